From an optimization exercise on the open Yosys and OpenROAD flow, aimed at small area; shortcuts taken in it are not production practice. At most, simulation tests tie the RTL to the original design; equivalence was not proved. Runs are listed by start time; runs that overlapped did not see each other's results, and the first one shown may already differ from the original design. Not every run is shown, and edits may drop behaviour that the tests do not exercise. For runs 2 and 3, only the layout was checked, not whether the RTL still works.

### config.mk
export PLATFORM = sky130hd
export DESIGN_NAME = lpc_synth
export DESIGN_NICKNAME = lpc_synth
export VERILOG_FILES = /design/flow/design.v
export SDC_FILE = /design/flow/constraint.sdc
export NUM_CORES = 4
export LEC_CHECK = 0
export CAP_MARGIN = 20
export CORE_MARGIN = 2
export CORE_UTILIZATION = 40
export SLEW_MARGIN = 20
### constraint.sdc
create_clock -name core_clock -period 12.0 [get_ports {clk}]
set_input_delay 2.4000 -clock core_clock [delete_from_list [all_inputs] [get_ports {clk}]]
set_output_delay 2.4000 -clock core_clock [all_outputs]
set_load 0.01 [all_outputs]
### design.v
module lpc_mul (
    input  wire [4:0]  d,
    input  wire        top,         
    input  wire [9:0]  k,
    output wire [16:0] p            
);
    wire signed [5:0]  ds   = {top & d[4], d};
    wire signed [15:0] prod = ds * $signed(k);
    assign p = top ? {prod, 1'b0} : {prod[15], prod};
endmodule
module lpc_excitation (
    input  wire       clk,
    input  wire       rst,
    input  wire       step,
    input  wire       unvoiced,
    input  wire [7:0] pitch,       
    output reg  [7:0] exc          
);
    localparam [12:0] LFSR_SEED = 13'h1FFF;
    localparam [7:0]  NOISE_AMP = 8'd64;
    localparam        CHIRP_LEN = 52;
    reg [12:0] lfsr;
    reg [7:0]  pitch_count;
    function [7:0] chirp;
        input [7:0] idx;
        begin
            case (idx)
                8'd0:  chirp = 8'h00;
                8'd1:  chirp = 8'h03;
                8'd2:  chirp = 8'h0F;
                8'd3:  chirp = 8'h28;
                8'd4:  chirp = 8'h4C;
                8'd5:  chirp = 8'h6C;
                8'd6:  chirp = 8'h71;
                8'd7:  chirp = 8'h50;
                8'd8:  chirp = 8'h25;
                8'd9:  chirp = 8'h26;
                8'd10: chirp = 8'h4C;
                8'd11: chirp = 8'h44;
                8'd12: chirp = 8'h1A;
                8'd13: chirp = 8'h32;
                8'd14: chirp = 8'h3B;
                8'd15: chirp = 8'h13;
                8'd16: chirp = 8'h37;
                8'd17: chirp = 8'h1A;
                8'd18: chirp = 8'h25;
                8'd19: chirp = 8'h1F;
                8'd20: chirp = 8'h1D;
                default: chirp = 8'h00;
            endcase
        end
    endfunction
    wire        fb        = lfsr[12] ^ lfsr[3] ^ lfsr[2] ^ lfsr[0];
    wire [12:0] lfsr_next = {lfsr[11:0], fb};
    wire [7:0]  pc_inc    = pitch_count + 8'd1;
    always @(*) begin
        if (unvoiced)
            exc = lfsr_next[0] ? (~NOISE_AMP + 8'd1) : NOISE_AMP;
        else if (pitch_count < CHIRP_LEN)
            exc = chirp(pitch_count);
        else
            exc = 8'd0;
    end
    always @(posedge clk) begin
        if (rst) begin
            lfsr        <= LFSR_SEED;
            pitch_count <= 8'd0;
        end else if (step) begin
            if (unvoiced) begin
                lfsr <= lfsr_next;
            end else begin
                if (pc_inc >= pitch)
                    pitch_count <= 8'd0;
                else
                    pitch_count <= pc_inc;
            end
        end
    end
endmodule
module lpc_synth (
    input  wire        clk,
    input  wire        rst,
    input  wire        in_valid,
    output wire        in_ready,
    input  wire        unvoiced,
    input  wire [7:0]  pitch,
    input  wire [9:0]  energy,
    input  wire [99:0] k,           
    output reg         out_valid,
    output reg  [9:0]  out_sample
);
    reg        busy;
    reg  [3:0] j;                   
    reg  [2:0] s;                   
    reg        zx;                  
    wire start = !busy && (j == 4'd0) && in_valid;
    wire act   = busy || start;
    wire last  = busy && (j == 4'd10) && (s == 3'd5);
    wire accept = last && in_valid;
    assign in_ready = last;
    wire       hi  = s[2] | (s[1] & s[0]);         
    wire [1:0] c   = hi ? (s[1:0] - 2'd3 + 2'd0) : s[1:0];
    wire       isA = !hi;                           
    always @(posedge clk) begin
        if (rst) begin
            busy <= 1'b0;
            j    <= 4'd0;
            s    <= 3'd0;
            zx   <= 1'b1;
        end else if (act) begin
            if (last) begin
                busy <= 1'b0;
                j    <= 4'd5;           
                s    <= 3'd0;
                zx   <= 1'b0;
            end else begin
                busy <= 1'b1;
                if (s == 3'd5) begin
                    s <= 3'd0;
                    j <= j + 4'd1;
                end else begin
                    s <= s + 3'd1;
                end
            end
        end else begin
            j <= (j == 4'd10) ? 4'd0 : j + 4'd1;
        end
    end
    reg  [9:0] prev_energy;
    wire [7:0] exc;
    lpc_excitation u_exc (
        .clk      (clk),
        .rst      (rst),
        .step     (accept),
        .unvoiced (unvoiced),
        .pitch    (pitch),
        .exc      (exc)
    );
    always @(posedge clk) begin
        if (rst)
            prev_energy <= 10'd0;
        else if (accept)
            prev_energy <= energy;
    end
    reg  [164:0] ring;              
    wire [14:0]  r0 = ring[14:0];
    wire [14:0]  r1 = ring[29:15];
    wire [14:0]  r2 = ring[44:30];
    wire [14:0]  r5 = ring[89:75];
    reg  signed [18:0] u;
    reg  signed [11:0] pa;
    reg  [9:0] kop;
    always @(*) begin
        case (j)
            4'd0:    kop = hi ? prev_energy : k[99:90];
            4'd1:    kop = k[89:80];
            4'd2:    kop = k[79:70];
            4'd3:    kop = k[69:60];
            4'd4:    kop = k[59:50];
            4'd5:    kop = k[49:40];
            4'd6:    kop = k[39:30];
            4'd7:    kop = k[29:20];
            4'd8:    kop = k[19:10];
            4'd9:    kop = k[9:0];
            default: kop = 10'd0;
        endcase
    end
    reg  [4:0] dig;
    always @(*) begin
        if (isA) begin
            case (c)
                2'd0:    dig = r0[4:0];
                2'd1:    dig = r1[9:5];
                default: dig = r2[14:10];
            endcase
            dig = ~(zx ? 5'd0 : dig);
        end else if (j == 4'd0) begin
            case (c)
                2'd0:    dig = 5'd0;
                2'd1:    dig = {exc[3:0], 1'b0};
                default: dig = {exc[7], exc[7:4]};
            endcase
        end else begin
            case (c)
                2'd0:    dig = u[4:0];
                2'd1:    dig = u[9:5];
                default: dig = u[14:10];
            endcase
        end
    end
    wire [16:0] pp;
    lpc_mul u_mul (
        .d   (dig),
        .top (c == 2'd2),
        .k   (kop),
        .p   (pp)
    );
    reg  signed [18:0] opa, opb;
    always @(*) begin
        if (c == 2'd0)
            opa = isA ? {{9{kop[9]}}, kop} : 19'd0;
        else
            opa = {{7{pa[11]}}, pa};
        if (c == 2'd0)
            opb = isA ? 19'd31 : 19'd0;
        else if (c == 2'd1)
            opb = isA ? 19'd15 : 19'd0;
        else if (isA)
            opb = (j == 4'd0) ? 19'd0 : u;
        else if (j == 4'd0 || j == 4'd10)
            opb = u;
        else
            opb = zx ? 19'd0 : {4'd0, r5};
    end
    wire signed [18:0] sum = opa + {{2{pp[16]}}, pp} + opb;
    always @(posedge clk) begin
        pa <= (c == 2'd0) ? sum[16:5] : sum[15:4];
        if (act && (s == 3'd2 || (s == 3'd5 && j == 4'd0)))
            u <= sum;
    end
    always @(posedge clk) begin
        ring <= {ring[149:0], ring[164:150]};
        if (act && s == 3'd5)
            ring[104:90] <= sum[14:0];
    end
    always @(posedge clk) begin
        if (rst)
            out_valid <= 1'b0;
        else
            out_valid <= accept;
    end
    always @(*) begin
        if (!u[18] && u[17:11] != 7'd0)
            out_sample = 10'h1FF;
        else if (u[18] && u[17:11] != 7'h7F)
            out_sample = 10'h200;
        else
            out_sample = u[11:2];
    end
endmodule
### run.sh
#!/bin/bash
# synth_recipe.tcl (not shown) runs the flow's synth.tcl, then flattens the netlist and writes it again
# the make line also repeats each setting of config.mk as NAME=value (left out here)
make -C /OpenROAD-flow-scripts/flow DESIGN_CONFIG=/design/flow/config.mk WORK_HOME=/design/flow/orfs CLKGATE_MAP_FILE= SYNTH_SCRIPT=/design/flow/synth_recipe.tcl finish
==> results.json, run 1 <==
{
  "h-tree-depth": 1,
  "hold_violations": 0,
  "hpwl_microns": 23700,
  "post-route-period-util": 0.846,
  "grt_pass1_vias": 9175,
  "grt_start_max_net_pins": 36,
  "dieHeight_microns": 179,
  "slowest_delay_ns": 0.58,
  "cpMostUsedCell": "fa_1",
  "cts_buffer_depth": 3,
  "die-area_sq_um": 31900,
  "io_pins": 134,
  "synth_flop_cell": "dfxtp_1",
  "use_met3": 0.0332,
  "grt_pass1_wl_microns": 48800,
  "first_pass_iters": 7,
  "holdPathEnd": "ring[86]",
  "rsz0062_at_grt": "no",
  "start_kind": "input port",
  "async_flop_share": 0,
  "synth-seq-area-share": 0.417,
  "syn_inst": 1225,
  "final.fill_count": 2792,
  "fmax_ghz": 0.0985,
  "fin_tns_setup_ns": 0,
  "drive_gt1_frac": 0.0763,
  "final_nets": 1596,
  "r2r-start": "s[1]",
  "setup_viol": 0,
  "place.gp.congestion": 0.889,
  "startpoint": "unvoiced",
  "end_kind": "flip-flop",
  "gr-max-usage-layer": "met2",
  "cp_slowest_cell": "fa_1",
  "ys_ff_latch": 244,
  "cts_made_buffers": 25,
  "syn_to_final_growth_pct": 20.8,
  "required_ns": 12.27,
  "clk_latency_ns": 0.54,
  "antenna_cells": 0,
  "num_vias": 9102,
  "grt.total_usage": 0.196,
  "drc": 0,
  "criticalPathCategory": "input port to flip-flop",
  "worstHoldStart": "ring[71]",
  "via_per_inst": 5.19,
  "cap_violations": 0,
  "cts_tree": "done",
  "postCtsSetupRepairBufs": 0,
  "syn_area_sq_um": 12200,
  "grt_antenna_before_repair": 0,
  "timing.rr.end": "u[18]",
  "ys_types": 84,
  "status": "complete, no violations",
  "worst_pin_slew_ns": 0.900,
  "clockRootBuffer": "clkbuf_16",
  "start_util": 0.409,
  "core_area_sq_um": 29800,
  "cts.sinks": 244,
  "cts-hold-fix-buffers": 0,
  "yosys-top-cells-area": "dfxtp_1 (37%), fa_1 (10%), ha_1 (7.0%), edfxtp_1 (4.7%), nand2_1 (3.8%)",
  "r2r_cells": 35,
  "post_cts_resized": 0,
  "drv_slew": 0,
  "synth-warning-count": 2,
  "synth.top_cell.area_share": 0.370,
  "std_cell_rows": 63,
  "post_drt_wl_per_cell_microns": 17.7,
  "die_x_microns": 179,
  "finClkSkew_ns": 0.0161,
  "critPathMaxFanout": 10,
  "reg2reg_slack_ns": 2.33,
  "slew_headroom": 0.400,
  "hold_path_depth": 0,
  "use_met2": 0.327,
  "synth_enable_flop_cells": 19,
  "crit_arrival_ns": 10.42,
  "grt_util_met1": 0.262,
  "grt_overflow_total": 0,
  "ant_nets": 0,
  "synth_top_cell_by_area": "dfxtp_1",
  "dr.first_iter.drc_count": 625,
  "portBuffers": 133,
  "finalWirelength_microns": 31000,
  "avgSynthCellArea_sq_um": 9.94,
  "period_needed_ns": 10.15,
  "hold_class": "flip-flop to flip-flop",
  "path_clk_slew_ns": 0.06
}
## critical path, delay by kind of cell
family	cells	cell delay (ns)
multiplexers	1	0.28
adder cells (fa/ha/maj)	7	3.44
XOR/XNOR	3	0.41
AO/OA/AOI/OAI	12	1.99
AND/OR/NAND/NOR	5	1.07
buffers and inverters	4	0.82
## cells in the final DEF (no fill, tap or decap), types with 8 or more instances in the layout
cell,instances
a21o_1,8
a21oi_1,69
a221oi_1,15
a22oi_1,13
and2_1,14
and3_1,11
buf_4,11
clkbuf_16,26
clkdlybuf4s50_1,133
dfxtp_1,225
edfxtp_1,19
fa_1,62
ha_1,68
inv_1,75
mux2_2,19
mux2i_1,45
nand2_1,123
nand2b_1,13
nand3_1,37
nor2_1,91
nor2b_1,13
nor3_1,14
nor3b_1,15
o21a_1,13
o21ai_0,47
or2_2,9
xnor2_1,29
xor2_1,11
## per-layer routing
metal,share of wire,vias to the layer above,wire length (microns)
met5,0,-,0
met2,0.45,286,14100
met3,0.068,43,2100
met4,0.023,0,710
met1,0.46,4314,14100
li1,-,4459,-
## synth_stat cells, types with 14 or more instances
cell	instances
a221oi_1	15
nor2_1	91
fa_1	62
nand2_1	123
edfxtp_1	19
nor3_1	14
o21ai_0	47
clkbuf_1	30
mux2i_1	45
mux2_2	19
a21oi_1	69
nand3_1	37
nor3b_1	15
inv_1	75
and2_1	14
dfxtp_1	225
xnor2_1	29
ha_1	68
## kinds of logic after synthesis
group | share of synthesized area
simple gates | 0.155
flops | 0.417
compound gates | 0.128
fa+ha+maj | 0.172
buf+inv | 0.0424
mux | 0.0545
xor+xnor | 0.0319
## sequential cells by signal (all words and copies together) (netlist names), named ones only
signal and count:
prev_energy 10, ring 165, busy 1, j 4, pa 12, u_exc.pitch_count 8
u_exc.lfsr 13, out_valid 1, u 19, zx 1, s 3
## per-stage QoR
step | hold slack, ns | std cells | worst slack [ns] | utilization | area [sq um]
after floorplan | 0.310 | 1225 | 2.51 | - | 12200
after global placement | 0.310 | 1707 | 1.46 | 0.465 | 13900
after detailed placement | 0.312 | 1707 | 1.32 | 0.465 | 13900
after CTS | 0.323 | 1753 | 1.86 | 0.494 | 14700
after global routing | 0.327 | 1753 | 1.09 | 0.494 | 14700
final | 0.323 | 1753 | 1.85 | 0.494 | 14700
## how the worst max path moves through the flow
stage                        to  slack [ns]  cells after the start
after floorplan           u[18]        2.51                     32
after global placement    u[18]        1.46                     32
after detailed placement  u[18]        1.32                     32
after CTS                 u[18]        1.86                     32
after global routing      u[18]        1.09                     32
final                     u[18]        1.85                     32
## cell type report
cell class	instances	area [sq um]	share of cell area
Tap cell	390	488	0.0332
Sequential cell	244	5070	0.345
Multi-Input combinational cell	852	6590	0.448
Inverter	77	289	0.0196
Timing Repair Buffer	144	1410	0.0961
Clock buffer	35	744	0.0506
Clock inverter	11	120	0.00816
Power of run 1 is not shown: default switching activity piles up to over one toggle a cycle in this logic, so the estimate is an artifact.
==> run 2, diff against run 1 <==
--- a/design.v
+++ b/design.v
@@ -1,10 +1,44 @@
 module lpc_mul (
-    input  wire [4:0]  d,
-    input  wire        top,         
-    input  wire [9:0]  k,
-    output wire [16:0] p            
+    input  [6:0]  win,        
+    input         negm,       
+    input  [9:0]  k,
+    input  [12:0] pas,        
+    input  [18:0] add,        
+    output [18:0] sum
 );
-    wire signed [5:0]  ds   = {top & d[4], d};
-    wire signed [15:0] prod = ds * $signed(k);
-    assign p = top ? {prod, 1'b0} : {prod[15], prod};
+    function [18:0] row(input [2:0] w, input [9:0] kk, input ng, input integer off);
+        reg one, two, neg;
+        reg [10:0] kx, k2, r;
+        begin
+            neg = w[2] ^ ng;
+            one = w[1] ^ w[0];
+            two = (w[2] & ~w[1] & ~w[0]) | (~w[2] & w[1] & w[0]);
+            kx  = {kk[9], kk};
+            k2  = {kk, 1'b0};
+            r   = (({11{one}} & kx) | ({11{two}} & k2)) ^ {11{neg}};
+            r[10] = ~r[10];
+            row = {8'd0, r} << off;
+        end
+    endfunction
+    wire n0 = win[2] ^ negm, n1 = win[4] ^ negm, n2 = win[6] ^ negm;
+    wire [18:0] r0 = row(win[2:0], k, negm, 3);
+    wire [18:0] r1 = row(win[4:2], k, negm, 5);
+    wire [18:0] r2 = row(win[6:4], k, negm, 7);
+    wire [18:0] pa = {6'd0, ~pas[12], pas[11:0]};
+    wire [18:0] misc = 19'h55000 | (n0 << 3) | (n1 << 5) | (n2 << 7);
+    wire [18:0] s1 = r0 ^ r1 ^ r2;
+    wire [18:0] c1 = ((r0 & r1) | (r0 & r2) | (r1 & r2)) << 1;
+    wire [18:0] s2 = pa ^ add ^ misc;
+    wire [18:0] c2 = ((pa & add) | (pa & misc) | (add & misc)) << 1;
+    wire [18:0] s3 = s1 ^ c1 ^ s2;
+    wire [18:0] c3 = ((s1 & c1) | (s1 & s2) | (c1 & s2)) << 1;
+    wire [18:0] s4 = s3 ^ c3 ^ c2;
+    wire [18:0] c4 = ((s3 & c3) | (s3 & c2) | (c3 & c2)) << 1;
+    wire [19:0] cc;
+    assign cc[0] = 1'b0;
+    genvar i;
+    generate for (i = 0; i < 19; i = i + 1) begin : rc
+        assign sum[i]  = s4[i] ^ c4[i] ^ cc[i];
+        assign cc[i+1] = (s4[i] & c4[i]) | (s4[i] & cc[i]) | (c4[i] & cc[i]);
+    end endgenerate
 endmodule
@@ -95,10 +129,10 @@
     reg        zx;                  
-    wire start = !busy && (j == 4'd0) && in_valid;
-    wire act   = busy || start;
-    wire last  = busy && (j == 4'd10) && (s == 3'd5);
+    wire start  = !busy && (j == 4'd0) && in_valid;
+    wire act    = busy || start;
+    wire last   = busy && (j == 4'd9) && (s == 3'd6);
     wire accept = last && in_valid;
     assign in_ready = last;
-    wire       hi  = s[2] | (s[1] & s[0]);         
-    wire [1:0] c   = hi ? (s[1:0] - 2'd3 + 2'd0) : s[1:0];
-    wire       isA = !hi;                           
+    wire       isA = !s[2] && !(s[1] && s[0]);      
+    wire       s3  = (s == 3'd3);
+    wire [1:0] c   = s[2] ? s[1:0] : (s3 ? 2'd0 : s[1:0]);    
     always @(posedge clk) begin
@@ -112,3 +146,3 @@
                 busy <= 1'b0;
-                j    <= 4'd5;           
+                j    <= 4'd3;           
                 s    <= 3'd0;
@@ -117,3 +151,3 @@
                 busy <= 1'b1;
-                if (s == 3'd5) begin
+                if (s == 3'd6) begin
                     s <= 3'd0;
@@ -125,3 +159,3 @@
         end else begin
-            j <= (j == 4'd10) ? 4'd0 : j + 4'd1;
+            j <= (j == 4'd9) ? 4'd0 : j + 4'd1;
         end
@@ -144,3 +178,3 @@
     end
-    reg  [164:0] ring;              
+    reg  [149:0] ring;              
     wire [14:0]  r0 = ring[14:0];
@@ -148,5 +182,5 @@
     wire [14:0]  r2 = ring[44:30];
-    wire [14:0]  r5 = ring[89:75];
+    wire [14:0]  r6 = ring[104:90];
     reg  signed [18:0] u;
-    reg  signed [11:0] pa;
+    reg  [12:0] pa;
     reg  [9:0] kop;
@@ -154,3 +188,3 @@
         case (j)
-            4'd0:    kop = hi ? prev_energy : k[99:90];
+            4'd0:    kop = s[2] ? prev_energy : k[99:90];
             4'd1:    kop = k[89:80];
@@ -163,57 +197,57 @@
             4'd8:    kop = k[19:10];
-            4'd9:    kop = k[9:0];
-            default: kop = 10'd0;
+            default: kop = k[9:0];
         endcase
     end
-    reg  [4:0] dig;
+    reg  [6:0] win;
+    reg  [14:0] m0, m1, m2;         
     always @(*) begin
         if (isA) begin
-            case (c)
-                2'd0:    dig = r0[4:0];
-                2'd1:    dig = r1[9:5];
-                default: dig = r2[14:10];
-            endcase
-            dig = ~(zx ? 5'd0 : dig);
+            m0 = zx ? 15'd0 : r0;
+            m1 = zx ? 15'd0 : r1;
+            m2 = zx ? 15'd0 : r2;
         end else if (j == 4'd0) begin
-            case (c)
-                2'd0:    dig = 5'd0;
-                2'd1:    dig = {exc[3:0], 1'b0};
-                default: dig = {exc[7], exc[7:4]};
-            endcase
+            m0 = {exc[7], exc, 6'd0};
+            m1 = m0;
+            m2 = m0;
         end else begin
-            case (c)
-                2'd0:    dig = u[4:0];
-                2'd1:    dig = u[9:5];
-                default: dig = u[14:10];
-            endcase
-        end
-    end
-    wire [16:0] pp;
-    lpc_mul u_mul (
-        .d   (dig),
-        .top (c == 2'd2),
-        .k   (kop),
-        .p   (pp)
-    );
-    reg  signed [18:0] opa, opb;
+            m0 = u[14:0];
+            m1 = m0;
+            m2 = m0;
+        end
+        case (c)
+            2'd0:    win = s3 ? 7'd0 : {m0[5:0], 1'b0};
+            2'd1:    win = m1[11:5];
+            default: win = {{4{m2[14]}}, m2[13:11]};
+        endcase
+    end
+    reg  [12:0] pas;
+    reg  [18:0] opb;
     always @(*) begin
         if (c == 2'd0)
-            opa = isA ? {{9{kop[9]}}, kop} : 19'd0;
-        else
-            opa = {{7{pa[11]}}, pa};
-        if (c == 2'd0)
-            opb = isA ? 19'd31 : 19'd0;
-        else if (c == 2'd1)
-            opb = isA ? 19'd15 : 19'd0;
+            pas = isA ? 13'h0FF8 : 13'd0;       
+        else
+            pas = pa;
+        if (s3)
+            opb = u;
+        else if (c != 2'd2)
+            opb = 19'd0;
         else if (isA)
             opb = (j == 4'd0) ? 19'd0 : u;
-        else if (j == 4'd0 || j == 4'd10)
+        else if (j == 4'd0)
             opb = u;
         else
-            opb = zx ? 19'd0 : {4'd0, r5};
-    end
-    wire signed [18:0] sum = opa + {{2{pp[16]}}, pp} + opb;
-    always @(posedge clk) begin
-        pa <= (c == 2'd0) ? sum[16:5] : sum[15:4];
-        if (act && (s == 3'd2 || (s == 3'd5 && j == 4'd0)))
+            opb = zx ? 19'd0 : {4'd0, r6};
+    end
+    wire [18:0] sum;
+    lpc_mul u_mul (
+        .win  (win),
+        .negm (isA),
+        .k    (kop),
+        .pas  (pas),
+        .add  (opb),
+        .sum  (sum)
+    );
+    always @(posedge clk) begin
+        pa <= sum[18:6];
+        if (act && (s == 3'd2 || (s == 3'd6 && j == 4'd0)))
             u <= sum;
@@ -221,5 +255,5 @@
     always @(posedge clk) begin
-        ring <= {ring[149:0], ring[164:150]};
-        if (act && s == 3'd5)
-            ring[104:90] <= sum[14:0];
+        ring <= {ring[134:0], ring[149:135]};
+        if (act && (s == 3'd6 || (s3 && j == 4'd9)))
+            ring[119:105] <= sum[14:0];
     end
==> run 2 against run 1 <==
Final cell count is 11% lower. Via count fell by 7.9%. Non-clock buffer count grew 18. Core utilization rose by 0.98 points. Global-route usage up 0.80 points. Sequential cell count is 14 lower. Synthesized cell count shrank 13%. Highest routed layer unchanged.
==> results.json, run 2 <==
{
  "dieHeight_microns": 170,
  "syn_to_final_growth_pct": 23.2,
  "period_needed_ns": 11.27,
  "avgSynthCellArea_sq_um": 10.3,
  "required_ns": 12.28,
  "path_clk_slew_ns": 0.07,
  "synth-seq-area-share": 0.434,
  "post_drt_wl_per_cell_microns": 18.9,
  "hold_class": "flip-flop to flip-flop",
  "synth_flop_cell": "dfxtp_1",
  "cpMostUsedCell": "fa_1",
  "rsz0062_at_grt": "no",
  "largest_reg_flops": 150,
  "cts-hold-fix-buffers": 0,
  "grt_antenna_before_repair": 0,
  "status": "complete, no violations",
  "post_cts_resized": 0,
  "fmax_ghz": 0.0887,
  "cap_violations": 0,
  "ant_nets": 0,
  "start_kind": "input port",
  "grt_start_max_net_pins": 33,
  "first_pass_iters": 5,
  "clk_latency_ns": 0.53,
  "synth.most_common_cell": "dfxtp_1",
  "core_area_sq_um": 27000,
  "synth_top_cell_by_area": "dfxtp_1",
  "die-area_sq_um": 29000,
  "portBuffers": 133,
  "finalWirelength_microns": 29500,
  "cts_buffer_depth": 3,
  "cts_tree": "done",
  "ys_ff_latch": 230,
  "crit_arrival_ns": 11.54,
  "hpwl_microns": 22300,
  "grt.total_usage": 0.204,
  "syn_inst": 1069,
  "drc": 0,
  "r2r-start": "s[2]",
  "finClkSkew_ns": 0.0217,
  "grt_pass1_vias": 8402,
  "ys_top_cells_by_count": "dfxtp_1 (211), inv_1 (95), nand2_1 (82)",
  "final.fill_count": 2436,
  "setup_viol": 0,
  "place.gp.congestion": 0.863,
  "std_cell_rows": 60,
  "cts.sinks": 230,
  "top_regs": "ring (150), u (19)",
  "post-route-period-util": 0.939,
  "io_pins": 134,
  "via_per_inst": 5.35,
  "cp_slowest_cell": "fa_1",
  "clockRootBuffer": "clkbuf_16",
  "reg2reg_slack_ns": 1.51,
  "postCtsSetupRepairBufs": 0,
  "async_flop_share": 0,
  "timing.rr.end": "u[18]",
  "die_x_microns": 170,
  "syn_area_sq_um": 11000,
  "regMostFlops": "ring",
  "grt_pass1_wl_microns": 46200,
  "slew_headroom": 0.274,
  "r2r_cells": 36,
  "dr.first_iter.drc_count": 442,
  "drive_gt1_frac": 0.0964,
  "synth.top_cell.area_share": 0.382,
  "hold_slack_ns": 0.324,
  "criticalPathCategory": "input port to flip-flop",
  "hold_path_depth": 0,
  "worstHoldStart": "ring[34]",
  "slowest_delay_ns": 0.49,
  "num_vias": 8380,
  "grt_overflow_total": 0,
  "cts_made_buffers": 24,
  "hold_violations": 0,
  "final_nets": 1421,
  "final_common_cell": "dfxtp_1",
  "synth_enable_flop_cells": 19,
  "final_cell_mix": "dfxtp_1 (211), clkdlybuf4s50_1 (133), inv_1 (95)",
  "antenna_cells": 0,
  "drv_slew": 0,
  "critPathMaxFanout": 7,
  "holdPathEnd": "ring[49]",
  "startpoint": "unvoiced",
  "fin_tns_setup_ns": 0,
  "end_kind": "flip-flop",
  "worst_pin_slew_ns": 1.09,
  "ys_types": 88,
  "h-tree-depth": 1,
  "yosys-top-cells-area": "dfxtp_1 (38%), fa_1 (8.7%), edfxtp_1 (5.2%), ha_1 (5.1%), xnor2_1 (3.3%)",
  "start_util": 0.409,
  "synth-warning-count": 3
}
## run 2: changes by cell type after synthesis, moves of 16 or more
cell / change
o21ai_0: -19
ha_1: -23
o22ai_1: +21
a21oi_1: -28
inv_1: +20
nand2_1: -41
mux2i_1: -33
nor2_1: -55
a22oi_1: +16
## run 2: critical path, delay by kind of cell
| kind | cells | cell delay (ns) |
|---|---|---|
| XOR/XNOR | 4 | 0.65 |
| adder cells (fa/ha/maj) | 18 | 6.39 |
| buffers and inverters | 9 | 1.00 |
| AO/OA/AOI/OAI | 1 | 0.19 |
| AND/OR/NAND/NOR | 4 | 0.90 |
## run 2: area by class of cell
type | instances | area, sq um | area share
Sequential cell | 230 | 4790 | 0.352
Clock buffer | 35 | 693 | 0.0509
Timing Repair Buffer | 162 | 1550 | 0.114
Clock inverter | 9 | 105 | 0.00772
Tap cell | 341 | 427 | 0.0313
Multi-Input combinational cell | 692 | 5680 | 0.417
Inverter | 96 | 360 | 0.0265
## run 2: stage by stage
step | cell area [sq um] | instances | utilization | setup slack (ns)
global route | 13600 | 1565 | 0.504 | 0.257
detailed placement | 12800 | 1521 | 0.474 | 0.0795
finish | 13600 | 1565 | 0.504 | 0.732
floorplan | 11000 | 1069 | - | 1.21
CTS | 13600 | 1565 | 0.504 | 0.667
global placement | 12800 | 1520 | 0.474 | 0.255
## run 2: kinds of logic after synthesis
kind of cell               synth area share
AOI/OAI and AO/OA                     0.166
xor gates and xnor gates             0.0459
adders and majority gates             0.139
buffers and inverters                0.0537
DFF                                   0.434
muxes                                0.0274
and+or+nand+nor                       0.134
## run 2: layer usage
layer | up-vias | share of wire | global-route usage
met5 | - | 0 | 0
met4 | 0 | 0.030 | 0.0728
met3 | 53 | 0.063 | 0.0351
met2 | 279 | 0.44 | 0.330
met1 | 3988 | 0.46 | 0.277
li1 | 4060 | - | -
## run 2: worst max-delay path by stage
| stage | endpoint | slack, ns | cells past startpoint |
|---|---|---|---|
| detailed placement | u[18] | 0.08 | 36 |
| finish | u[18] | 0.73 | 36 |
| floorplan | u[18] | 1.21 | 36 |
| global placement | u[18] | 0.25 | 36 |
| global route | u[18] | 0.26 | 36 |
| CTS | u[18] | 0.67 | 36 |
Power of run 2 is not shown: the default activity estimate is doubtful for this run.
==> run 3, diff against run 2 <==
--- a/config.mk
+++ b/config.mk
@@ -7,5 +7,7 @@
 export LEC_CHECK = 0
+export ABC_AREA = 1
 export CAP_MARGIN = 20
 export CORE_MARGIN = 2
-export CORE_UTILIZATION = 40
+export CORE_UTILIZATION = 60
+export CTS_BUF_LIST = sky130_fd_sc_hd__clkbuf_4
 export SLEW_MARGIN = 20
==> run 3 against run 2 <==
Worst setup slack gained 0.31 ns. Final cell count grew 15%. Critical path type unchanged. Still clean. Highest routed layer unchanged. Via count grew 13%. Clock skew grew 0.032 ns. Worst hold slack lost 0.0075 ns. Design area shrank 1.8%. Non-clock buffer count shrank 17.
==> results.json, run 3 <==
{
  "core_area_sq_um": 18000,
  "hold_slack_ns": 0.316,
  "cap_violations": 0,
  "end_kind": "flip-flop",
  "h-tree-depth": 2,
  "portBuffers": 133,
  "start_kind": "input port",
  "slowest_delay_ns": 0.48,
  "synth-seq-area-share": 0.435,
  "final_common_cell": "nand2_1",
  "cts-hold-fix-buffers": 0,
  "die_x_microns": 140,
  "required_ns": 12.43,
  "num_vias": 9462,
  "final_nets": 1742,
  "finClkSkew_ns": 0.0533,
  "syn_to_final_growth_pct": 21.3,
  "worst_pin_slew_ns": 0.939,
  "synth_flop_cell": "dfxtp_1",
  "cts.sinks": 230,
  "regMostFlops": "ring",
  "synth_enable_flop_cells": 19,
  "first_pass_iters": 7,
  "criticalPathCategory": "input port to flip-flop",
  "synth.most_common_cell": "nand2_1",
  "syn_area_sq_um": 11000,
  "drc": 0,
  "period_needed_ns": 10.96,
  "place.gp.congestion": 0.917,
  "multi_input_area_sq_um": 5430,
  "synth_top_cell_by_area": "dfxtp_1",
  "rsz0062_at_grt": "no",
  "ys_ff_latch": 230,
  "grt_pass1_vias": 9376,
  "cts_tree": "done",
  "clockRootBuffer": "clkbuf_4",
  "slew_headroom": 0.372,
  "postCtsSetupRepairBufs": 0,
  "clk_latency_ns": 0.70,
  "cpMostUsedCell": "fa_1",
  "drv_slew": 0,
  "drive_gt1_frac": 0.105,
  "finalWirelength_microns": 28000,
  "setup_viol": 0,
  "status": "complete, no violations",
  "hold_violations": 0,
  "hpwl_microns": 21200,
  "syn_inst": 1355,
  "hold_class": "flip-flop to flip-flop",
  "std_cell_rows": 49,
  "ant_nets": 0,
  "post_drt_wl_per_cell_microns": 15.5,
  "grt_pass1_wl_microns": 45300,
  "ys_top_cells_by_count": "nand2_1 (402), dfxtp_1 (211), inv_1 (158)",
  "grt_start_max_net_pins": 30,
  "largest_reg_flops": 150,
  "grt.total_usage": 0.289,
  "dr.first_iter.drc_count": 462,
  "fin_tns_setup_ns": 0,
  "synth-warning-count": 3,
  "start_util": 0.612,
  "cts_made_buffers": 56,
  "grt_overflow_total": 0,
  "path_clk_slew_ns": 0.07,
  "final.fill_count": 1412,
  "ys_types": 48,
  "synth.top_cell.area_share": 0.383,
  "cts_buffer_depth": 3,
  "io_pins": 134,
  "top_regs": "ring (150), u (19)",
  "yosys-top-cells-area": "dfxtp_1 (38%), nand2_1 (14%), fa_1 (8.7%), inv_1 (5.4%), nand3_1 (5.4%)",
  "post_cts_resized": 0,
  "avgSynthCellArea_sq_um": 8.14,
  "fmax_ghz": 0.0913,
  "grt_antenna_before_repair": 0,
  "post-route-period-util": 0.913,
  "async_flop_share": 0,
  "dieHeight_microns": 140,
  "register_area_sq_um": 4790,
  "crit_arrival_ns": 11.38,
  "die-area_sq_um": 19500,
  "critPathMaxFanout": 5,
  "final_cell_mix": "nand2_1 (402), dfxtp_1 (211), inv_1 (158)",
  "via_per_inst": 5.25,
  "cp_slowest_cell": "fa_1",
  "antenna_cells": 0
}
## run 3: cell types whose count changed in the layout (fill, tap and decap cells not counted), moves of 20 or more
cell and delta:
nand2_1 +320, clkbuf_16 -25, a22oi_1 -27, o22ai_1 -25, xnor2_1 -36, nor2_1 +49
o21ai_0 +21, nand3_1 +67, clkbuf_4 +83, clkinv_1 +20, inv_1 +63
## run 3: layout make-up
type | instances | area share
Inverter | 174 | 0.0488
Timing Repair Buffer | 145 | 0.106
Tap cell | 229 | 0.0214
Sequential cell | 230 | 0.359
Multi-Input combinational cell | 920 | 0.406
Clock buffer | 83 | 0.0466
Clock inverter | 23 | 0.0125
## run 3: final timing paths
kind	from	to	slack, ns	depth (start not counted)
worst max-delay path	unvoiced	u[18]	1.04	40
worst min-delay path	ring[80]	ring[95]	0.32	0
worst max register to register	s[2]	u[18]	1.56	37
worst min register to register	ring[80]	ring[95]	0.32	0
## run 3: critical path: cells and delay by family
kind	cells	cell delay (ns)
XOR/XNOR	4	0.65
adder cells (fa/ha/maj)	18	6.44
AND/OR/NAND/NOR	5	0.50
buffers and inverters	13	1.36
## run 3: kinds of logic (layout without fill, tap and decap cells)
kind of cell,Yosys count,after routing,synth area share
buf+inv,205,425,0.0731
xor+xnor,14,14,0.0132
compound gates,136,136,0.0724
mux,10,10,0.0102
simple gates,667,667,0.258
fa+ha+maj,93,93,0.138
flops,230,230,0.435
## run 3: layer usage
layer,GRT usage,vias to the layer above,wire length (microns)
met1,0.368,4296,11600
met2,0.488,386,13300
met4,0.111,0,991
met5,0,-,0
met3,0.0585,80,2100
li1,-,4700,-
## run 3: metrics by stage
step,util,instance area (sq um),worst slack (ns),std cells
2_1_floorplan,-,11000,1.01,1355
3_5_place_dp,0.698,12600,0.362,1698
5_1_grt,0.742,13400,0.430,1804
4_1_cts,0.742,13400,1.07,1804
6_report,0.742,13400,1.04,1804
3_3_place_gp,0.698,12600,0.494,1698
Power of run 3 is not shown: default switching activity piles up to over one toggle a cycle in this logic, so the estimate is an artifact.
==> run 4, diff against run 3 <==
==> design.v (replaced) <==
module lpc_mul (
    input  wire [4:0]  d,
    input  wire        top,
    input  wire        c0,
    input  wire        negc0,
    input  wire [9:0]  k,
    input  wire [11:0] pa,
    input  wire [18:0] add,
    output wire [18:0] sum
);
    function [18:0] csa_s(input [18:0] a, input [18:0] b, input [18:0] c);
        csa_s = a ^ b ^ c;
    endfunction
    function [18:0] csa_c(input [18:0] a, input [18:0] b, input [18:0] c);
        csa_c = ((a & b) | (a & c) | (b & c)) << 1;
    endfunction
    wire [9:0]  rw0 = {10{d[0]}} & k;
    wire [9:0]  rw1 = {10{d[1]}} & k;
    wire [9:0]  rw2 = {10{d[2]}} & k;
    wire [9:0]  rw3 = {10{d[3]}} & k;
    wire [9:0]  rw4 = ({10{d[4]}} & k) ^ (top ? 10'h1FF : 10'h200);
    wire [18:0] r0  = {9'd0, ~rw0[9], rw0[8:0]} << 1;
    wire [18:0] r1  = {9'd0, ~rw1[9], rw1[8:0]} << 2;
    wire [18:0] r2  = {9'd0, ~rw2[9], rw2[8:0]} << 3;
    wire [18:0] r3  = {9'd0, ~rw3[9], rw3[8:0]} << 4;
    wire [18:0] r4  = {9'd0, rw4} << 5;
    wire [11:0] pas = c0 ? (negc0 ? {k[9], k, 1'b0} : 12'd0) : pa;
    wire [18:0] ps  = {7'd0, ~pas[11], pas[10:0]};
    wire [18:0] misc = {9'b111011111, negc0 ? 9'h1FF : {4'b0000, top, 4'b0000}, 1'b0};
    wire [18:0] s1 = csa_s(r0, r1, r2),    c1 = csa_c(r0, r1, r2);
    wire [18:0] s2 = csa_s(r3, r4, ps),    c2 = csa_c(r3, r4, ps);
    wire [18:0] s3 = csa_s(add, misc, s1), c3 = csa_c(add, misc, s1);
    wire [18:0] s4 = csa_s(c1, s2, c2),    c4 = csa_c(c1, s2, c2);
    wire [18:0] s5 = csa_s(s3, c3, s4),    c5 = csa_c(s3, c3, s4);
    wire [18:0] s6 = csa_s(s5, c5, c4),    c6 = csa_c(s5, c5, c4);
    reg  [18:0] r;
    reg         cy;
    integer     n;
    always @(*) begin
        cy = 1'b0;
        for (n = 0; n < 19; n = n + 1) begin
            r[n] = s6[n] ^ c6[n] ^ cy;
            cy   = (s6[n] & c6[n]) | (s6[n] & cy) | (c6[n] & cy);
        end
    end
    assign sum = r;
endmodule
module lpc_excitation (
    input  wire       clk,
    input  wire       rst,
    input  wire       step,
    input  wire       unvoiced,
    input  wire [7:0] pitch,       
    output reg  [7:0] exc          
);
    localparam [12:0] LFSR_SEED = 13'h1FFF;
    localparam [167:0] CHIRP = {
        8'h1D, 8'h1F, 8'h25, 8'h1A, 8'h37, 8'h13, 8'h3B, 8'h32, 8'h1A, 8'h44,
        8'h4C, 8'h26, 8'h25, 8'h50, 8'h71, 8'h6C, 8'h4C, 8'h28, 8'h0F, 8'h03,
        8'h00};
    reg [12:0] lfsr;
    reg [7:0]  pitch_count;
    wire        fb = lfsr[12] ^ lfsr[3] ^ lfsr[2] ^ lfsr[0];
    reg  [7:0] pc_inc;
    reg        ge;
    reg        cy;
    integer    n;
    always @(*) begin
        cy = 1'b1;
        for (n = 0; n < 8; n = n + 1) begin
            pc_inc[n] = pitch_count[n] ^ cy;
            cy        = pitch_count[n] & cy;
        end
        ge = 1'b1;                                
        for (n = 0; n < 8; n = n + 1)
            ge = (pc_inc[n] & ~pitch[n]) | (pc_inc[n] & ge) | (~pitch[n] & ge);
    end
    reg [7:0] chirp;
    always @(*) begin
        chirp = 8'd0;
        for (n = 0; n < 21; n = n + 1)
            if (pitch_count == n)
                chirp = chirp | CHIRP[8*n +: 8];
    end
    always @(*) begin
        if (unvoiced)
            exc = fb ? 8'hC0 : 8'h40;
        else
            exc = chirp;
    end
    always @(posedge clk) begin
        if (rst) begin
            lfsr        <= LFSR_SEED;
            pitch_count <= 8'd0;
        end else if (step) begin
            if (unvoiced)
                lfsr <= {lfsr[11:0], fb};
            else
                pitch_count <= ge ? 8'd0 : pc_inc;
        end
    end
endmodule
module lpc_synth (
    input  wire        clk,
    input  wire        rst,
    input  wire        in_valid,
    output wire        in_ready,
    input  wire        unvoiced,
    input  wire [7:0]  pitch,
    input  wire [9:0]  energy,
    input  wire [99:0] k,           
    output reg         out_valid,
    output reg  [9:0]  out_sample
);
    reg        busy;
    reg  [3:0] j;                   
    reg  [2:0] s;                   
    reg        zx;                  
    wire start  = !busy && (j == 4'd0) && in_valid;
    wire act    = busy || start;
    wire last   = busy && (j == 4'd9) && (s == 3'd6);
    wire accept = last && in_valid;
    assign in_ready = last;
    wire       isA = !s[2] && !(s[1] && s[0]);      
    wire       s3  = (s == 3'd3);
    wire [1:0] c   = s[2] ? s[1:0] : (s3 ? 2'd0 : s[1:0]);    
    always @(posedge clk) begin
        if (rst) begin
            busy <= 1'b0;
            j    <= 4'd0;
            s    <= 3'd0;
            zx   <= 1'b1;
        end else if (act) begin
            if (last) begin
                busy <= 1'b0;
                j    <= 4'd3;           
                s    <= 3'd0;
                zx   <= 1'b0;
            end else begin
                busy <= 1'b1;
                if (s == 3'd6) begin
                    s <= 3'd0;
                    j <= j + 4'd1;
                end else begin
                    s <= s + 3'd1;
                end
            end
        end else begin
            j <= (j == 4'd9) ? 4'd0 : j + 4'd1;
        end
    end
    reg  [9:0] prev_energy;
    wire [7:0] exc;
    lpc_excitation u_exc (
        .clk      (clk),
        .rst      (rst),
        .step     (accept),
        .unvoiced (unvoiced),
        .pitch    (pitch),
        .exc      (exc)
    );
    always @(posedge clk) begin
        if (rst)
            prev_energy <= 10'd0;
        else if (accept)
            prev_energy <= energy;
    end
    reg  [149:0] ring;              
    wire [14:0]  r0 = ring[14:0];
    wire [14:0]  r1 = ring[29:15];
    wire [14:0]  r2 = ring[44:30];
    wire [14:0]  r6 = ring[104:90];
    reg  signed [18:0] u;
    reg  [11:0] pa;
    reg  [9:0] kop;
    always @(*) begin
        case (j)
            4'd0:    kop = s[2] ? prev_energy : k[99:90];
            4'd1:    kop = k[89:80];
            4'd2:    kop = k[79:70];
            4'd3:    kop = k[69:60];
            4'd4:    kop = k[59:50];
            4'd5:    kop = k[49:40];
            4'd6:    kop = k[39:30];
            4'd7:    kop = k[29:20];
            4'd8:    kop = k[19:10];
            default: kop = k[9:0];
        endcase
    end
    reg  [4:0] dig;
    always @(*) begin
        if (isA) begin
            case (c)
                2'd0:    dig = r0[4:0];
                2'd1:    dig = r1[9:5];
                default: dig = r2[14:10];
            endcase
            dig = ~(zx ? 5'd0 : dig);
        end else if (s3) begin
            dig = 5'd0;
        end else if (j == 4'd0) begin
            case (c)
                2'd0:    dig = 5'd0;
                2'd1:    dig = {exc[3:0], 1'b0};
                default: dig = {exc[7], exc[7:4]};
            endcase
        end else begin
            case (c)
                2'd0:    dig = u[4:0];
                2'd1:    dig = u[9:5];
                default: dig = u[14:10];
            endcase
        end
    end
    reg  [18:0] opb;
    always @(*) begin
        if (s3)
            opb = u;
        else if (c != 2'd2)
            opb = 19'd0;
        else if (isA)
            opb = (j == 4'd0) ? 19'd0 : u;
        else if (j == 4'd0)
            opb = u;
        else
            opb = zx ? 19'd0 : {4'd0, r6};
    end
    wire [18:0] sum;
    lpc_mul u_mul (
        .d     (dig),
        .top   (c == 2'd2),
        .c0    (c == 2'd0),
        .negc0 (isA && c == 2'd0),
        .k     (kop),
        .pa    (pa),
        .add   (opb),
        .sum   (sum)
    );
    always @(posedge clk) begin
        pa <= sum[16:5];
        if (act && (s == 3'd2 || (s == 3'd6 && j == 4'd0)))
            u <= sum;
    end
    always @(posedge clk) begin
        ring <= {ring[134:0], ring[149:135]};
        if (act && (s == 3'd6 || (s3 && j == 4'd9)))
            ring[119:105] <= sum[14:0];
    end
    always @(posedge clk) begin
        if (rst)
            out_valid <= 1'b0;
        else
            out_valid <= accept;
    end
    always @(*) begin
        if (!u[18] && u[17:11] != 7'd0)
            out_sample = 10'h1FF;
        else if (u[18] && u[17:11] != 7'h7F)
            out_sample = 10'h200;
        else
            out_sample = u[11:2];
    end
endmodule
--- a/config.mk
+++ b/config.mk
@@ -7,3 +7,2 @@
 export LEC_CHECK = 0
-export ABC_AREA = 1
 export CAP_MARGIN = 20
@@ -11,3 +10,5 @@
 export CORE_UTILIZATION = 60
-export CTS_BUF_LIST = sky130_fd_sc_hd__clkbuf_4
+export CTS_BUF_LIST = sky130_fd_sc_hd__clkbuf_16
+export CTS_CLUSTER_DIAMETER = 100
+export CTS_CLUSTER_SIZE = 20
 export SLEW_MARGIN = 20
==> run 4 against run 3 <==
Via count fell by 14%. Highest routed layer unchanged. Still clean on timing, DRC and antenna. Routed wire length fell by 3.5%. Synthesized cell count decreased by 24%. Largest cell class unchanged. Maximum frequency is 5.4% lower. Sequential cell count is 8 lower. Die area is 4.1% lower. Final cell count is 24% lower. Sequential share of layout area increased by 1.1 points.
==> results.json, run 4 <==
{
  "period_needed_ns": 11.58,
  "post_cts_resized": 0,
  "r2r_cells": 37,
  "start_kind": "input port",
  "cts_buffer_depth": 3,
  "ys_types": 73,
  "end_kind": "flip-flop",
  "yosys-top-cells-area": "dfxtp_1 (38%), fa_1 (14%), edfxtp_1 (5.4%), ha_1 (4.3%), inv_1 (3.6%)",
  "cp_slowest_cell": "fa_1",
  "dieHeight_microns": 137,
  "synth.most_common_cell": "dfxtp_1",
  "first_pass_iters": 6,
  "rsz0062_at_grt": "no",
  "ys_top_cells_by_count": "dfxtp_1 (203), inv_1 (100), nand2_1 (99)",
  "cap_violations": 0,
  "cts.sinks": 222,
  "post-route-period-util": 0.965,
  "core_area_sq_um": 17200,
  "slew_headroom": 0.293,
  "reg2reg_slack_ns": 1.35,
  "io_pins": 134,
  "cpMostUsedCell": "fa_1",
  "final_cell_mix": "dfxtp_1 (203), clkdlybuf4s50_1 (133), inv_1 (105)",
  "dpl_cell_area_sq_um": 12100,
  "crit_arrival_ns": 11.81,
  "drc": 0,
  "slowest_delay_ns": 0.57,
  "grt_pass1_wl_microns": 42600,
  "dr.first_iter.drc_count": 728,
  "syn_to_final_growth_pct": 18.7,
  "grt_pass1_vias": 8017,
  "largest_reg_flops": 150,
  "grt_start_max_net_pins": 40,
  "r2r-start": "s[1]",
  "status": "complete, no violations",
  "grt_overflow_total": 0,
  "postCtsSetupRepairBufs": 0,
  "ant_nets": 0,
  "syn_area_sq_um": 10600,
  "via_per_inst": 5.93,
  "synth-warning-count": 3,
  "finalWirelength_microns": 27000,
  "regMostFlops": "ring",
  "grt.total_usage": 0.298,
  "grt_antenna_before_repair": 0,
  "timing.rr.end": "u[18]",
  "clockRootBuffer": "clkbuf_16",
  "synth-seq-area-share": 0.439,
  "hold_violations": 0,
  "top_regs": "ring (150), u (19), u_exc.lfsr (13)",
  "avgSynthCellArea_sq_um": 10.3,
  "hold_slack_ns": 0.320,
  "required_ns": 12.23,
  "critPathMaxFanout": 2,
  "post_drt_wl_per_cell_microns": 19.7,
  "portBuffers": 133,
  "synth.top_cell.area_share": 0.385,
  "drive_gt1_frac": 0.0635,
  "cts_made_buffers": 15,
  "die-area_sq_um": 18700,
  "hpwl_microns": 20200,
  "final_nets": 1374,
  "startpoint": "k[90]",
  "finClkSkew_ns": 0.0248,
  "h-tree-depth": 1,
  "worst_pin_slew_ns": 1.06,
  "synth_top_cell_by_area": "dfxtp_1",
  "fmax_ghz": 0.0863,
  "crit_end": "u[18]",
  "async_flop_share": 0,
  "synth_flop_cell": "dfxtp_1",
  "place.gp.congestion": 0.954,
  "start_util": 0.613,
  "cts-hold-fix-buffers": 0,
  "criticalPathCategory": "input port to flip-flop",
  "synth_enable_flop_cells": 19,
  "num_vias": 8147,
  "syn_inst": 1027,
  "final_common_cell": "dfxtp_1",
  "setup_viol": 0,
  "cts_tree": "done",
  "finish.instance_area_sq_um": 12500,
  "std_cell_rows": 48,
  "path_clk_slew_ns": 0.08,
  "fin_tns_setup_ns": 0,
  "hold_class": "flip-flop to flip-flop",
  "ys_ff_latch": 222,
  "die_x_microns": 137,
  "clk_latency_ns": 0.48,
  "antenna_cells": 0,
  "drv_slew": 0
}
==> run 4: cell types whose count changed in the layout (fill, tap and decap cells not counted), moves of 13 or more <==
cell	before	now
nand2_1	402	99
nand3_1	118	22
clkbuf_4	83	0
inv_1	158	105
nor2_1	85	44
a22oi_1	2	33
fa_1	48	70
clkinv_1	20	1
nand2b_1	0	17
clkbuf_16	0	15
nand4_1	19	4
mux2i_1	0	14
nand3b_1	1	15
nand2_2	13	0
==> run 4: worst max-delay path: cells and delay by family <==
kind	cells	cell delay (ns)
adder cells (fa/ha/maj)	19	7.22
buffers and inverters	8	0.82
multiplexers	1	0.30
AO/OA/AOI/OAI	4	0.77
XOR/XNOR	2	0.28
==> run 4: metrics by stage <==
stage               instances  worst slack (ns)   util
finish                   1374             0.417  0.727
global placement         1352            -0.126  0.702
global route             1374            0.0309  0.727
floorplan                1027             0.557      -
detailed placement       1352            -0.225  0.702
CTS                      1374             0.199  0.726
==> run 4: area by class of cell <==
cell class / instances / area [sq um]
clock buffers: 15 / 375
clock inverters: 7 / 47.5
fillers: 1298 / 4700
inverters: 101 / 379
multi-input cells: 647 / 5310
flip-flops and latches: 222 / 4630
well taps: 225 / 282
repair buffers: 157 / 1510
==> run 4: metal layers <==
| metal | global-route usage | share of wire | routed length, microns |
|---|---|---|---|
| met3 | 0.0407 | 0.067 | 1810 |
| met2 | 0.484 | 0.47 | 12700 |
| met1 | 0.418 | 0.43 | 11700 |
| met4 | 0.0856 | 0.031 | 838 |
| met5 | 0 | 0 | 0 |
==> run 4: cells by family after synthesis <==
group,count (synthesis),synth area share
simple gates,263,0.126
compound gates,238,0.157
flops,222,0.439
buf+inv,158,0.0615
fa+ha+maj,110,0.181
mux,27,0.0271
xor+xnor,9,0.00877
==> run 4: worst min-delay path by stage <==
stage | start | end | depth (start not counted)
2_1_floorplan | ring[135] | ring[0] | 0
3_3_place_gp | ring[51] | ring[66] | 0
3_5_place_dp | ring[89] | ring[104] | 0
4_1_cts | ring[140] | ring[5] | 0
5_1_grt | ring[140] | ring[5] | 0
6_report | ring[140] | ring[5] | 0
Power of run 4 is left out for the same reason.
==> run 5, diff against run 4 <==
--- a/config.mk
+++ b/config.mk
@@ -7,3 +7,3 @@
 export LEC_CHECK = 0
-export CAP_MARGIN = 20
+export CAP_MARGIN = 0
 export CORE_MARGIN = 2
@@ -12,3 +12,3 @@
 export CTS_CLUSTER_DIAMETER = 100
-export CTS_CLUSTER_SIZE = 20
-export SLEW_MARGIN = 20
+export CTS_CLUSTER_SIZE = 25
+export SLEW_MARGIN = 0
==> run 5 against run 4 <==
Count of clock-buffer cells in the layout decreased by 2. Core utilization is 0.26 points lower. Critical path depth unchanged. Routed wire length is 0.88% lower. Sequential share of layout area rose by 0.13 points. Design area decreased by 0.36%. Synthesized cell count did not move. Highest routed layer unchanged.
==> results.json, run 5 <==
{
  "status": "complete, no violations",
  "period_needed_ns": 11.61,
  "grt_start_max_net_pins": 40,
  "worst_pin_slew_ns": 1.05,
  "io_pins": 134,
  "top_regs": "ring (150), u (19), u_exc.lfsr (13)",
  "grt_antenna_before_repair": 0,
  "slew_headroom": 0.299,
  "crit_arrival_ns": 11.83,
  "clk_latency_ns": 0.48,
  "cp_slowest_cell": "fa_1",
  "largest_reg_flops": 150,
  "synth_top_cell_by_area": "dfxtp_1",
  "use_met2": 0.479,
  "synth_enable_flop_cells": 19,
  "cts_buffer_depth": 3,
  "core_area_sq_um": 17200,
  "grt_overflow_total": 0,
  "synth-seq-area-share": 0.439,
  "finClkSkew_ns": 0.0246,
  "grt_pass1_wl_microns": 42300,
  "finish.instance_area_sq_um": 12500,
  "start_util": 0.613,
  "cap_violations": 0,
  "fmax_ghz": 0.0861,
  "cpMostUsedCell": "fa_1",
  "std_cell_rows": 48,
  "slowest_delay_ns": 0.57,
  "reg2reg_slack_ns": 1.31,
  "drc": 0,
  "yosys-top-cells-area": "dfxtp_1 (38%), fa_1 (14%), edfxtp_1 (5.4%), ha_1 (4.3%), inv_1 (3.6%)",
  "num_vias": 8105,
  "required_ns": 12.22,
  "hold_class": "flip-flop to flip-flop",
  "cpLargestDelayFamily": "adder cells",
  "syn_inst": 1027,
  "ant_nets": 0,
  "die-area_sq_um": 18700,
  "synth.most_common_cell": "dfxtp_1",
  "clockRootBuffer": "clkbuf_16",
  "final_cell_mix": "dfxtp_1 (203), clkdlybuf4s50_1 (133), inv_1 (103)",
  "grt.total_usage": 0.295,
  "rsz0062_at_grt": "no",
  "synth_flop_cell": "dfxtp_1",
  "first_pass_iters": 5,
  "h-tree-depth": 1,
  "post-route-period-util": 0.967,
  "postCtsSetupRepairBufs": 0,
  "syn_area_sq_um": 10600,
  "syn_to_final_growth_pct": 18.3,
  "post_drt_wl_per_cell_microns": 19.5,
  "avgSynthCellArea_sq_um": 10.3,
  "final_cells": 1372,
  "place.gp.congestion": 0.954,
  "start_kind": "input port",
  "place_inst": 1352,
  "drive_gt1_frac": 0.0620,
  "synth.top_cell.area_share": 0.385,
  "ys_types": 73,
  "regMostFlops": "ring",
  "cts_tree": "done",
  "fin_tns_setup_ns": 0,
  "drv_slew": 0,
  "hpwl_microns": 20200,
  "final_nets": 1372,
  "async_flop_share": 0,
  "via_per_inst": 5.91,
  "finalWirelength_microns": 26800,
  "portBuffers": 133,
  "synth-warning-count": 3,
  "cts_made_buffers": 13,
  "die_x_microns": 137,
  "dr.first_iter.drc_count": 779,
  "path_clk_slew_ns": 0.10,
  "dieHeight_microns": 137,
  "grt_pass1_vias": 7949,
  "grt_util_met1": 0.418,
  "final_common_cell": "dfxtp_1",
  "ys_ff_latch": 222,
  "setup_viol": 0,
  "crit_buf_inv": 8,
  "use_met3": 0.0370,
  "ys_top_cells_by_count": "dfxtp_1 (203), inv_1 (100), nand2_1 (99)",
  "criticalPathCategory": "input port to flip-flop",
  "critPathMaxFanout": 2,
  "dpl_cell_area_sq_um": 12100,
  "end_kind": "flip-flop",
  "hold_violations": 0,
  "cts.sinks": 222,
  "gr-max-usage-layer": "met2"
}
## run 5: cell counts after synthesis
Identical to the previous run, type by type.
## run 5: final timing paths
path / start / cells after the start / end
worst min register to register: ring[84] / 0 / ring[99]
worst min-delay path: ring[84] / 0 / ring[99]
worst max-delay path: k[90] / 34 / u[18]
worst max register to register: s[0] / 37 / u[18]
## run 5: timing repair
action                     in CTS  in global routing
setup endpoints to repair       0                  2
hold buffers                    0                  0
gates resized for setup         0                  5
## run 5: kinds of logic (layout without fill, tap and decap cells)
| family | Yosys count | in the layout | synth area share |
|---|---|---|---|
| other | 0 | 1 | 0 |
| muxes | 27 | 27 | 0.0271 |
| xor gates and xnor gates | 9 | 9 | 0.00877 |
| buffers and inverters | 158 | 277 | 0.0615 |
| adders and majority gates | 110 | 110 | 0.181 |
| DFF | 222 | 222 | 0.439 |
| and+or+nand+nor | 263 | 263 | 0.126 |
| AOI/OAI and AO/OA | 238 | 238 | 0.157 |
## run 5: per-stage QoR
step | utilization | hold WS, ns | setup WS, ns
6_report | 0.725 | 0.319 | 0.391
2_1_floorplan | - | 0.310 | 0.557
5_1_grt | 0.724 | 0.329 | 0.0359
4_1_cts | 0.724 | 0.325 | 0.236
3_3_place_gp | 0.702 | 0.310 | -0.126
3_5_place_dp | 0.702 | 0.312 | -0.225
## run 5: final cells by class
type	instances	area [sq um]
antenna	1	2.50
clock buffer	13	325
clock inverter	6	52.6
fill	1309	4750
inverter	101	379
multi-input combinational	647	5300
sequential	222	4630
tap	225	282
timing repair buffer	157	1510
## run 5: layer usage
layer / vias up / part of all wire / routed length (microns)
met3: 38 / 0.066 / 1760
met1: 3981 / 0.44 / 11700
met5: - / 0 / 0
met2: 307 / 0.47 / 12600
met4: 0 / 0.024 / 640
li1: 3779 / - / -
Power of run 5 is left out for the same reason.
==> run 6, diff against run 5 <==
==> flow/run.sh (new file) <==
#!/bin/bash
# The standard layout, with the port buffers that placement inserts
# taken as sky130_fd_sc_hd__buf_1 (the default picks a 10 um2 delay buffer
# for every input and output port). Everything else is the standard flow.
set -euo pipefail
export BUFFER_PORTS_ARGS="-buffer_cell sky130_fd_sc_hd__buf_1"
bash standard.sh "BUFFER_PORTS_ARGS=-buffer_cell sky130_fd_sc_hd__buf_1" finish > standard_flow.log 2>&1
==> standard.sh (new file) <==
#!/bin/bash
# synth_recipe.tcl (not shown) runs the flow's synth.tcl, then flattens the netlist and writes it again
# the make line also repeats each setting of config.mk as NAME=value (left out here)
make -C /OpenROAD-flow-scripts/flow DESIGN_CONFIG=/design/flow/config.mk WORK_HOME=/design/flow/orfs CLKGATE_MAP_FILE= SYNTH_SCRIPT=/design/flow/synth_recipe.tcl "${@:-finish}"
--- a/config.mk
+++ b/config.mk
@@ -13,2 +13,3 @@
 export CTS_CLUSTER_SIZE = 25
+export GPL_TIMING_DRIVEN = 0
 export SLEW_MARGIN = 0
removed: run.sh
==> run 6 against run 5 <==
Critical path depth up 1. Core utilization down 4.0 points. Worst setup slack better by 0.18 ns. Critical path type unchanged.
==> results.json, run 6 <==
{
  "status": "complete, no violations",
  "drive_gt1_frac": 0.0751,
  "ant_nets": 0,
  "place.gp.congestion": 0.933,
  "grt_pass1_wl_microns": 42200,
  "finalWirelength_microns": 26700,
  "r2r-start": "s[1]",
  "grt_pass1_vias": 7976,
  "final.fill_count": 1387,
  "num_vias": 8223,
  "end_kind": "flip-flop",
  "synth.most_common_cell": "dfxtp_1",
  "hold_violations": 0,
  "cts_tree": "done",
  "holdPathEnd": "ring[60]",
  "largest_reg_flops": 150,
  "regMostFlops": "ring",
  "crit_arrival_ns": 11.66,
  "dr.first_iter.drc_count": 756,
  "start_util": 0.613,
  "post-route-period-util": 0.952,
  "grt_start_max_net_pins": 27,
  "syn_to_final_growth_pct": 11.7,
  "slew_headroom": 0.204,
  "first_pass_iters": 5,
  "grt_antenna_before_repair": 1,
  "drc": 0,
  "avgSynthCellArea_sq_um": 10.3,
  "syn_inst": 1027,
  "finClkSkew_ns": 0.0191,
  "critPathMaxFanout": 6,
  "ys_types": 73,
  "h-tree-depth": 1,
  "cpMostUsedCell": "fa_1",
  "hold_path_depth": 0,
  "top_regs": "ring (150), u (19), u_exc.lfsr (13)",
  "cts_made_buffers": 12,
  "reg2reg_slack_ns": 0.74,
  "cp_slowest_cell": "fa_1",
  "syn_area_sq_um": 10600,
  "worst_pin_slew_ns": 1.19,
  "cts-hold-fix-buffers": 0,
  "final_common_cell": "dfxtp_1",
  "worstHoldStart": "ring[45]",
  "cts.sinks": 222,
  "die_x_microns": 137,
  "grt.total_usage": 0.295,
  "required_ns": 12.24,
  "grt_overflow_total": 0,
  "via_per_inst": 5.83,
  "cap_violations": 0,
  "r2r_cells": 39,
  "ys_top_cells_by_count": "dfxtp_1 (203), inv_1 (100), nand2_1 (99)",
  "clk_latency_ns": 0.47,
  "async_flop_share": 0,
  "final_nets": 1410,
  "die-area_sq_um": 18700,
  "portBuffers": 132,
  "path_clk_slew_ns": 0.10,
  "period_needed_ns": 11.43,
  "hold_slack_ns": 0.325,
  "std_cell_rows": 48,
  "core_area_sq_um": 17200,
  "synth-seq-area-share": 0.439,
  "dieHeight_microns": 137,
  "yosys-top-cells-area": "dfxtp_1 (38%), fa_1 (14%), edfxtp_1 (5.4%), ha_1 (4.3%), inv_1 (3.6%)",
  "drv_slew": 0,
  "io_pins": 134,
  "hpwl_microns": 20400,
  "fmax_ghz": 0.0875,
  "synth-warning-count": 3,
  "synth_enable_flop_cells": 19,
  "final_cell_mix": "dfxtp_1 (203), buf_1 (132), inv_1 (105)",
  "ys_ff_latch": 222,
  "criticalPathCategory": "input port to flip-flop",
  "cts_buffer_depth": 3,
  "synth_flop_cell": "dfxtp_1",
  "timing.rr.end": "u[18]",
  "synth_top_cell_by_area": "dfxtp_1",
  "slowest_delay_ns": 0.56,
  "setup_viol": 0,
  "rsz0062_at_grt": "no",
  "post_drt_wl_per_cell_microns": 18.9,
  "hold_class": "flip-flop to flip-flop",
  "start_kind": "input port",
  "clockRootBuffer": "clkbuf_16",
  "synth.top_cell.area_share": 0.385
}
[run 6: worst max-delay path by stage]
stage / start / to / slack (ns) / cells after the start
4_1_cts: k[90] / u[18] / 0.10 / 34
6_report: k[92] / u[18] / 0.57 / 35
2_1_floorplan: unvoiced / u[18] / 0.56 / 34
3_5_place_dp: k[90] / u[18] / -0.42 / 34
3_3_place_gp: k[90] / u[18] / -0.31 / 34
5_1_grt: s[1] / u[18] / 0.08 / 39
[run 6: kinds of logic after synthesis]
logic type,share of synthesized area
AOI/OAI and AO/OA,0.157
muxes,0.0271
adders and majority gates,0.181
DFF,0.439
and+or+nand+nor,0.126
buffers and inverters,0.0615
xor gates and xnor gates,0.00877
[run 6: worst max-delay path: cells and delay by family]
family / cells / cell delay (ns)
xor+xnor: 2 / 0.28
compound gates: 3 / 0.65
buf+inv: 9 / 0.66
mux: 1 / 0.29
simple gates: 1 / 0.07
fa+ha+maj: 19 / 7.32
[run 6: cell type report]
type | instances | area [sq um] | share of cell area
plain buffers | 57 | 272 | 0.0230
inverters | 101 | 379 | 0.0321
repair buffers | 139 | 568 | 0.0481
multi-input cells | 647 | 5310 | 0.450
clock buffers | 13 | 325 | 0.0276
well taps | 225 | 282 | 0.0239
diodes | 1 | 2.50 | 0.000212
clock inverters | 6 | 22.5 | 0.00191
flip-flops and latches | 222 | 4630 | 0.393
[run 6: timing repair]
action                                  in CTS  in global routing
endpoints found under the setup margin       0                  3
setup buffers                                0                  6
gates resized for setup                      0                  6
[run 6: metal layers]
metal | vias up | global-route usage | part of all wire
met1 | 3997 | 0.418 | 0.45
li1 | 3855 | - | -
met4 | 0 | 0.0718 | 0.024
met5 | - | 0 | 0
met3 | 47 | 0.0574 | 0.075
met2 | 324 | 0.467 | 0.45
[run 6: metrics by stage]
stage | cells | cell area [sq um] | worst slack (ns) | utilization | TNS [ns]
3_3_place_gp | 1384 | 11300 | -0.310 | 0.658 | -0.464
4_1_cts | 1404 | 11700 | 0.101 | 0.680 | 0
5_1_grt | 1410 | 11800 | 0.0784 | 0.684 | 0
6_report | 1411 | 11800 | 0.572 | 0.684 | 0
3_5_place_dp | 1385 | 11400 | -0.417 | 0.660 | -0.704
2_1_floorplan | 1027 | 10600 | 0.557 | - | 0
Power of run 6 is left out for the same reason.
==> run 7, diff against run 6 <==
==> flow/run.sh (replaced) <==
#!/bin/bash
# The standard layout with three changes to how it is made:
#  - the port buffers that placement inserts are sky130_fd_sc_hd__buf_1
#    (the default picks a 10 um2 delay buffer for every input and output);
#  - the buffers that synthesis inserts are removed at floorplan, and the
#    resizer buffers what it needs afterwards;
#  - synthesis skips Yosys's generic "abc -fast" before the full-adder
#    extraction, so that the carry-save adders map to full-adder cells
#    without inverters between them (registers are unaffected).
# The synthesis script, floorplan, power grid, placement, CTS and routing
# are otherwise the standard flow's own (standard.sh).
set -euo pipefail
export BUFFER_PORTS_ARGS="-buffer_cell sky130_fd_sc_hd__buf_1"
export REMOVE_ABC_BUFFERS=1
export SYNTH_ARGS=-noabc
bash standard.sh "BUFFER_PORTS_ARGS=-buffer_cell sky130_fd_sc_hd__buf_1" \
    REMOVE_ABC_BUFFERS=1 SYNTH_ARGS=-noabc finish > standard_flow.log 2>&1
==> run 7 against run 6 <==
Critical path depth decreased by 8. Die area decreased by 3.9%. Register-to-register slack got worse by 0.06 ns. Sequential share of layout area increased by 2.0 points. Count of clock-buffer cells in the layout unchanged. Sequential cell count unchanged. Synthesized cell count decreased by 11%. Via count decreased by 9.6%. Final cell count decreased by 12%. Maximum frequency decreased by 2.4%.
==> results.json, run 7 <==
{
  "yosys-top-cells-area": "dfxtp_1 (40%), fa_1 (14%), edfxtp_1 (5.6%), ha_1 (4.9%), nand2_1 (2.8%)",
  "status": "complete, no violations",
  "cts-hold-fix-buffers": 0,
  "register_area_sq_um": 4630,
  "cp.depth": 27,
  "final_common_cell": "dfxtp_1",
  "crit_arrival_ns": 11.94,
  "grt.total_usage": 0.274,
  "grt_pass1_vias": 7514,
  "finalWirelength_microns": 24400,
  "cts_tree": "done",
  "dpl_cell_area_sq_um": 10700,
  "synth_flop_cell": "dfxtp_1",
  "grt_antenna_before_repair": 0,
  "startpoint": "unvoiced",
  "syn_inst": 913,
  "h-tree-depth": 1,
  "final_nets": 1251,
  "synth_enable_flop_cells": 19,
  "synth.top_cell.area_share": 0.401,
  "place.gp.congestion": 0.879,
  "required_ns": 12.23,
  "crit_buf_inv": 1,
  "slowest_delay_ns": 0.57,
  "timing.rr.end": "u[18]",
  "final.fill_count": 1260,
  "worst_pin_slew_ns": 1.05,
  "r2r_cells": 28,
  "largest_reg_flops": 150,
  "r2r-start": "s[2]",
  "hold_violations": 0,
  "drv_slew": 0,
  "num_vias": 7431,
  "cap_violations": 0,
  "end_kind": "flip-flop",
  "grt_overflow_total": 0,
  "cts_buffer_depth": 3,
  "hold_class": "flip-flop to flip-flop",
  "multi_input_area_sq_um": 5250,
  "synth-warning-count": 3,
  "via_per_inst": 5.98,
  "antenna_cells": 0,
  "setup_viol": 0,
  "clockRootBuffer": "clkbuf_16",
  "grt_start_max_net_pins": 37,
  "hpwl_microns": 18100,
  "io_pins": 134,
  "post-route-period-util": 0.976,
  "critPathMaxFanout": 7,
  "grt_pass1_wl_microns": 39200,
  "finish.instance_area_sq_um": 11200,
  "async_flop_share": 0,
  "first_pass_iters": 6,
  "syn_to_final_growth_pct": 10.6,
  "cpLargestDelayFamily": "adder cells",
  "synth_top_cell_by_area": "dfxtp_1",
  "slew_headroom": 0.301,
  "avgSynthCellArea_sq_um": 11.1,
  "ant_nets": 0,
  "die-area_sq_um": 18000,
  "finClkSkew_ns": 0.0138,
  "reg2reg_slack_ns": 0.68,
  "criticalPathCategory": "input port to flip-flop",
  "cts.sinks": 222,
  "drc": 0,
  "ys_ff_latch": 222,
  "ys_types": 70,
  "die_x_microns": 134,
  "crit_end": "u[18]",
  "syn_area_sq_um": 10100,
  "rsz0062_at_grt": "no",
  "worstHoldStart": "ring[73]",
  "cpMostUsedCell": "fa_2",
  "clk_latency_ns": 0.47,
  "place_inst": 1220,
  "fmax_ghz": 0.0854,
  "portBuffers": 133,
  "regMostFlops": "ring",
  "dieHeight_microns": 134,
  "core_area_sq_um": 16500,
  "path_clk_slew_ns": 0.09,
  "cts_made_buffers": 12,
  "synth.most_common_cell": "dfxtp_1",
  "top_regs": "ring (150), u (19), u_exc.lfsr (13)",
  "dr.first_iter.drc_count": 648,
  "start_util": 0.614,
  "period_needed_ns": 11.71,
  "start_kind": "input port",
  "final_cell_mix": "dfxtp_1 (203), buf_1 (131), nand2_1 (75)",
  "cp_slowest_cell": "fa_1",
  "post_drt_wl_per_cell_microns": 19.6,
  "drive_gt1_frac": 0.0860,
  "synth-seq-area-share": 0.457,
  "final_cells": 1243,
  "std_cell_rows": 47,
  "ys_top_cells_by_count": "dfxtp_1 (203), nand2_1 (75), fa_1 (72)"
}
run 7: changes by cell type after synthesis, moves of 11 or more:
cell     delta
nor3_1     +11
nand2_1    -24
buf_2      -19
inv_1      -58
a22o_1     +13
a22oi_1    -21
o21ai_0    -19
run 7: stage by stage:
step	hold WS [ns]	worst slack [ns]	TNS (ns)	utilization
floorplan	0.310	-0.708	-1.25	-
CTS	0.329	0.0514	0	0.676
detailed placement	0.312	-1.47	-4.68	0.650
global route	0.337	0.0455	0	0.679
global placement	0.309	-1.76	-7.30	0.648
finish	0.329	0.291	0	0.679
run 7: cells by family (layout without fill, tap and decap cells):
| logic type | after synthesis | after routing | synth area share |
|---|---|---|---|
| AO/OA/AOI/OAI | 215 | 215 | 0.157 |
| XOR/XNOR | 19 | 19 | 0.0178 |
| adder cells (fa/ha/maj) | 113 | 113 | 0.193 |
| buffers and inverters | 90 | 200 | 0.0358 |
| flip-flops | 222 | 222 | 0.457 |
| multiplexers | 27 | 27 | 0.0292 |
| AND/OR/NAND/NOR | 227 | 227 | 0.110 |
run 7: area by class of cell:
class | instances | area share
tap | 220 | 0.0245
multi-input combinational | 601 | 0.468
timing repair buffer | 138 | 0.0488
inverter | 42 | 0.0141
sequential | 222 | 0.413
clock buffer | 13 | 0.0290
clock inverter | 7 | 0.00245
run 7: worst min path at each step:
stage / endpoint / slack [ns] / depth (start not counted)
after global placement: ring[138] / 0.31 / 0
after global routing: ring[4] / 0.34 / 0
final: ring[88] / 0.33 / 0
after floorplan: ring[0] / 0.31 / 0
after CTS: ring[88] / 0.33 / 0
after detailed placement: ring[30] / 0.31 / 0
run 7: routing by layer:
metal  part of all wire  up-vias  global-route usage  routed length (microns)
met5                  0        -                   0                        0
met4              0.019        0              0.0538                      453
met3              0.077       45              0.0533                     1890
met2               0.48      313               0.462                    11600
met1               0.43     3628               0.373                    10400
li1                   -     3445                   -                        -
run 7: repair_timing:
action,in CTS,in global routing
pin swaps,3,11
setup buffers,2,0
gates resized for setup,21,7
setup endpoints to repair,4,2
Power of run 7 is left out for the same reason.
==> run 8, diff against run 7 <==
--- a/design.v
+++ b/design.v
@@ -115,8 +115,8 @@
     reg        busy;
-    reg  [3:0] j;                   
+    reg  [9:0] jh;                  
     reg  [2:0] s;                   
     reg        zx;                  
-    wire start  = !busy && (j == 4'd0) && in_valid;
+    wire start  = !busy && jh[0] && in_valid;
     wire act    = busy || start;
-    wire last   = busy && (j == 4'd9) && (s == 3'd6);
+    wire last   = busy && jh[9] && (s == 3'd6);
     wire accept = last && in_valid;
@@ -129,3 +129,3 @@
             busy <= 1'b0;
-            j    <= 4'd0;
+            jh   <= 10'd1;
             s    <= 3'd0;
@@ -135,3 +135,3 @@
                 busy <= 1'b0;
-                j    <= 4'd3;           
+                jh   <= 10'd8;          
                 s    <= 3'd0;
@@ -141,4 +141,4 @@
                 if (s == 3'd6) begin
-                    s <= 3'd0;
-                    j <= j + 4'd1;
+                    s  <= 3'd0;
+                    jh <= {jh[8:0], jh[9]};
                 end else begin
@@ -148,3 +148,3 @@
         end else begin
-            j <= (j == 4'd9) ? 4'd0 : j + 4'd1;
+            jh <= {jh[8:0], jh[9]};
         end
@@ -175,15 +175,7 @@
     reg  [9:0] kop;
-    always @(*) begin
-        case (j)
-            4'd0:    kop = s[2] ? prev_energy : k[99:90];
-            4'd1:    kop = k[89:80];
-            4'd2:    kop = k[79:70];
-            4'd3:    kop = k[69:60];
-            4'd4:    kop = k[59:50];
-            4'd5:    kop = k[49:40];
-            4'd6:    kop = k[39:30];
-            4'd7:    kop = k[29:20];
-            4'd8:    kop = k[19:10];
-            default: kop = k[9:0];
-        endcase
+    integer    n;
+    always @(*) begin
+        kop = {10{jh[0] & s[2]}} & prev_energy;
+        for (n = 0; n < 10; n = n + 1)
+            kop = kop | ({10{jh[9-n] & !(n == 9 && s[2])}} & k[10*n +: 10]);
     end
@@ -200,3 +192,3 @@
             dig = 5'd0;
-        end else if (j == 4'd0) begin
+        end else if (jh[0]) begin
             case (c)
@@ -221,4 +213,4 @@
         else if (isA)
-            opb = (j == 4'd0) ? 19'd0 : u;
-        else if (j == 4'd0)
+            opb = jh[0] ? 19'd0 : u;
+        else if (jh[0])
             opb = u;
@@ -240,3 +232,3 @@
         pa <= sum[16:5];
-        if (act && (s == 3'd2 || (s == 3'd6 && j == 4'd0)))
+        if (act && (s == 3'd2 || (s == 3'd6 && jh[0])))
             u <= sum;
@@ -245,3 +237,3 @@
         ring <= {ring[134:0], ring[149:135]};
-        if (act && (s == 3'd6 || (s3 && j == 4'd9)))
+        if (act && (s == 3'd6 || (s3 && jh[9])))
             ring[119:105] <= sum[14:0];
==> run 8 against run 7 <==
Still clean. Worst hold slack got worse by 0.022 ns. Die area shrank 0.54%. Clock skew grew 0.031 ns. Count of clock-buffer cells in the layout is the same. Design area up 0.14%. Sequential share of layout area grew 1.0 points. Register-to-register slack worse by 0.27 ns. Non-clock buffer count unchanged. Final cell count up 1.3%. Routed wire length is 1.2% lower. Sequential cell count up 6. Critical endpoint unchanged.
==> results.json, run 8 <==
{
  "status": "complete, no violations",
  "synth_top_cell_by_area": "dfxtp_1",
  "path_clk_slew_ns": 0.10,
  "worst_pin_slew_ns": 0.958,
  "grt_antenna_before_repair": 0,
  "core_area_sq_um": 16500,
  "critPathMaxFanout": 9,
  "synth-seq-area-share": 0.472,
  "reg2reg_slack_ns": 0.41,
  "ys_top_cells_by_count": "dfxtp_1 (209), nand2_1 (99), fa_1 (72), nor2_1 (72), clkbuf_1 (41)",
  "yosys-top-cells-area": "dfxtp_1 (41%), fa_1 (14%), edfxtp_1 (5.7%), ha_1 (4.3%), nand2_1 (3.7%)",
  "synth_enable_flop_cells": 19,
  "finClkSkew_ns": 0.0453,
  "crit_arrival_ns": 11.97,
  "period_needed_ns": 11.71,
  "slowest_delay_ns": 0.53,
  "slew_headroom": 0.361,
  "antenna_cells": 0,
  "finalWirelength_microns": 24100,
  "largest_reg_flops": 150,
  "hold_class": "flip-flop to flip-flop",
  "fin_ws_ns": 0.290,
  "cts_tree": "done",
  "rsz0062_at_grt": "no",
  "drv_slew": 0,
  "start_kind": "input port",
  "synth_flop_cell": "dfxtp_1",
  "dieHeight_microns": 134,
  "ys_types": 68,
  "syn_to_final_growth_pct": 11.4,
  "hold_violations": 0,
  "place.gp.congestion": 0.907,
  "synth.top_cell.area_share": 0.415,
  "avgSynthCellArea_sq_um": 10.8,
  "clk_latency_ns": 0.50,
  "final_common_cell": "dfxtp_1",
  "grt_start_max_net_pins": 43,
  "synth.most_common_cell": "dfxtp_1",
  "cpMostUsedCell": "fa_2",
  "drc": 0,
  "die_x_microns": 134,
  "cts-hold-fix-buffers": 0,
  "via_per_inst": 5.73,
  "die-area_sq_um": 17900,
  "ant_nets": 0,
  "setup_viol": 0,
  "final_nets": 1261,
  "h-tree-depth": 1,
  "num_vias": 7216,
  "start_util": 0.610,
  "place_ws_ns": -1.58,
  "post_drt_wl_per_cell_microns": 19.2,
  "cap_violations": 0,
  "std_cell_rows": 47,
  "async_flop_share": 0,
  "io_pins": 134,
  "first_pass_iters": 6,
  "ys_ff_latch": 228,
  "cts.sinks": 228,
  "cp_slowest_cell": "fa_1",
  "grt_pass1_wl_microns": 38200,
  "cts_buffer_depth": 3,
  "portBuffers": 133,
  "top_regs": "ring (150), u (19), u_exc.lfsr (13)",
  "syn_inst": 930,
  "grt_overflow_total": 0,
  "fin_tns_setup_ns": 0,
  "end_kind": "flip-flop",
  "grt_pass1_vias": 7173,
  "final.fill_count": 1319,
  "final_cell_mix": "dfxtp_1 (208), buf_1 (131), nand2_1 (99)",
  "syn_area_sq_um": 10100,
  "regMostFlops": "ring",
  "cts_made_buffers": 13,
  "grt.total_usage": 0.275,
  "fmax_ghz": 0.0854,
  "dr.first_iter.drc_count": 463,
  "hpwl_microns": 17700,
  "required_ns": 12.26,
  "drive_gt1_frac": 0.0808,
  "criticalPathCategory": "input port to flip-flop",
  "synth-warning-count": 3,
  "post-route-period-util": 0.976,
  "final_core_util": 0.680,
  "clockRootBuffer": "clkbuf_16"
}
run 8: changes by cell type in the layout (fill, tap and decap cells not counted), moves of 6 or more:
cell      delta
o31ai_1     +12
o211ai_1     -6
nor2_1      +23
o22ai_1      -9
nand2_1     +24
nor3_1      -15
a22oi_1     +23
o21ai_0      +6
run 8: through the flow:
step	area (sq um)	cells	hold slack, ns
after global routing	11200	1259	0.319
after CTS	11200	1259	0.310
final	11200	1259	0.306
after detailed placement	10700	1235	0.312
after floorplan	9870	879	0.310
after global placement	10600	1232	0.310
run 8: cells by family after synthesis:
kind of cell / after synthesis / share of synthesized area
muxes: 28 / 0.0299
AOI/OAI and AO/OA: 201 / 0.142
xor gates and xnor gates: 8 / 0.00695
adders and majority gates: 109 / 0.188
DFF: 228 / 0.472
buffers and inverters: 89 / 0.0351
and+or+nand+nor: 267 / 0.126
run 8: critical path: cells and delay by family:
| kind | cells | cell delay (ns) |
|---|---|---|
| compound gates | 1 | 0.19 |
| xor+xnor | 2 | 0.26 |
| fa+ha+maj | 20 | 7.87 |
| buf+inv | 1 | 0.19 |
| simple gates | 3 | 1.04 |
run 8: layout make-up:
cell class	count	area [sq um]	area share
Inverter	38	143	0.0127
Tap cell	220	275	0.0245
Clock buffer	13	325	0.0290
Clock inverter	9	57.6	0.00513
Timing Repair Buffer	138	558	0.0497
Multi-Input combinational cell	613	5110	0.455
Sequential cell	228	4760	0.424
run 8: per-layer routing:
layer  track usage  up-vias  part of all wire
met4        0.0697        0             0.024
li1              -     3437                 -
met1         0.390     3504              0.46
met5             0        -                 0
met3        0.0396       42             0.055
met2         0.449      233              0.47
run 8: path summary, 6_finish.rpt:
check | startpoint | end | cells past startpoint
worst max register to register | s[0] | u[18] | 29
worst max-delay path | unvoiced | u[18] | 27
worst min-delay path | ring[108] | ring[123] | 0
worst min register to register | ring[108] | ring[123] | 0
run 8: what timing repair did:
action / CTS / global route
gates resized for setup: 22 / 10
setup endpoints to repair: 4 / 2
setup buffers: 2 / 0
Power of run 8 is not shown: the default activity estimate is doubtful for this run.
==> run 9, diff against run 8 <==
--- a/config.mk
+++ b/config.mk
@@ -10,5 +10,5 @@
 export CORE_UTILIZATION = 60
-export CTS_BUF_LIST = sky130_fd_sc_hd__clkbuf_16
-export CTS_CLUSTER_DIAMETER = 100
-export CTS_CLUSTER_SIZE = 25
+export CTS_BUF_LIST = sky130_fd_sc_hd__clkbuf_8
+export CTS_CLUSTER_DIAMETER = 80
+export CTS_CLUSTER_SIZE = 16
 export GPL_TIMING_DRIVEN = 0
==> run 9 against run 8 <==
Sequential share of layout area increased by 0.33 points. Global-route usage increased by 0.13 points. Maximum frequency increased by 0.19%. Sequential cell count unchanged. Design area decreased by 0.74%. Clock skew decreased by 0.022 ns. Final cell count increased by 0.48%. Largest cell class unchanged. Synthesized area unchanged. Highest routed layer unchanged. Die area unchanged. Still clean on timing, DRC and antenna. Critical path depth unchanged.
==> results.json, run 9 <==
{
  "status": "complete, no violations",
  "place.gp.congestion": 0.907,
  "std_cell_rows": 47,
  "post-route-period-util": 0.974,
  "wl_met1_microns": 11200,
  "finClkSkew_ns": 0.0236,
  "clk_latency_ns": 0.53,
  "crit_arrival_ns": 11.97,
  "grt_pass1_wl_microns": 38300,
  "met2_length_microns": 11200,
  "drive_gt1_frac": 0.0852,
  "setup_viol": 0,
  "start_util": 0.610,
  "antenna_cells": 0,
  "via_per_inst": 5.74,
  "ys_ff_latch": 228,
  "ys_top_cells_by_count": "dfxtp_1 (209), nand2_1 (99), fa_1 (72), nor2_1 (72), clkbuf_1 (41)",
  "syn_inst": 930,
  "regMostFlops": "ring",
  "worst_pin_slew_ns": 0.946,
  "rsz0062_at_grt": "no",
  "hold_class": "flip-flop to flip-flop",
  "cts.sinks": 228,
  "portBuffers": 133,
  "fmax_ghz": 0.0856,
  "die-area_sq_um": 17900,
  "route.top_layer_used": "met4",
  "dpl_cell_area_sq_um": 10700,
  "synth.most_common_cell": "dfxtp_1",
  "core_area_sq_um": 16500,
  "hpwl_microns": 17700,
  "avgSynthCellArea_sq_um": 10.8,
  "finalWirelength_microns": 24200,
  "dieHeight_microns": 134,
  "synth-adder-area-share": 0.188,
  "finish.instance_area_sq_um": 11100,
  "syn_to_final_growth_pct": 10.6,
  "final_cell_mix": "dfxtp_1 (207), buf_1 (131), nand2_1 (99)",
  "synth_top_cell_by_area": "dfxtp_1",
  "criticalPathCategory": "input port to flip-flop",
  "grt.total_usage": 0.276,
  "ant_nets": 0,
  "h-tree-depth": 1,
  "cap_violations": 0,
  "synth_flop_cell": "dfxtp_1",
  "io_pins": 134,
  "synth-warning-count": 3,
  "grt_start_max_net_pins": 43,
  "synth.top_cell.area_share": 0.415,
  "synth_comb_area_leader": "adder cells",
  "cts_tree": "done",
  "final_common_cell": "dfxtp_1",
  "cpMostUsedCell": "fa_2",
  "worstHoldStart": "ring[27]",
  "post_drt_wl_per_cell_microns": 19.1,
  "grt_antenna_before_repair": 0,
  "drv_slew": 0,
  "muxShareOfSynthArea": 0.0299,
  "num_vias": 7260,
  "required_ns": 12.28,
  "end_kind": "flip-flop",
  "ys_types": 68,
  "synth_xor_xnor_area_share": 0.00695,
  "synth_enable_flop_cells": 19,
  "wl_met3_microns": 1340,
  "clockRootBuffer": "clkbuf_8",
  "slowest_delay_ns": 0.53,
  "top_regs": "ring (150), u (19), u_exc.lfsr (13)",
  "synth_compound_area_frac": 0.142,
  "hold_violations": 0,
  "cts_buffer_depth": 3,
  "start_kind": "input port",
  "first_pass_iters": 5,
  "grt_overflow_total": 0,
  "period_needed_ns": 11.69,
  "async_flop_share": 0,
  "startpoint": "unvoiced",
  "slew_headroom": 0.368,
  "dr.first_iter.drc_count": 479,
  "drc": 0,
  "yosys.area_share.simple": 0.126,
  "critPathMaxFanout": 9,
  "grt_pass1_vias": 7205,
  "die_x_microns": 134,
  "yosys-top-cells-area": "dfxtp_1 (41%), fa_1 (14%), edfxtp_1 (5.7%), ha_1 (4.3%), nand2_1 (3.7%)",
  "cts_made_buffers": 18,
  "cp_slowest_cell": "fa_1",
  "r2r-start": "s[2]",
  "path_clk_slew_ns": 0.10,
  "synth-seq-area-share": 0.472,
  "syn_area_sq_um": 10100,
  "largest_reg_flops": 150,
  "final_nets": 1266
}
-- run 9: cell counts after synthesis --
No cell type changed its count.
-- run 9: worst paths after layout --
path               to  slack [ns]  depth (start not counted)
min reg2reg  ring[42]        0.32                          0
min          ring[42]        0.32                          0
max             u[18]        0.31                         27
max reg2reg     u[18]        0.50                         28
-- run 9: cell families after synthesis --
| kind of cell | count (synthesis) |
|---|---|
| adder cells (fa/ha/maj) | 109 |
| multiplexers | 28 |
| buffers and inverters | 89 |
| flip-flops | 228 |
| AO/OA/AOI/OAI | 201 |
| AND/OR/NAND/NOR | 267 |
| XOR/XNOR | 8 |
-- run 9: metal layers --
metal  track usage  vias to the layer above
met5             0                        -
met4        0.0721                        0
met3        0.0449                       44
met2         0.448                      232
met1         0.390                     3541
li1              -                     3443
-- run 9: critical path: cells and delay by family --
kind	cells	cell delay, ns
AOI/OAI and AO/OA	1	0.20
adders and majority gates	20	7.87
xor gates and xnor gates	2	0.26
and+or+nand+nor	3	1.04
buffers and inverters	1	0.19
-- run 9: per-stage QoR --
stage | hold WS [ns] | utilization | instances | worst slack [ns] | setup TNS (ns)
2_1_floorplan | 0.310 | - | 879 | -0.524 | -0.828
3_3_place_gp | 0.310 | 0.644 | 1232 | -1.83 | -7.83
3_5_place_dp | 0.312 | 0.648 | 1235 | -1.58 | -5.56
4_1_cts | 0.317 | 0.672 | 1265 | 0.0351 | 0
5_1_grt | 0.320 | 0.675 | 1265 | 0.0538 | 0
6_report | 0.318 | 0.675 | 1265 | 0.312 | 0
-- run 9: final cells by class --
class | instances | area, sq um
fillers | 1338 | 5380
multi-input cells | 613 | 5110
flip-flops and latches | 228 | 4760
repair buffers | 138 | 558
well taps | 220 | 275
clock buffers | 18 | 248
inverters | 38 | 143
clock inverters | 10 | 51.3
-- run 9: what timing repair did --
item | in CTS | in global routing
hold buffers | 0 | 0
setup endpoints to repair | 4 | 2
setup buffers | 2 | 0
gates resized for setup | 23 | 10
Power of run 9 is not shown: the default activity estimate is doubtful for this run.
==> run 10, diff against run 9 <==
--- a/design.v
+++ b/design.v
@@ -116,3 +116,3 @@
     reg  [9:0] jh;                  
-    reg  [2:0] s;                   
+    reg  [6:0] sh;                  
     reg        zx;                  
@@ -120,8 +120,11 @@
     wire act    = busy || start;
-    wire last   = busy && jh[9] && (s == 3'd6);
+    wire last   = busy && jh[9] && sh[6];
     wire accept = last && in_valid;
     assign in_ready = last;
-    wire       isA = !s[2] && !(s[1] && s[0]);      
-    wire       s3  = (s == 3'd3);
-    wire [1:0] c   = s[2] ? s[1:0] : (s3 ? 2'd0 : s[1:0]);    
+    wire       isA = sh[0] | sh[1] | sh[2];         
+    wire       s3  = sh[3];
+    wire       hi  = sh[4] | sh[5] | sh[6];
+    wire       c0  = sh[0] | sh[3] | sh[4];          
+    wire       c1  = sh[1] | sh[5];
+    wire       c2  = sh[2] | sh[6];
     always @(posedge clk) begin
@@ -130,3 +133,3 @@
             jh   <= 10'd1;
-            s    <= 3'd0;
+            sh   <= 7'd1;
             zx   <= 1'b1;
@@ -136,3 +139,3 @@
                 jh   <= 10'd8;          
-                s    <= 3'd0;
+                sh   <= 7'd1;
                 zx   <= 1'b0;
@@ -140,8 +143,5 @@
                 busy <= 1'b1;
-                if (s == 3'd6) begin
-                    s  <= 3'd0;
+                sh <= {sh[5:0], sh[6]};
+                if (sh[6])
                     jh <= {jh[8:0], jh[9]};
-                end else begin
-                    s <= s + 3'd1;
-                end
             end
@@ -162,5 +162,3 @@
     always @(posedge clk) begin
-        if (rst)
-            prev_energy <= 10'd0;
-        else if (accept)
+        if (accept)
             prev_energy <= energy;
@@ -177,5 +175,5 @@
     always @(*) begin
-        kop = {10{jh[0] & s[2]}} & prev_energy;
+        kop = {10{jh[0] & hi & !zx}} & prev_energy;
         for (n = 0; n < 10; n = n + 1)
-            kop = kop | ({10{jh[9-n] & !(n == 9 && s[2])}} & k[10*n +: 10]);
+            kop = kop | ({10{jh[9-n] & !(n == 9 && hi)}} & k[10*n +: 10]);
     end
@@ -183,24 +181,10 @@
     always @(*) begin
-        if (isA) begin
-            case (c)
-                2'd0:    dig = r0[4:0];
-                2'd1:    dig = r1[9:5];
-                default: dig = r2[14:10];
-            endcase
-            dig = ~(zx ? 5'd0 : dig);
-        end else if (s3) begin
+        if (isA)
+            dig = ~(zx ? 5'd0 : (({5{c0}} & r0[4:0]) | ({5{c1}} & r1[9:5]) | ({5{c2}} & r2[14:10])));
+        else if (s3)
             dig = 5'd0;
-        end else if (jh[0]) begin
-            case (c)
-                2'd0:    dig = 5'd0;
-                2'd1:    dig = {exc[3:0], 1'b0};
-                default: dig = {exc[7], exc[7:4]};
-            endcase
-        end else begin
-            case (c)
-                2'd0:    dig = u[4:0];
-                2'd1:    dig = u[9:5];
-                default: dig = u[14:10];
-            endcase
-        end
+        else if (jh[0])
+            dig = ({5{c1}} & {exc[3:0], 1'b0}) | ({5{c2}} & {exc[7], exc[7:4]});
+        else
+            dig = ({5{c0}} & u[4:0]) | ({5{c1}} & u[9:5]) | ({5{c2}} & u[14:10]);
     end
@@ -210,3 +194,3 @@
             opb = u;
-        else if (c != 2'd2)
+        else if (!c2)
             opb = 19'd0;
@@ -222,5 +206,5 @@
         .d     (dig),
-        .top   (c == 2'd2),
-        .c0    (c == 2'd0),
-        .negc0 (isA && c == 2'd0),
+        .top   (c2),
+        .c0    (c0),
+        .negc0 (sh[0]),
         .k     (kop),
@@ -232,3 +216,3 @@
         pa <= sum[16:5];
-        if (act && (s == 3'd2 || (s == 3'd6 && jh[0])))
+        if (act && (sh[2] || (sh[6] && jh[0])))
             u <= sum;
@@ -237,3 +221,3 @@
         ring <= {ring[134:0], ring[149:135]};
-        if (act && (s == 3'd6 || (s3 && jh[9])))
+        if (act && (sh[6] || (s3 && jh[9])))
             ring[119:105] <= sum[14:0];
==> run 10 against run 9 <==
Still clean. Design area fell by 0.25%. Final cell count fell by 5.2%. Synthesized cell count fell by 8.2%. Sequential share of layout area rose by 1.7 points. Critical path depth fell by 1. Highest routed layer unchanged.
==> results.json, run 10 <==
{
  "h-tree-depth": 1,
  "synth-warning-count": 3,
  "grt_antenna_before_repair": 0,
  "cts_buffer_depth": 3,
  "synth_enable_flop_cells": 29,
  "setup_viol": 0,
  "die_x_microns": 133,
  "cap_violations": 0,
  "die-area_sq_um": 17800,
  "first_pass_iters": 7,
  "cts_tree": "done",
  "rsz0062_at_grt": "no",
  "avgSynthCellArea_sq_um": 11.7,
  "hold_slack_ns": 0.319,
  "io_pins": 134,
  "cts_made_buffers": 18,
  "synth.top_cell.area_share": 0.405,
  "ys_types": 72,
  "synth.most_common_cell": "dfxtp_1",
  "drc": 0,
  "post_drt_wl_per_cell_microns": 20.3,
  "hold_class": "flip-flop to flip-flop",
  "required_ns": 12.27,
  "portBuffers": 133,
  "synth_top_cell_by_area": "dfxtp_1",
  "crit_arrival_ns": 11.94,
  "syn_inst": 854,
  "dieHeight_microns": 133,
  "finish.instance_area_sq_um": 11100,
  "final_core_util": 0.675,
  "dpl_cell_area_sq_um": 10600,
  "cts.sinks": 232,
  "via_per_inst": 6.05,
  "hpwl_microns": 17800,
  "start_util": 0.609,
  "fmax_ghz": 0.0857,
  "async_flop_share": 0,
  "final_nets": 1194,
  "drv_slew": 0,
  "grt_overflow_total": 0,
  "hold_violations": 0,
  "end_kind": "flip-flop",
  "yosys-top-cells-area": "dfxtp_1 (41%), fa_1 (14%), edfxtp_1 (8.7%), ha_1 (3.9%), a221oi_1 (2.6%)",
  "critPathMaxFanout": 7,
  "core_area_sq_um": 16500,
  "std_cell_rows": 47,
  "grt_start_max_net_pins": 37,
  "top_regs": "ring (150), u (19), u_exc.lfsr (13)",
  "grt_pass1_vias": 7549,
  "place.gp.congestion": 0.953,
  "slew_headroom": 0.278,
  "finalWirelength_microns": 24400,
  "final_common_cell": "dfxtp_1",
  "path_clk_slew_ns": 0.10,
  "fin_tns_setup_ns": 0,
  "post-route-period-util": 0.973,
  "grt.total_usage": 0.277,
  "ant_nets": 0,
  "start_kind": "input port",
  "regMostFlops": "ring",
  "ys_top_cells_by_count": "dfxtp_1 (203), fa_1 (72), nor2_1 (61)",
  "syn_area_sq_um": 10000,
  "criticalPathCategory": "input port to flip-flop",
  "clockRootBuffer": "clkbuf_8",
  "period_needed_ns": 11.67,
  "antenna_cells": 0,
  "finClkSkew_ns": 0.0353,
  "num_vias": 7257,
  "drive_gt1_frac": 0.0991,
  "cts-hold-fix-buffers": 0,
  "synth_flop_cell": "dfxtp_1",
  "synth-seq-area-share": 0.492,
  "worst_pin_slew_ns": 1.08,
  "clk_latency_ns": 0.54,
  "dr.first_iter.drc_count": 514,
  "ys_ff_latch": 232,
  "final_cell_mix": "dfxtp_1 (203), buf_1 (131), fa_1 (60)",
  "largest_reg_flops": 150,
  "grt_pass1_wl_microns": 38800,
  "syn_to_final_growth_pct": 10.9,
  "status": "complete, no violations"
}
## run 10: changes by cell type after synthesis, moves of 14 or more
cell      previous run  this run
a22oi_1             35        21
a221oi_1             3        30
nand2_1             99        57
o21ai_0             33        18
nor3_1               5        21
## run 10: what timing repair did
item | CTS | global route
pin swaps | 4 | 3
endpoints found under the setup margin | 4 | 2
resized for setup | 19 | 10
endpoints found under the hold margin | 0 | 0
setup buffers | 5 | 0
## run 10: final cells by class
type / count / area, sq um
clock buffers: 18 / 248
flip-flops and latches: 232 / 4930
fillers: 1294 / 5350
well taps: 220 / 275
repair buffers: 141 / 581
multi-input cells: 546 / 4910
clock inverters: 12 / 55.1
inverters: 30 / 113
## run 10: path summary, 6_finish.rpt
| path | start | endpoint | slack, ns | depth (start not counted) |
|---|---|---|---|---|
| worst min register to register | ring[13] | ring[28] | 0.32 | 0 |
| worst max-delay path | k[43] | u[18] | 0.33 | 26 |
| worst max register to register | sh[0] | u[18] | 0.46 | 28 |
| worst min-delay path | ring[13] | ring[28] | 0.32 | 0 |
## run 10: routing by layer
metal | routed length [microns] | GRT usage | part of all wire
met1 | 9820 | 0.359 | 0.40
met2 | 11700 | 0.462 | 0.48
met3 | 1800 | 0.0464 | 0.074
met4 | 1000 | 0.119 | 0.041
met5 | 0 | 0 | 0
## run 10: metrics by stage
step	worst slack [ns]	cells
5_1_grt	0.0538	1199
3_3_place_gp	-1.48	1161
3_5_place_dp	-1.57	1164
2_1_floorplan	-0.545	808
6_report	0.325	1199
4_1_cts	0.0231	1199
## run 10: logic make-up after synthesis
family | share of synthesized area
AOI/OAI and AO/OA | 0.153
muxes | 0.0180
DFF | 0.492
and+or+nand+nor | 0.111
adders and majority gates | 0.184
buffers and inverters | 0.0341
xor gates and xnor gates | 0.00786
## run 10: critical path: stages
cell and delay, ns:
buf_1 0.07, a22o_1 0.22, a221oi_1 0.25, nand3_1 0.17, a221oi_2 0.54, nor2_1 0.15
fa_1 0.48, fa_1 0.53, fa_1 0.45, fa_1 0.49, fa_1 0.44, fa_2 0.41
fa_2 0.40, fa_2 0.42, fa_2 0.41, fa_2 0.41, fa_2 0.40, fa_2 0.41
fa_2 0.42, fa_2 0.42, fa_1 0.47, fa_2 0.41, fa_2 0.41, fa_1 0.47
xnor2_2 0.16, xnor2_1 0.13
Power of run 10 is not shown: the default activity estimate is doubtful for this run.
==> run 11, diff against run 10 <==
==> flow/run.sh (replaced) <==
#!/bin/bash
# The standard layout with these changes to how it is made:
#  - the port buffers that placement inserts are sky130_fd_sc_hd__buf_1
#    (the default picks a 10 um2 delay buffer for every input and output);
#  - the buffers that synthesis inserts are removed at floorplan, and the
#    resizer buffers what it needs afterwards;
#  - synthesis skips Yosys's generic "abc -fast" before the full-adder
#    extraction, so that the carry-save adders map to full-adder cells
#    without inverters between them;
#  - after the standard synthesis, its combinational logic (all but the
#    flip-flops, adders and tie cells) is mapped again by ABC with Yosys's
#    default script (resynth.tcl). Registers keep their names and cells.
# Each tool's output goes to a log file in this folder.
set -euo pipefail
here=$(pwd)
args=("BUFFER_PORTS_ARGS=-buffer_cell sky130_fd_sc_hd__buf_1" REMOVE_ABC_BUFFERS=1 SYNTH_ARGS=-noabc)
export BUFFER_PORTS_ARGS="-buffer_cell sky130_fd_sc_hd__buf_1"
export REMOVE_ABC_BUFFERS=1
export SYNTH_ARGS=-noabc

bash standard.sh "${args[@]}" synth > standard_synth.log 2>&1

results=$here/orfs/results/${FLOW_PLATFORM}/lpc_synth/base
lib=$FLOW_HOME/platforms/${FLOW_PLATFORM}/lib/sky130_fd_sc_hd__tt_025C_1v80.lib
yosys_exe=$FLOW_HOME/../tools/install/yosys/bin/yosys
[[ -x $yosys_exe ]] || yosys_exe=$(command -v yosys)

cp "$results/1_2_yosys.v" "$here/synth_standard.v"
python3 flow/comb_lib.py "$lib" > "$here/comb.lib" 2> comb_lib.log
export RESYN_LIB=$lib
export RESYN_COMB_LIB=$here/comb.lib
export RESYN_IN=$here/synth_standard.v
export RESYN_OUT=$here/synth_resynth.v
export RESYN_STAT_IN=$here/resynth_stat_in.txt
export RESYN_STAT_OUT=$here/resynth_stat_out.txt
"$yosys_exe" -c flow/resynth.tcl > resynth.log 2>&1

cp "$here/synth_resynth.v" "$results/1_2_yosys.v"
touch "$results/1_2_yosys.v"
rm -f "$here/comb.lib"

bash standard.sh "${args[@]}" finish > standard_flow.log 2>&1
==> flow/comb_lib.py (new file) <==
# Writes to stdout the combinational cells of a liberty file (no flip-flops,
# latches, adders, tie, tap, fill, decap, diode, probe or lpflow cells), for
# Yosys to read as logic so that ABC can map that logic again.
import re,sys
lib=open(sys.argv[1]).read()
# split into header and cell groups
i=lib.index('cell (')
head=lib[:i]
cells=[]
pos=i
while True:
    m=re.compile(r'\n\s*cell\s*\(').search(lib,pos-1 if pos>0 else 0)
    if not m: break
    start=m.start()
    # find matching brace
    b=lib.index('{',start); depth=0; k=b
    while True:
        if lib[k]=='{': depth+=1
        elif lib[k]=='}':
            depth-=1
            if depth==0: break
        k+=1
    cells.append(lib[start:k+1]); pos=k+1
keep=[]
for c in cells:
    name=re.search(r'cell\s*\(\s*"?([\w]+)',c).group(1)
    if re.search(r'\b(ff|latch|statetable)\s*\(',c): continue
    if re.search(r'__(fa|ha|fah|conb|tap|fill|decap|diode|probe|lpflow|macro)',name): continue
    keep.append(c)
sys.stdout.write(head+'\n'.join(keep)+'\n}\n')
==> flow/resynth.tcl (new file) <==
# Maps the combinational logic of the standard synthesis's netlist again with
# ABC, this time with Yosys's default ABC script. Flip-flops, full and half
# adders and tie cells are kept as they are (read as black boxes); every other
# cell is read as its function from the liberty file. ABC maps to the cells of
# comb.lib only, which leaves out every cell on the platform's don't-use list.
yosys -import
set lib $::env(RESYN_LIB)
read_liberty -lib $lib
read_liberty -overwrite -ignore_miss_func $::env(RESYN_COMB_LIB)
read_verilog $::env(RESYN_IN)
hierarchy -check -top $::env(FLOW_TOP)
flatten
opt_clean -purge
tee -o $::env(RESYN_STAT_IN) stat -liberty $lib
abc -liberty $::env(RESYN_COMB_LIB)
opt_clean -purge
hilomap -singleton -hicell sky130_fd_sc_hd__conb_1 HI -locell sky130_fd_sc_hd__conb_1 LO
insbuf -buf sky130_fd_sc_hd__buf_4 A X
splitnets
opt_clean -purge
tee -o $::env(RESYN_STAT_OUT) stat -liberty $lib
write_verilog -noattr -nohex -nodec $::env(RESYN_OUT)
==> run 11 against run 10 <==
Clock skew decreased by 0.0039 ns. Via count decreased by 2.5%. Worst hold slack improved by 0.0048 ns. Routed wire length decreased by 0.50%. Sequential cell count unchanged. Core utilization increased by 3.1 points. Die area decreased by 5.4%. Register-to-register slack improved by 0.10 ns. Largest cell class unchanged.
==> results.json, run 11 <==
{
  "std_cell_rows": 45,
  "criticalPathCategory": "input port to flip-flop",
  "num_vias": 7073,
  "final_cells": 1173,
  "hold_violations": 0,
  "end_kind": "flip-flop",
  "worst_pin_slew_ns": 1.25,
  "grt.total_usage": 0.291,
  "ant_nets": 0,
  "fmax_ghz": 0.0856,
  "crit_arrival_ns": 11.98,
  "cts_tree": "done",
  "place.gp.congestion": 0.901,
  "r2r-start": "sh[0]",
  "multi_input_area_sq_um": 4580,
  "first_pass_iters": 10,
  "period_needed_ns": 11.68,
  "dieHeight_microns": 130,
  "post-route-period-util": 0.974,
  "clk_latency_ns": 0.54,
  "drc": 0,
  "status": "complete, no violations",
  "slew_headroom": 0.162,
  "io_pins": 134,
  "drv_slew": 0,
  "place_inst": 1131,
  "register_area_sq_um": 4930,
  "hold_class": "flip-flop to flip-flop",
  "synth-warning-count": 3,
  "clockRootBuffer": "clkbuf_8",
  "regMostFlops": "ring",
  "cts-hold-fix-buffers": 0,
  "wl_met3_microns": 2110,
  "start_kind": "input port",
  "crit_buf_inv": 2,
  "cpMostUsedCell": "fa_2",
  "cap_violations": 0,
  "critPathMaxFanout": 10,
  "syn_area_sq_um": 9470,
  "h-tree-depth": 1,
  "avgSynthCellArea_sq_um": 12.0,
  "drive_gt1_frac": 0.0655,
  "finClkSkew_ns": 0.0314,
  "cp_slowest_cell": "fa_1",
  "grt_start_max_net_pins": 26,
  "cts_buffer_depth": 3,
  "cpLargestDelayFamily": "adder cells",
  "required_ns": 12.29,
  "dr.first_iter.drc_count": 695,
  "portBuffers": 133,
  "antenna_cells": 0,
  "finalWirelength_microns": 24200,
  "top_regs": "ring (150), u (19), u_exc.lfsr (13)",
  "holdPathEnd": "ring[95]",
  "hold_slack_ns": 0.323,
  "r2r_cells": 24,
  "slowest_delay_ns": 0.60,
  "core_area_sq_um": 15300,
  "syn_to_final_growth_pct": 14.2,
  "wl_met1_microns": 9670,
  "grt_pass1_wl_microns": 37400,
  "hold_path_depth": 0,
  "worstHoldStart": "ring[80]",
  "reg2reg_slack_ns": 0.56,
  "start_util": 0.618,
  "post_drt_wl_per_cell_microns": 20.7,
  "die-area_sq_um": 16800,
  "cts.sinks": 232,
  "timing.rr.end": "u[18]",
  "setup_viol": 0,
  "grt_antenna_before_repair": 0,
  "hpwl_microns": 17500,
  "grt_overflow_total": 0,
  "met2_length_microns": 11600,
  "final_cell_mix": "dfxtp_1 (203), buf_1 (132), nand2_1 (67)",
  "largest_reg_flops": 150,
  "final_common_cell": "dfxtp_1",
  "final_nets": 1178,
  "die_x_microns": 130,
  "rsz0062_at_grt": "no",
  "grt_pass1_vias": 7029,
  "via_per_inst": 6.03,
  "path_clk_slew_ns": 0.10,
  "syn_inst": 787,
  "cts_made_buffers": 18,
  "route.top_layer_used": "met4",
  "final.fill_count": 1146
}
-- run 11: what timing repair did --
| action | 4_1_cts | 5_1_grt |
|---|---|---|
| pin swaps | 4 | 2 |
| resized for setup | 21 | 11 |
| setup buffers | 12 | 0 |
| setup endpoints to repair | 4 | 2 |
-- run 11: how the worst max path moves through the flow --
stage / start / end / slack [ns] / cells after the start
3_3_place_gp: unvoiced / u[18] / -1.54 / 27
6_report: unvoiced / u[18] / 0.32 / 27
4_1_cts: unvoiced / u[18] / 0.02 / 28
5_1_grt: k[40] / u[18] / 0.003 / 28
3_5_place_dp: unvoiced / u[18] / -1.58 / 27
2_1_floorplan: unvoiced / u[18] / -0.50 / 26
-- run 11: through the flow --
step	utilization	worst slack, ns	cell area (sq um)	setup TNS, ns
after floorplan	-	-0.496	9460	-0.774
after global placement	0.668	-1.54	10200	-5.35
after detailed placement	0.669	-1.58	10200	-5.69
after CTS	0.703	0.0180	10800	0
after global routing	0.706	0.00323	10800	0
final	0.706	0.317	10800	0
-- run 11: final cells by class --
cell class | count | area share
flip-flops and latches | 232 | 0.456
multi-input cells | 522 | 0.424
repair buffers | 147 | 0.0567
well taps | 211 | 0.0244
clock buffers | 18 | 0.0229
inverters | 32 | 0.0111
clock inverters | 11 | 0.00520
-- run 11: per-layer routing --
| layer | vias up | GRT usage |
|---|---|---|
| met1 | 3421 | 0.367 |
| met4 | 0 | 0.105 |
| li1 | 3212 | - |
| met5 | - | 0 |
| met3 | 62 | 0.0648 |
| met2 | 378 | 0.495 |
Power of run 11 is left out: the tool's default activity adds up to more than one toggle a clock period on the data nets, which glitch-free logic cannot reach.
==> run 12, diff against run 11 <==
--- a/flow/run.sh
+++ b/flow/run.sh
@@ -33,2 +33,3 @@
 export RESYN_OUT=$here/synth_resynth.v
+export RESYN_ABC_CONSTR=$here/flow/abc.constr
 export RESYN_STAT_IN=$here/resynth_stat_in.txt
==> flow/abc.constr (new file) <==
set_driving_cell sky130_fd_sc_hd__buf_1
set_load 5
--- a/flow/resynth.tcl
+++ b/flow/resynth.tcl
@@ -1,3 +1,4 @@
 # Maps the combinational logic of the standard synthesis's netlist again with
-# ABC, this time with Yosys's default ABC script. Flip-flops, full and half
+# ABC, this time with Yosys's default ABC script (3 ns delay target, with
+# buffering and sizing for the driving cell and load in abc.constr). Flip-flops, full and half
 # adders and tie cells are kept as they are (read as black boxes); every other
@@ -14,3 +15,3 @@
 tee -o $::env(RESYN_STAT_IN) stat -liberty $lib
-abc -liberty $::env(RESYN_COMB_LIB)
+abc -liberty $::env(RESYN_COMB_LIB) -D 3000 -constr $::env(RESYN_ABC_CONSTR)
 opt_clean -purge
==> run 12 against run 11 <==
Count of clock-buffer cells in the layout grew 1. Design area increased by 0.50%. Critical path type unchanged. Highest routed layer unchanged. Critical path depth unchanged. Routed wire length shrank 5.4%. Non-clock buffer count up 4. Worst setup slack gained 0.037 ns. Sequential share of layout area decreased by 0.23 points. Worst hold slack worse by 0.0014 ns.
==> results.json, run 12 <==
{
  "hold_class": "flip-flop to flip-flop",
  "multi_input_area_sq_um": 4580,
  "r2r_cells": 27,
  "via_per_inst": 5.85,
  "io_pins": 134,
  "start_kind": "input port",
  "slew_headroom": 0.208,
  "hold_path_depth": 0,
  "grt_start_max_net_pins": 26,
  "criticalPathCategory": "input port to flip-flop",
  "rsz0062_at_grt": "no",
  "r2r-start": "sh[6]",
  "regMostFlops": "ring",
  "final_nets": 1182,
  "grt_antenna_before_repair": 0,
  "synth-warning-count": 3,
  "ant_nets": 0,
  "finClkSkew_ns": 0.0354,
  "cts-hold-fix-buffers": 0,
  "grt_pass1_wl_microns": 35300,
  "std_cell_rows": 46,
  "end_kind": "flip-flop",
  "hold_violations": 0,
  "portBuffers": 133,
  "finish.instance_area_sq_um": 10900,
  "grt_overflow_total": 0,
  "finalWirelength_microns": 22900,
  "largest_reg_flops": 150,
  "fmax_ghz": 0.0859,
  "start_util": 0.609,
  "startpoint": "unvoiced",
  "cts_tree": "done",
  "core_area_sq_um": 15800,
  "clockRootBuffer": "clkbuf_8",
  "drv_slew": 0,
  "setup_viol": 0,
  "h-tree-depth": 1,
  "post-route-period-util": 0.971,
  "final_common_cell": "dfxtp_1",
  "antenna_cells": 0,
  "post_drt_wl_per_cell_microns": 19.4,
  "dieHeight_microns": 131,
  "required_ns": 12.30,
  "slowest_delay_ns": 0.55,
  "dr.first_iter.drc_count": 656,
  "grt.total_usage": 0.269,
  "hold_slack_ns": 0.322,
  "grt_pass1_vias": 6966,
  "final_core_util": 0.689,
  "dpl_cell_area_sq_um": 10300,
  "cap_violations": 0,
  "die_x_microns": 131,
  "status": "complete, no violations",
  "final_cell_mix": "dfxtp_1 (203), buf_1 (132), nand2_1 (67)",
  "cpMostUsedCell": "fa_2",
  "syn_area_sq_um": 9610,
  "syn_inst": 824,
  "cp_slowest_cell": "fa_1",
  "clk_latency_ns": 0.54,
  "die-area_sq_um": 17000,
  "drive_gt1_frac": 0.0962,
  "top_regs": "ring (150), u (19), u_exc.lfsr (13)",
  "worstHoldStart": "ring[53]",
  "place.gp.congestion": 0.907,
  "register_area_sq_um": 4930,
  "first_pass_iters": 6,
  "hpwl_microns": 16800,
  "path_clk_slew_ns": 0.10,
  "period_needed_ns": 11.65,
  "critPathMaxFanout": 10,
  "syn_to_final_growth_pct": 13.2,
  "avgSynthCellArea_sq_um": 11.7,
  "final.fill_count": 1207,
  "worst_pin_slew_ns": 1.18,
  "cts_made_buffers": 18,
  "drc": 0,
  "cts_buffer_depth": 3,
  "cts.sinks": 232,
  "crit_arrival_ns": 11.95,
  "num_vias": 6915
}
run 12: per-layer routing:
metal,track usage,vias to the layer above,routed length [microns]
met5,0,-,0
met4,0.102,0,860
met3,0.0391,60,1520
met2,0.446,295,10900
met1,0.362,3337,9660
li1,-,3223,-
run 12: critical path, delay by kind of cell:
family / cells / cell delay (ns)
adders and majority gates: 19 / 8.02
and+or+nand+nor: 3 / 0.73
AOI/OAI and AO/OA: 2 / 0.34
xor gates and xnor gates: 2 / 0.27
buffers and inverters: 1 / 0.15
run 12: final cells by class:
cell class | count | share of cell area
repair buffers | 151 | 0.0595
well taps | 216 | 0.0249
multi-input cells | 522 | 0.421
flip-flops and latches | 232 | 0.454
clock buffers | 19 | 0.0241
clock inverters | 11 | 0.00518
inverters | 32 | 0.0110
run 12: stage by stage:
stage / instances / setup TNS, ns / setup slack (ns)
2_1_floorplan: 786 / -0.742 / -0.480
3_3_place_gp: 1135 / -4.89 / -1.48
3_5_place_dp: 1136 / -5.48 / -1.55
4_1_cts: 1181 / 0 / 0.0478
5_1_grt: 1183 / 0 / 0.0339
6_report: 1183 / 0 / 0.354
run 12: timing repair:
action,4_1_cts,5_1_grt
resized for setup,18,16
cloned,0,0
hold endpoints to repair,0,0
pin swaps,4,7
setup buffers,15,1
setup endpoints to repair,4,2
run 12: final timing paths:
check | slack, ns | end
hold reg to reg | 0.32 | ring[68]
setup reg to reg | 0.60 | u[18]
setup / recovery | 0.35 | u[18]
hold / removal | 0.32 | ring[68]
Power of run 12 is left out for the same reason.

-- what the ideal ports hide --
In the flow no input, the clock included, has a driving cell. The finished layouts below were timed again as built, in two steps.
Step 1 sets driving cells, clkbuf_16 on the clock port and buf_2 on the other inputs (assumed; they add their load-dependent delay and slew).
Step 2 moves the port delays by t, midway between the first and last clock arrival at a register: inputs arrive t later, outputs are due t later. That takes back most of the time a late clock gives input paths.
Slacks: ideal ports / drivers / drivers and shift; pairs: ideal ports / drivers.
| run | t, ns | slack for setup (ns) | worst register clock-pin slew, ns | worst data-port slew with drivers (ns) |
|---|---|---|---|---|
| run 1 | 0.573 | 1.847 / 1.863 / 1.290 | 0.07 / 0.07 | 0.06 |
| run 2 | 0.564 | 0.732 / 0.756 / 0.193 | 0.07 / 0.07 | 0.05 |
| run 3 | 0.701 | 1.043 / 1.031 / 0.330 | 0.08 / 0.08 | 0.05 |
| run 4 | 0.514 | 0.417 / 0.437 / -0.078 | 0.08 / 0.08 | 0.07 |
| run 5 | 0.518 | 0.391 / 0.409 / -0.109 | 0.10 / 0.10 | 0.07 |
| run 6 | 0.508 | 0.572 / 0.591 / 0.082 | 0.10 / 0.10 | 0.05 |
| run 7 | 0.509 | 0.291 / 0.316 / -0.193 | 0.10 / 0.10 | 0.09 |
| run 8 | 0.524 | 0.290 / 0.316 / -0.208 | 0.10 / 0.10 | 0.04 |
| run 9 | 0.558 | 0.312 / 0.333 / -0.225 | 0.11 / 0.11 | 0.04 |
| run 10 | 0.561 | 0.325 / 0.346 / -0.215 | 0.12 / 0.12 | 0.07 |
| run 11 | 0.559 | 0.317 / 0.334 / -0.225 | 0.12 / 0.12 | 0.08 |
| run 12 | 0.565 | 0.354 / 0.369 / -0.196 | 0.10 / 0.10 | 0.06 |
With both steps, setup timing fails in 8 of these runs, where it was met with ideal ports. The setup slack of run 3, which loses most, moves by -0.012 ns with the drivers and by -0.713 ns with both steps.
